From an optimization exercise on the open Yosys and OpenROAD flow, aimed at small area, a short achievable clock period and few clock cycles; shortcuts taken in it are not production practice.
In this exercise RTL edits were held to simulation tests only and were not proved equivalent to the original.
Runs are listed by start time; runs that overlapped did not see each other's results, and the first one shown may already differ from the original design.
Some runs may be left out. An edit can pass the tests and still lose a function that they never use.

### flow/run.sh
#!/bin/bash
# synth_recipe.tcl (not shown) runs the flow's synth.tcl, then flattens the netlist and writes it again
# the make line also repeats each setting of config.mk as NAME=value (left out here)
make -C /OpenROAD-flow-scripts/flow DESIGN_CONFIG=/design/flow/config.mk WORK_HOME=/design/flow/orfs CLKGATE_MAP_FILE= SYNTH_SCRIPT=/design/flow/synth_recipe.tcl finish
### flow/config.mk
export PLATFORM = sky130hd
export DESIGN_NAME = sicxe_core
export DESIGN_NICKNAME = sicxe_core
export VERILOG_FILES = /design/flow/design.v
export SDC_FILE = /design/flow/constraint.sdc
export NUM_CORES = 4
export LEC_CHECK = 0
export CAP_MARGIN = 20
export CORE_MARGIN = 2
export CORE_UTILIZATION = 40
export SLEW_MARGIN = 20
### flow/constraint.sdc
create_clock -name core_clock -period 15.0 [get_ports {clk}]
set_input_delay 3.0000 -clock core_clock [delete_from_list [all_inputs] [get_ports {clk}]]
set_output_delay 3.0000 -clock core_clock [all_outputs]
set_load 0.01 [all_outputs]
### flow/design.v
module sicxe_core (
    input  wire        clk,
    input  wire        rst,           
    input  wire        start,         
    input  wire [23:0] entry,         
    input  wire [23:0] prog_len,      
    input  wire [23:0] step_limit,    
    output wire        busy,
    output reg  [2:0]  stop_code,
    output reg  [3:0]  err_kind,
    output reg         mem_req,
    output reg         mem_we,
    output reg         mem_byte,
    output reg  [15:0] mem_addr,
    output reg  [23:0] mem_wdata,
    input  wire        mem_gnt,
    input  wire [31:0] mem_rdata,
    output wire        dev_req,
    output wire [1:0]  dev_op,
    output wire [7:0]  dev_id,
    output wire [7:0]  dev_wdata,
    input  wire        dev_gnt,
    input  wire        dev_flag,
    input  wire [7:0]  dev_rdata,
    input  wire [3:0]  dbg_sel,
    output wire [23:0] dbg_rdata
);
    localparam [2:0] STOP_NONE = 3'd0, STOP_NORMAL = 3'd1, STOP_ERROR = 3'd2,
                     STOP_CEILING = 3'd3, STOP_NOT_READY = 3'd4;
    localparam [3:0] E_PC_BOUNDS = 4'd1, E_FETCH_SHORT = 4'd2,
                     E_INDIRECT_BOUNDS = 4'd3, E_UNKNOWN_OPCODE = 4'd4,
                     E_IMMEDIATE_NOT_ALLOWED = 4'd5, E_MEM_BOUNDS = 4'd6,
                     E_DIV_ZERO = 4'd7, E_PC_RANGE = 4'd8;
    localparam [1:0] DEV_TEST = 2'd0, DEV_READ = 2'd1, DEV_WRITE = 2'd2;
    localparam [7:0] OP_LDA = 8'h00, OP_LDX = 8'h04, OP_LDL = 8'h08, OP_STA = 8'h0C,
                     OP_STX = 8'h10, OP_STL = 8'h14, OP_ADD = 8'h18, OP_SUB = 8'h1C,
                     OP_MUL = 8'h20, OP_DIV = 8'h24, OP_COMP = 8'h28, OP_TIX = 8'h2C,
                     OP_JEQ = 8'h30, OP_JGT = 8'h34, OP_JLT = 8'h38, OP_J = 8'h3C,
                     OP_JSUB = 8'h48, OP_RSUB = 8'h4C, OP_LDCH = 8'h50, OP_STCH = 8'h54,
                     OP_LDB = 8'h68, OP_LDS = 8'h6C, OP_LDT = 8'h74, OP_STB = 8'h78,
                     OP_STS = 8'h7C, OP_STT = 8'h84, OP_ADDR = 8'h90, OP_SUBR = 8'h94,
                     OP_MULR = 8'h98, OP_DIVR = 8'h9C, OP_COMPR = 8'hA0, OP_RMO = 8'hAC,
                     OP_CLEAR = 8'hB4, OP_TIXR = 8'hB8, OP_RD = 8'hD8, OP_WD = 8'hDC,
                     OP_TD = 8'hE0;
    localparam [3:0] S_IDLE = 4'd0, S_FETCH = 4'd1, S_FETCH_W = 4'd2, S_DECODE = 4'd3,
                     S_IND_W = 4'd4, S_EXEC = 4'd5, S_OPER_W = 4'd6, S_ALU = 4'd7,
                     S_DIV = 4'd8, S_DEV = 4'd9;
    reg [3:0]  state;
    reg        ready;
    reg        ret_flag;
    reg [23:0] steps;
    reg [23:0] rA, rX, rL, rB, rS, rT, r6, r7, pc, sw;
    reg [31:0] ir;        
    reg [23:0] ta;        
    reg [23:0] opnd;      
    reg [23:0] div_q;     
    reg [23:0] div_d;     
    reg [23:0] div_r;     
    reg        div_neg;
    reg [4:0]  div_cnt;
    assign busy = (state != S_IDLE);
    function [23:0] rdreg(input [3:0] k);
        case (k)
            4'd0: rdreg = rA;
            4'd1: rdreg = rX;
            4'd2: rdreg = rL;
            4'd3: rdreg = rB;
            4'd4: rdreg = rS;
            4'd5: rdreg = rT;
            4'd6: rdreg = r6;
            4'd7: rdreg = r7;
            4'd8: rdreg = pc;
            4'd9: rdreg = sw;
            default: rdreg = 24'd0;
        endcase
    endfunction
    function [23:0] cc(input [23:0] a, input [23:0] b);
        if ($signed(a) < $signed(b))      cc = 24'd1;
        else if (a == b)                  cc = 24'd0;
        else                              cc = 24'd2;
    endfunction
    assign dbg_rdata = rdreg(dbg_sel);
    wire [7:0]  b0 = ir[31:24];
    wire [7:0]  b1 = ir[23:16];
    wire [7:0]  op = {b0[7:2], 2'b00};
    wire is_fmt2 = (op == OP_ADDR) || (op == OP_SUBR) || (op == OP_MULR) ||
                   (op == OP_DIVR) || (op == OP_COMPR) || (op == OP_RMO) ||
                   (op == OP_CLEAR) || (op == OP_TIXR);
    wire f_n = b0[1];
    wire f_i = b0[0];
    wire f_x = b1[7];
    wire f_b = b1[6];
    wire f_p = b1[5];
    wire f_e = b1[4];
    wire [3:0] r1 = b1[7:4];
    wire [3:0] r2 = b1[3:0];
    wire [2:0]  len = is_fmt2 ? 3'd2 : (f_e ? 3'd4 : 3'd3);
    wire [23:0] pc_next = pc + {21'd0, len};
    wire [11:0] disp12 = {b1[3:0], ir[15:8]};
    wire [19:0] addr20 = {b1[3:0], ir[15:0]};
    wire        sext   = (f_b | f_p | (~f_n & ~f_i)) & disp12[11];
    wire [23:0] field  = f_e ? {4'd0, addr20} : {{12{sext}}, disp12};
    wire is_imm = f_i & ~f_n;
    wire is_ind = f_n & ~f_i;
    wire [23:0] base_ta = (f_p & ~f_b) ? pc_next + field :
                          (f_b & ~f_p) ? rB + field : field;
    wire [23:0] ta_calc = base_ta + (f_x ? rX : 24'd0);
    wire [16:0] fetch_end   = {1'b0, pc[15:0]} + {14'd0, len};
    wire        fetch_short = fetch_end > 17'h10000;
    wire is_load   = (op == OP_LDA) || (op == OP_LDX) || (op == OP_LDL) ||
                     (op == OP_LDB) || (op == OP_LDS) || (op == OP_LDT);
    wire is_store3 = (op == OP_STA) || (op == OP_STX) || (op == OP_STL) ||
                     (op == OP_STB) || (op == OP_STS) || (op == OP_STT);
    wire is_store  = is_store3 || (op == OP_STCH);
    wire is_arith  = (op == OP_ADD) || (op == OP_SUB) || (op == OP_MUL) ||
                     (op == OP_DIV) || (op == OP_COMP) || (op == OP_TIX);
    wire is_dev    = (op == OP_TD) || (op == OP_RD) || (op == OP_WD);
    wire is_byteop = (op == OP_LDCH) || is_dev;
    wire is_jump   = (op == OP_J) || (op == OP_JEQ) || (op == OP_JLT) ||
                     (op == OP_JGT) || (op == OP_JSUB);
    wire is_oper   = is_load || is_arith || is_byteop;    
    wire is_known  = is_oper || is_store || is_jump || (op == OP_RSUB);
    reg [3:0] ls_reg;
    always @* begin
        case (op)
            OP_LDA, OP_STA: ls_reg = 4'd0;
            OP_LDX, OP_STX: ls_reg = 4'd1;
            OP_LDL, OP_STL: ls_reg = 4'd2;
            OP_LDB, OP_STB: ls_reg = 4'd3;
            OP_LDS, OP_STS: ls_reg = 4'd4;
            OP_LDT, OP_STT: ls_reg = 4'd5;
            default:        ls_reg = 4'd0;
        endcase
    end
    wire ta_in3 = (ta <= 24'hFFFD);
    wire ta_in1 = (ta <= 24'hFFFF);
    wire at_ceiling = (steps == step_limit);
    wire out_range  = !(pc < prog_len);
    wire pc_oob     = (pc[23:16] != 8'd0);
    always @* begin
        mem_req   = 1'b0;
        mem_we    = 1'b0;
        mem_byte  = 1'b0;
        mem_addr  = pc[15:0];
        mem_wdata = 24'd0;
        case (state)
            S_FETCH: begin
                mem_req  = ready && !at_ceiling && !out_range && !pc_oob;
                mem_addr = pc[15:0];
            end
            S_DECODE: begin
                mem_req  = !fetch_short && !is_fmt2 && is_ind && (ta_calc <= 24'hFFFD);
                mem_addr = ta_calc[15:0];
            end
            S_EXEC: begin
                mem_addr = ta[15:0];
                if (is_known && !is_imm) begin
                    if (is_store3) begin
                        mem_req   = ta_in3;
                        mem_we    = 1'b1;
                        mem_wdata = rdreg(ls_reg);
                    end else if (op == OP_STCH) begin
                        mem_req   = ta_in1;
                        mem_we    = 1'b1;
                        mem_byte  = 1'b1;
                        mem_wdata = {16'd0, rA[7:0]};
                    end else if (is_byteop) begin
                        mem_req   = ta_in1;
                        mem_byte  = 1'b1;
                    end else if (is_oper) begin
                        mem_req   = ta_in3;
                    end
                end
            end
            default: ;
        endcase
    end
    assign dev_req   = (state == S_DEV);
    assign dev_op    = (op == OP_TD) ? DEV_TEST : (op == OP_RD) ? DEV_READ : DEV_WRITE;
    assign dev_id    = opnd[7:0];
    assign dev_wdata = rA[7:0];
    wire [23:0] alu_a = is_fmt2 ? rdreg(r2) : rA;
    wire [23:0] alu_b = is_fmt2 ? rdreg(r1) : opnd;
    wire [23:0] sum  = alu_a + alu_b;
    wire [23:0] diff = alu_a - alu_b;
    wire [23:0] prod = alu_a * alu_b;
    wire [23:0] x_inc = rX + 24'd1;
    wire [23:0] abs_a = alu_a[23] ? (24'd0 - alu_a) : alu_a;
    wire [23:0] abs_b = alu_b[23] ? (24'd0 - alu_b) : alu_b;
    wire [24:0] div_sh   = {div_r, div_q[23]};
    wire [24:0] div_sub  = div_sh - {1'b0, div_d};
    wire        div_bit  = !div_sub[24];
    wire [23:0] div_rn   = div_bit ? div_sub[23:0] : div_sh[23:0];
    wire [23:0] div_qn   = {div_q[22:0], div_bit};
    wire [23:0] div_res  = div_neg ? (24'd0 - div_qn) : div_qn;
    task wrreg(input [3:0] k, input [23:0] v);
        case (k)
            4'd0: rA <= v;
            4'd1: rX <= v;
            4'd2: rL <= v;
            4'd3: rB <= v;
            4'd4: rS <= v;
            4'd5: rT <= v;
            4'd6: r6 <= v;
            4'd7: r7 <= v;
            4'd9: sw <= v;
            default: ;    
        endcase
    endtask
    task commit(input [23:0] npc, input is_ret);
        pc       <= npc;
        ret_flag <= is_ret;
        steps    <= steps + 24'd1;
        state    <= S_FETCH;
    endtask
    task halt_error(input [3:0] kind);
        ready     <= 1'b0;
        stop_code <= STOP_ERROR;
        err_kind  <= kind;
        state     <= S_IDLE;
    endtask
    always @(posedge clk) begin
        if (rst) begin
            state     <= S_IDLE;
            ready     <= 1'b1;
            ret_flag  <= 1'b0;
            steps     <= 24'd0;
            stop_code <= STOP_NONE;
            err_kind  <= 4'd0;
            rA <= 24'd0; rX <= 24'd0; rL <= 24'd0; rB <= 24'd0; rS <= 24'd0;
            rT <= 24'd0; r6 <= 24'd0; r7 <= 24'd0; sw <= 24'd0;
            pc <= entry;
        end else begin
            case (state)
                S_IDLE: begin
                    if (start) begin
                        steps <= 24'd0;
                        state <= S_FETCH;
                    end
                end
                S_FETCH: begin
                    if (!ready) begin
                        stop_code <= STOP_NOT_READY;
                        state     <= S_IDLE;
                    end else if (at_ceiling) begin
                        stop_code <= STOP_CEILING;
                        state     <= S_IDLE;
                    end else if (out_range) begin
                        ready <= 1'b0;
                        if (ret_flag) begin
                            stop_code <= STOP_NORMAL;
                            state     <= S_IDLE;
                        end else begin
                            halt_error(E_PC_RANGE);
                        end
                    end else if (pc_oob) begin
                        halt_error(E_PC_BOUNDS);
                    end else if (mem_gnt) begin
                        state <= S_FETCH_W;
                    end
                end
                S_FETCH_W: begin
                    ir    <= mem_rdata;
                    state <= S_DECODE;
                end
                S_DECODE: begin
                    if (fetch_short) begin
                        halt_error(E_FETCH_SHORT);
                    end else if (is_fmt2) begin
                        state <= S_ALU;
                    end else if (is_ind) begin
                        if (ta_calc > 24'hFFFD)
                            halt_error(E_INDIRECT_BOUNDS);
                        else if (mem_gnt)
                            state <= S_IND_W;
                    end else begin
                        ta    <= is_imm ? field : ta_calc;
                        state <= S_EXEC;
                    end
                end
                S_IND_W: begin
                    ta    <= mem_rdata[31:8];
                    state <= S_EXEC;
                end
                S_EXEC: begin
                    if (!is_known) begin
                        halt_error(E_UNKNOWN_OPCODE);
                    end else if (op == OP_RSUB) begin
                        commit(rL, 1'b1);
                    end else if (is_jump) begin
                        if (is_imm) begin
                            halt_error(E_IMMEDIATE_NOT_ALLOWED);
                        end else begin
                            if (op == OP_JSUB)
                                rL <= pc_next;
                            if ((op == OP_J) || (op == OP_JSUB) ||
                                (op == OP_JEQ && sw == 24'd0) ||
                                (op == OP_JLT && sw == 24'd1) ||
                                (op == OP_JGT && sw == 24'd2))
                                commit(ta, 1'b0);
                            else
                                commit(pc_next, 1'b0);
                        end
                    end else if (is_store) begin
                        if (is_imm)
                            halt_error(E_IMMEDIATE_NOT_ALLOWED);
                        else if (is_store3 ? !ta_in3 : !ta_in1)
                            halt_error(E_MEM_BOUNDS);
                        else if (mem_gnt)
                            commit(pc_next, 1'b0);
                    end else begin
                        if (is_imm) begin
                            opnd  <= is_byteop ? {16'd0, ta[7:0]} : ta;
                            state <= S_ALU;
                        end else if (is_byteop ? !ta_in1 : !ta_in3) begin
                            halt_error(E_MEM_BOUNDS);
                        end else if (mem_gnt) begin
                            state <= S_OPER_W;
                        end
                    end
                end
                S_OPER_W: begin
                    opnd  <= is_byteop ? {16'd0, mem_rdata[31:24]} : mem_rdata[31:8];
                    state <= S_ALU;
                end
                S_ALU: begin
                    if (is_fmt2) begin
                        case (op)
                            OP_ADDR:  begin wrreg(r2, sum);  commit(pc_next, 1'b0); end
                            OP_SUBR:  begin wrreg(r2, diff); commit(pc_next, 1'b0); end
                            OP_MULR:  begin wrreg(r2, prod); commit(pc_next, 1'b0); end
                            OP_COMPR: begin sw <= cc(alu_b, alu_a); commit(pc_next, 1'b0); end
                            OP_RMO:   begin wrreg(r2, alu_b); commit(pc_next, 1'b0); end
                            OP_CLEAR: begin wrreg(r1, 24'd0); commit(pc_next, 1'b0); end
                            OP_TIXR: begin
                                rX <= x_inc;
                                sw <= cc(x_inc, (r1 == 4'd1) ? x_inc : alu_b);
                                commit(pc_next, 1'b0);
                            end
                            default: begin    
                                if (alu_b == 24'd0) begin
                                    halt_error(E_DIV_ZERO);
                                end else begin
                                    div_q   <= abs_a;
                                    div_d   <= abs_b;
                                    div_r   <= 24'd0;
                                    div_neg <= alu_a[23] ^ alu_b[23];
                                    div_cnt <= 5'd0;
                                    state   <= S_DIV;
                                end
                            end
                        endcase
                    end else begin
                        case (op)
                            OP_LDA, OP_LDX, OP_LDL, OP_LDB, OP_LDS, OP_LDT: begin
                                wrreg(ls_reg, opnd);
                                commit(pc_next, 1'b0);
                            end
                            OP_LDCH: begin rA[7:0] <= opnd[7:0]; commit(pc_next, 1'b0); end
                            OP_ADD:  begin rA <= sum;  commit(pc_next, 1'b0); end
                            OP_SUB:  begin rA <= diff; commit(pc_next, 1'b0); end
                            OP_MUL:  begin rA <= prod; commit(pc_next, 1'b0); end
                            OP_COMP: begin sw <= cc(rA, opnd); commit(pc_next, 1'b0); end
                            OP_TIX: begin
                                rX <= x_inc;
                                sw <= cc(x_inc, opnd);
                                commit(pc_next, 1'b0);
                            end
                            OP_DIV: begin
                                if (opnd == 24'd0) begin
                                    halt_error(E_DIV_ZERO);
                                end else begin
                                    div_q   <= abs_a;
                                    div_d   <= abs_b;
                                    div_r   <= 24'd0;
                                    div_neg <= alu_a[23] ^ alu_b[23];
                                    div_cnt <= 5'd0;
                                    state   <= S_DIV;
                                end
                            end
                            default: state <= S_DEV;    
                        endcase
                    end
                end
                S_DIV: begin
                    div_q   <= div_qn;
                    div_r   <= div_rn;
                    div_cnt <= div_cnt + 5'd1;
                    if (div_cnt == 5'd23) begin
                        wrreg(is_fmt2 ? r2 : 4'd0, div_res);
                        commit(pc_next, 1'b0);
                    end
                end
                S_DEV: begin
                    if (dev_gnt) begin
                        if (op == OP_TD)
                            sw <= dev_flag ? 24'd1 : 24'd0;
                        else if (op == OP_RD)
                            rA[7:0] <= dev_flag ? dev_rdata : 8'd0;
                        commit(pc_next, 1'b0);
                    end
                end
                default: state <= S_IDLE;
            endcase
        end
    end
endmodule
==> results of run 1 <==
## layer usage
layer,track usage,part of all wire,routed length [µm],vias up
li1,-,-,-,23791
met1,0.5981,0.39,120400,27752
met2,0.6093,0.38,116800,4770
met3,0.1849,0.15,46600,1074
met4,0.2721,0.076,23210,20
met5,0.0007399,0.00046,141,-
## Yosys cell counts, types with 57 or more instances
cell type / instances
sky130_fd_sc_hd__a21o_1: 90
sky130_fd_sc_hd__nand4_1: 82
sky130_fd_sc_hd__edfxtp_1: 182
sky130_fd_sc_hd__dfxtp_1: 253
sky130_fd_sc_hd__fa_1: 220
sky130_fd_sc_hd__a211oi_1: 157
sky130_fd_sc_hd__clkbuf_1: 362
sky130_fd_sc_hd__nand3_1: 97
sky130_fd_sc_hd__ha_1: 349
sky130_fd_sc_hd__nand2_1: 759
sky130_fd_sc_hd__a21oi_1: 479
sky130_fd_sc_hd__mux2i_1: 153
sky130_fd_sc_hd__xor2_1: 100
sky130_fd_sc_hd__nor2_1: 623
sky130_fd_sc_hd__inv_1: 490
sky130_fd_sc_hd__a221oi_1: 73
sky130_fd_sc_hd__a22o_1: 57
sky130_fd_sc_hd__a31oi_1: 106
sky130_fd_sc_hd__nor2b_1: 72
sky130_fd_sc_hd__a22oi_1: 157
sky130_fd_sc_hd__nor3_1: 126
sky130_fd_sc_hd__nand2b_1: 77
sky130_fd_sc_hd__xnor2_1: 215
sky130_fd_sc_hd__o21ai_0: 402
## worst max-delay path, delay by kind of cell (launching register included)
kind | cells | cell delay, ns
compound gates | 14 | 3.93
xor+xnor | 3 | 1.07
fa+ha+maj | 4 | 1.37
buf+inv | 3 | 0.71
flops | 1 | 0.90
simple gates | 9 | 1.65
## how the worst min path moves through the flow
| stage | slack (ns) | endpoint | startpoint |
|---|---|---|---|
| global route | 0.48 | stop_code[2]$_SDFFE_PP0P_ | stop_code[2]$_SDFFE_PP0P_ |
| finish | 0.46 | stop_code[2]$_SDFFE_PP0P_ | stop_code[2]$_SDFFE_PP0P_ |
| global placement | 0.45 | stop_code[2]$_SDFFE_PP0P_ | stop_code[2]$_SDFFE_PP0P_ |
| detailed placement | 0.45 | stop_code[1]$_SDFFE_PP0P_ | stop_code[1]$_SDFFE_PP0P_ |
| floorplan | 0.45 | ret_flag$_SDFFE_PP0P_ | ret_flag$_SDFFE_PP0P_ |
| CTS | 0.46 | stop_code[2]$_SDFFE_PP0P_ | stop_code[2]$_SDFFE_PP0P_ |
## cells by family (layout without fill, tap and decap cells)
kind of cell,Yosys count,after routing,share of synthesized area
adders and majority gates,569,569,0.1712
DFF,435,435,0.2055
muxes,198,198,0.04198
and+or+nand+nor,2126,2126,0.1901
buffers and inverters,978,1035,0.07664
other,0,21,0
AOI/OAI and AO/OA,1988,1988,0.2567
xor gates and xnor gates,324,324,0.05791
## metrics by stage
step	std cells	hold slack, ns	cell area (µm²)	setup slack, ns
after global routing	8338	0.4819	57360	0.8859
after floorplan	6618	0.4507	51230	3.608
final	8358	0.4600	57410	1.663
after global placement	8232	0.4469	55430	2.667
after CTS	8337	0.4623	57350	1.755
after detailed placement	8232	0.4497	55430	2.504
## layout make-up
class                   count  area [µm²]  area share
diodes                     21       52.55   0.0009154
clock buffers              67        1484     0.02585
clock inverters            38       427.9    0.007454
inverters                 495        1858     0.03236
multi-input cells        5205       37130      0.6468
flip-flops and latches    435       10530      0.1834
well taps                1662        2079     0.03622
repair buffers            435        3845     0.06697
==> run summary, run 1 <==
most used cells in the layout excluding fill and tap cells = 757 x sky130_fd_sc_hd__nand2_1, 606 x sky130_fd_sc_hd__nor2_1, 489 x sky130_fd_sc_hd__inv_1
number of fillers in the final layout = 12832
floorplan die area = 131000 µm²
Worst-Skew Late Latency = 0.72 ns
Congestion Overflow GR = 0
type of the worst min-delay path = register to register
io pins = 216
worst reg2reg setup slack = 2.32 ns
number of max-cap violations = 0
CP Capture Type = output pin
placer congestion estimate = 1.133
largest clock skew in the final design = 0.04237 ns
area added between synthesis and finish = 12.06%
YS warnings = 1
Setup Viol. Count Final = 0
number of buffers added by the clock tree synthesis step = 56
reg2reg start = ir[18]$_DFFE_PP_
number of antenna-violating nets in the routed design = 0
Data arrival, critical path = 10.34 ns
CTS sink count = 435
fraction of layout cells with a size suffix above 1 = 0.07221
launching element type of the critical path = register
RSZ-0062 raised after global routing = false
final setup TNS = 0 ns
post-synthesis instance area = 51230 µm²
maximum level of the CTS H-tree = 2
cell depth of the worst hold path = 2
Slew Viols, Final = 0
cell at the root of the clock tree = sky130_fd_sc_hd__clkbuf_16
Hold-fix buffers, CTS = 0
Async SR Flop Fraction = 0
synthesized instance count = 6618
clock transition at the register clock pins on the worst setup and hold paths after CTS = 0.07 ns
net count after synthesis = 7309
total number of nets in the final design = 7319
drt via density = 6.869
reg2reg path depth = 32
initial antenna violation count = 34
detailed-route via count = 57407
post-synthesis sequential area ratio = 0.2055
most area-consuming cells after synthesis = sky130_fd_sc_hd__edfxtp_1 11%, sky130_fd_sc_hd__dfxtp_1 9.9%, sky130_fd_sc_hd__fa_1 8.6%
width of the chip = 361.9 µm
Largest register FFs = 32
biggest area consumer among synthesized cells = sky130_fd_sc_hd__edfxtp_1
number of library cell types mapped by synthesis = 103
Post-Route WL = 307.2 mm
Post-synth top flop = sky130_fd_sc_hd__dfxtp_1
capture point of the critical path = mem_req
residual DRC count = 0
largest net degree at the start of global routing = 92
average wire length per cell after detail routing = 36.75 µm
per-instance average area after synthesis = 7.741 µm²
result of the run = no timing/DRC/antenna violations
terminus of the critical flop-to-flop path = r7[23]$_SDFFE_PP0P_
type of the worst setup path = register to output pin
measured slew at the worst slew-check pin = 1.376 ns
Std-Cell Rows = 131
Crit-path slowest cell = sky130_fd_sc_hd__edfxtp_1
die height = 361.9 µm
Floorplan Core Area = 127400 µm²
min cycle time layout = 13.34 ns
total half-perimeter wirelength after legalization and detailed placement = 232.3 mm
Final Hold Fails = 0
critical path fanouts, max = 25
initial cell density of the core = 0.4023
global-route wire length before repair = 421.0 mm
start point of the critical path = ir[30]$_DFFE_PP_
upper clock frequency limit = 74.98 MHz
quantity of I/O buffers inserted on ports = 215
utilization of the core after routing = 0.4508
Post-CTS Setup Repair Bufs = 0
number of iterations in the first detailed-routing pass = 10
fraction of post-synthesis cell area in the top cell type by area = 0.1067
clock tree from TritonCTS = done
flip-flop and latch count after synthesis = 435
Post-synth EDFFs = 182
number of global-route vias before repair = 52997
drt first-iter violations = 10040
delay contributed by the slowest stage of the critical path = 0.90 ns
Data required, critical path = 12.00 ns
number of gates given a new drive strength after cts = 0
final worst path period share = 0.8891
largest register by flop count = ir
maximum buffer depth of the clock tree = 3
total track usage = 0.4528
slew margin rel. = 0.08136
most common library cell in the layout ignoring fill and taps = sky130_fd_sc_hd__nand2_1
Testbench counts, summed over its fixed seeds: cycles 224,489.
Power of run 1 is not shown: the default activity estimate is doubtful for this run.
==> inputs of run 2 (changes only) <==
==> flow/design.v (replaced) <==
module sicxe_core (
    input  wire        clk,
    input  wire        rst,           
    input  wire        start,         
    input  wire [23:0] entry,         
    input  wire [23:0] prog_len,      
    input  wire [23:0] step_limit,    
    output wire        busy,
    output reg  [2:0]  stop_code,
    output reg  [3:0]  err_kind,
    output reg         mem_req,
    output reg         mem_we,
    output reg         mem_byte,
    output reg  [15:0] mem_addr,
    output wire [23:0] mem_wdata,
    input  wire        mem_gnt,
    input  wire [31:0] mem_rdata,
    output wire        dev_req,
    output wire [1:0]  dev_op,
    output wire [7:0]  dev_id,
    output wire [7:0]  dev_wdata,
    input  wire        dev_gnt,
    input  wire        dev_flag,
    input  wire [7:0]  dev_rdata,
    input  wire [3:0]  dbg_sel,
    output wire [23:0] dbg_rdata
);
    localparam [2:0] STOP_NONE = 3'd0, STOP_NORMAL = 3'd1, STOP_ERROR = 3'd2,
                     STOP_CEILING = 3'd3, STOP_NOT_READY = 3'd4;
    localparam [3:0] E_PC_BOUNDS = 4'd1, E_FETCH_SHORT = 4'd2,
                     E_INDIRECT_BOUNDS = 4'd3, E_UNKNOWN_OPCODE = 4'd4,
                     E_IMMEDIATE_NOT_ALLOWED = 4'd5, E_MEM_BOUNDS = 4'd6,
                     E_DIV_ZERO = 4'd7, E_PC_RANGE = 4'd8;
    localparam [1:0] DEV_TEST = 2'd0, DEV_READ = 2'd1, DEV_WRITE = 2'd2;
    localparam [7:0] OP_LDA = 8'h00, OP_LDX = 8'h04, OP_LDL = 8'h08, OP_STA = 8'h0C,
                     OP_STX = 8'h10, OP_STL = 8'h14, OP_ADD = 8'h18, OP_SUB = 8'h1C,
                     OP_MUL = 8'h20, OP_DIV = 8'h24, OP_COMP = 8'h28, OP_TIX = 8'h2C,
                     OP_JEQ = 8'h30, OP_JGT = 8'h34, OP_JLT = 8'h38, OP_J = 8'h3C,
                     OP_JSUB = 8'h48, OP_RSUB = 8'h4C, OP_LDCH = 8'h50, OP_STCH = 8'h54,
                     OP_LDB = 8'h68, OP_LDS = 8'h6C, OP_LDT = 8'h74, OP_STB = 8'h78,
                     OP_STS = 8'h7C, OP_STT = 8'h84, OP_ADDR = 8'h90, OP_SUBR = 8'h94,
                     OP_MULR = 8'h98, OP_DIVR = 8'h9C, OP_COMPR = 8'hA0, OP_RMO = 8'hAC,
                     OP_CLEAR = 8'hB4, OP_TIXR = 8'hB8, OP_RD = 8'hD8, OP_WD = 8'hDC,
                     OP_TD = 8'hE0;
    localparam [2:0] S_IDLE = 3'd0, S_RUN = 3'd1, S_W = 3'd2, S_IND = 3'd3,
                     S_E2 = 3'd4, S_MD = 3'd5, S_DEV = 3'd6;
    localparam [1:0] PC_SEQ = 2'd0, PC_TA = 2'd1, PC_L = 2'd2, PC_PTR = 2'd3;
    localparam [2:0] W_ALU = 3'd0, W_P1 = 3'd1, W_ZERO = 3'd2, W_XINC = 3'd3,
                     W_PCN = 3'd4, W_OPND = 3'd5, W_BYTE = 3'd6, W_MD = 3'd7;
    localparam integer MK = 4;        
    reg [2:0]  state;
    reg        ready;
    reg        ret_flag;
    reg [23:0] rem;       
    reg [23:0] rA, rX, rL, rB, rS, rT, r6, r7, pc, sw;
    reg [31:0] w0, w1, w2;
    reg [1:0]  nw;        
    reg        fif;       
    reg [13:0] fwa;       
    reg [23:0] qpc;       
    reg        e_valid;
    reg [7:0]  e_b0, e_b1;
    reg [23:0] ta_q;      
    reg        e_inr;     
    reg        e_fs;      
    reg [23:0] mR;        
    reg [24:0] mD;        
    reg [23:0] mQ;        
    reg        md_div, md_neg, md_prep, md_fin;
    reg [3:0]  md_cnt;
    assign busy = (state != S_IDLE);
    function [23:0] rdreg(input [3:0] k);
        case (k)
            4'd0: rdreg = rA;
            4'd1: rdreg = rX;
            4'd2: rdreg = rL;
            4'd3: rdreg = rB;
            4'd4: rdreg = rS;
            4'd5: rdreg = rT;
            4'd6: rdreg = r6;
            4'd7: rdreg = r7;
            4'd8: rdreg = pc;
            4'd9: rdreg = sw;
            default: rdreg = 24'd0;
        endcase
    endfunction
    function [4:0] bitlen(input [23:0] v);
        integer k;
        begin
            bitlen = 5'd0;
            for (k = 0; k < 24; k = k + 1)
                if (v[k]) bitlen = k + 1;
        end
    endfunction
    function fmt2_op(input [7:0] o);
        fmt2_op = (o == OP_ADDR) || (o == OP_SUBR) || (o == OP_MULR) ||
                  (o == OP_DIVR) || (o == OP_COMPR) || (o == OP_RMO) ||
                  (o == OP_CLEAR) || (o == OP_TIXR);
    endfunction
    assign dbg_rdata = rdreg(dbg_sel);
    wire [1:0]  off = qpc[1:0];
    reg  [31:0] head;
    always @* begin
        case (off)
            2'd0: head = w0;
            2'd1: head = {w0[23:0], w1[31:24]};
            2'd2: head = {w0[15:0], w1[31:16]};
            default: head = {w0[7:0], w1[31:8]};
        endcase
    end
    wire [7:0]  d_b0 = head[31:24];
    wire [7:0]  d_b1 = head[23:16];
    wire [7:0]  d_op = {d_b0[7:2], 2'b00};
    wire        d_fmt2 = fmt2_op(d_op);
    wire        d_n = d_b0[1];
    wire        d_i = d_b0[0];
    wire        d_x = d_b1[7];
    wire        d_b = d_b1[6];
    wire        d_p = d_b1[5];
    wire        d_e = d_b1[4];
    wire [2:0]  d_len = d_fmt2 ? 3'd2 : (d_e ? 3'd4 : 3'd3);
    wire        d_imm = d_i & ~d_n;
    wire [11:0] d_disp = head[19:8];
    wire        d_sext = (d_b | d_p | (~d_n & ~d_i)) & d_disp[11];
    wire [23:0] d_field = d_e ? {4'd0, head[19:0]} : {{12{d_sext}}, d_disp};
    wire        d_pcrel = d_p & ~d_b;
    wire        d_brel  = d_b & ~d_p;
    wire [23:0] ta_calc = (d_pcrel ? qpc : 24'd0) + (d_brel ? rB : 24'd0) + d_field +
                          (d_x ? rX : 24'd0) +
                          {21'd0, d_pcrel & d_e, d_pcrel & ~d_e, d_pcrel & ~d_e};
    wire [2:0]  avail1 = 3'd4 - {1'b0, off};        
    wire        d_have = (nw >= 2'd2) ||
                         ((nw == 2'd1) && (avail1 >= 3'd2) && (avail1 >= d_len));
    wire [2:0]  d_offl = {1'b0, off} + d_len;      
    wire [23:0] qpc_n  = qpc + {21'd0, d_len};
    wire        d_inr  = (qpc < prog_len);
    wire        d_fs   = (&qpc[15:2]) && (d_offl > 3'd4);
    wire        d_usex = ~d_fmt2 & ~d_imm & d_x;
    wire        d_useb = ~d_fmt2 & ~d_imm & d_brel;
    wire [7:0]  op = {e_b0[7:2], 2'b00};
    wire        is_fmt2 = fmt2_op(op);
    wire        f_n = e_b0[1];
    wire        f_i = e_b0[0];
    wire [3:0]  r1 = e_b1[7:4];
    wire [3:0]  r2 = e_b1[3:0];
    wire        is_imm = f_i & ~f_n;
    wire        is_ind = f_n & ~f_i;
    wire is_load   = (op == OP_LDA) || (op == OP_LDX) || (op == OP_LDL) ||
                     (op == OP_LDB) || (op == OP_LDS) || (op == OP_LDT);
    wire is_store3 = (op == OP_STA) || (op == OP_STX) || (op == OP_STL) ||
                     (op == OP_STB) || (op == OP_STS) || (op == OP_STT);
    wire is_stch   = (op == OP_STCH);
    wire is_store  = is_store3 || is_stch;
    wire is_ldch   = (op == OP_LDCH);
    wire is_add    = (op == OP_ADD);
    wire is_sub    = (op == OP_SUB);
    wire is_mul    = (op == OP_MUL);
    wire is_div    = (op == OP_DIV);
    wire is_comp   = (op == OP_COMP);
    wire is_tix    = (op == OP_TIX);
    wire is_tixr   = (op == OP_TIXR);
    wire is_arith  = is_add || is_sub || is_mul || is_div || is_comp || is_tix;
    wire is_dev    = (op == OP_TD) || (op == OP_RD) || (op == OP_WD);
    wire is_byteop = is_ldch || is_dev;
    wire is_jsub   = (op == OP_JSUB);
    wire is_rsub   = (op == OP_RSUB);
    wire is_jump   = (op == OP_J) || (op == OP_JEQ) || (op == OP_JLT) ||
                     (op == OP_JGT) || is_jsub;
    wire is_oper   = is_load || is_arith || is_byteop;
    wire is_known  = is_oper || is_store || is_jump || is_rsub;
    wire taken = (op == OP_J) || is_jsub ||
                 (op == OP_JEQ && sw == 24'd0) ||
                 (op == OP_JLT && sw == 24'd1) ||
                 (op == OP_JGT && sw == 24'd2);
    reg [3:0] ls_reg;
    always @* begin
        case (op)
            OP_LDX, OP_STX: ls_reg = 4'd1;
            OP_LDL, OP_STL: ls_reg = 4'd2;
            OP_LDB, OP_STB: ls_reg = 4'd3;
            OP_LDS, OP_STS: ls_reg = 4'd4;
            OP_LDT, OP_STT: ls_reg = 4'd5;
            default:        ls_reg = 4'd0;
        endcase
    end
    wire f2_wr2 = (op == OP_ADDR) || (op == OP_SUBR) || (op == OP_MULR) ||
                  (op == OP_DIVR) || (op == OP_RMO);
    wire e_wx = (op == OP_LDX) || is_tix || is_tixr || (f2_wr2 && r2 == 4'd1) ||
                ((op == OP_CLEAR) && r1 == 4'd1);
    wire e_wb = (op == OP_LDB) || (f2_wr2 && r2 == 4'd3) ||
                ((op == OP_CLEAR) && r1 == 4'd3);
    wire hz   = e_valid && ((e_wx && d_usex) || (e_wb && d_useb));
    wire        at_ceiling = (rem == 24'd0);
    wire        pc_oob     = (pc[23:16] != 8'd0);
    wire [3:0]  sel1 = is_fmt2 ? r1 : ls_reg;    
    wire [3:0]  sel2 = is_fmt2 ? r2 : 4'd0;      
    wire [23:0] p1 = rdreg(sel1);
    wire [23:0] p2 = rdreg(sel2);
    wire        in_w   = (state == S_W);
    wire [23:0] opnd   = in_w ? mem_rdata[31:8] : ta_q;
    wire [7:0]  opnd8  = in_w ? mem_rdata[31:24] : ta_q[7:0];
    wire        tix_any = is_tix || is_tixr;
    wire [23:0] x_inc = rX + 24'd1;
    wire        alu_sub = is_sub || is_comp || tix_any || (op == OP_SUBR) || (op == OP_COMPR);
    wire [23:0] alu_a = tix_any ? x_inc : p2;
    wire [23:0] alu_b = is_fmt2 ? p1 : opnd;
    wire [23:0] addsub = alu_a + (alu_sub ? ~alu_b : alu_b) + {23'd0, alu_sub};
    wire        c_eq = (addsub == 24'd0);
    wire        c_lt = (alu_a[23] ^ alu_b[23]) ? alu_a[23] : addsub[23];
    wire        tixr_x = is_tixr && (r1 == 4'd1);
    reg  [23:0] cc_res;
    always @* begin
        if (c_eq || tixr_x)                 cc_res = 24'd0;
        else if (c_lt ^ (op == OP_COMPR))   cc_res = 24'd1;
        else                                cc_res = 24'd2;
    end
    wire [23:0] abs_a = alu_a[23] ? (24'd0 - alu_a) : alu_a;
    wire [23:0] abs_b = alu_b[23] ? (24'd0 - alu_b) : alu_b;
    wire [4:0]  la = bitlen(mR);
    wire [4:0]  lb = bitlen(mD[23:0]);
    wire        dv_zero = (la < lb);
    wire [4:0]  dv_s  = la - lb;
    wire [4:0]  dv_sp = dv_s | 5'd1;
    wire [24:0] dv_dsh = mD << dv_sp;
    wire [25:0] dv_t1 = {2'b0, mR} - {1'b0, mD};
    wire        dv_q1 = !dv_t1[25];
    wire [23:0] dv_r1 = dv_q1 ? dv_t1[23:0] : mR;
    wire [25:0] dv_t2 = {2'b0, dv_r1} - {2'b0, mD[24:1]};
    wire        dv_q2 = !dv_t2[25];
    wire [23:0] dv_r2 = dv_q2 ? dv_t2[23:0] : dv_r1;
    wire [23:0] dv_qn = {mQ[21:0], dv_q1, dv_q2};
    wire [23:0] dv_res = md_neg ? (24'd0 - mQ) : mQ;
    wire [23:0] mu_acc = mR + (mQ[0] ? mD[23:0] : 24'd0) +
                         (mQ[1] ? {mD[22:0], 1'b0} : 24'd0) +
                         (mQ[2] ? {mD[21:0], 2'b0} : 24'd0) +
                         (mQ[3] ? {mD[20:0], 3'b0} : 24'd0);
    wire        mu_last = ((mQ >> MK) == 24'd0);
    wire        md_done = md_div ? (md_prep ? dv_zero : md_fin) : mu_last;
    wire [23:0] md_res  = md_div ? (md_prep ? 24'd0 : dv_res) : mu_acc;
    reg  [2:0]  w_src;
    wire [7:0]  byte_in = is_ldch ? opnd8 : (dev_flag ? dev_rdata : 8'd0);
    reg  [23:0] w_d;
    always @* begin
        case (w_src)
            W_ALU:  w_d = addsub;
            W_P1:   w_d = p1;
            W_ZERO: w_d = 24'd0;
            W_XINC: w_d = x_inc;
            W_PCN:  w_d = qpc;               
            W_OPND: w_d = opnd;
            W_BYTE: w_d = {rA[23:8], byte_in};
            default: w_d = md_res;
        endcase
    end
    reg         s_dev;
    wire [23:0] s_d = s_dev ? {23'd0, dev_flag} : cc_res;
    wire        ta_in1 = (ta_q[23:16] == 8'd0);
    wire        ta_in3 = ta_in1 && (ta_q[15:1] != 15'h7FFF);
    wire [11:0] qblk = qpc[15:4];
    wire [11:0] tblk = ta_q[15:4];
    wire        st_hit = (tblk == qblk) || (tblk == qblk + 12'd1) || (tblk == qblk - 12'd1);
    reg [2:0]  nx_state;
    reg        a_commit;          
    reg        a_lbc;             
    reg [1:0]  a_pcsrc;
    reg        a_flush;           
    reg        a_jf;              
    reg        a_stop;
    reg [2:0]  a_code;
    reg [3:0]  a_kind;
    reg        a_unready;
    reg        w_en;
    reg [3:0]  w_sel;
    reg        s_en;
    reg        md_go, md_isdiv;
    reg        ta_we, opb_we;
    reg        e_port;            
    reg        e_fetch;           
    reg        e_rl;              
    reg        e_we, e_byte;
    reg        d_req;
    always @* begin
        nx_state  = state;
        a_commit  = 1'b0;
        a_lbc     = 1'b0;
        a_pcsrc   = PC_SEQ;
        a_flush   = 1'b0;
        a_jf      = 1'b0;
        a_stop    = 1'b0;
        a_code    = STOP_ERROR;
        a_kind    = 4'd0;
        a_unready = 1'b0;
        w_en      = 1'b0;
        w_sel     = 4'd0;
        w_src     = W_ALU;
        s_en      = 1'b0;
        s_dev     = 1'b0;
        md_go     = 1'b0;
        md_isdiv  = 1'b0;
        ta_we     = 1'b0;
        opb_we    = 1'b0;
        e_port    = 1'b0;
        e_fetch   = 1'b0;
        e_rl      = 1'b0;
        e_we      = 1'b0;
        e_byte    = 1'b0;
        d_req     = 1'b0;
        case (state)
            S_IDLE: if (start) nx_state = S_RUN;
            S_RUN: begin
                if (!ready) begin
                    a_stop = 1'b1; a_code = STOP_NOT_READY;
                end else if (!e_valid) begin
                end else if (at_ceiling) begin
                    a_stop = 1'b1; a_code = STOP_CEILING;
                end else if (!e_inr) begin
                    a_stop = 1'b1; a_unready = 1'b1;
                    if (ret_flag) a_code = STOP_NORMAL;
                    else a_kind = E_PC_RANGE;
                end else if (pc_oob) begin
                    a_stop = 1'b1; a_unready = 1'b1; a_kind = E_PC_BOUNDS;
                end else if (e_fs) begin
                    a_stop = 1'b1; a_unready = 1'b1; a_kind = E_FETCH_SHORT;
                end else if (is_fmt2) begin
                    case (op)
                        OP_ADDR, OP_SUBR: begin
                            w_en = 1'b1; w_sel = r2; w_src = W_ALU;
                            a_commit = 1'b1; a_lbc = 1'b1;
                        end
                        OP_RMO: begin
                            w_en = 1'b1; w_sel = r2; w_src = W_P1;
                            a_commit = 1'b1; a_lbc = 1'b1;
                        end
                        OP_CLEAR: begin
                            w_en = 1'b1; w_sel = r1; w_src = W_ZERO;
                            a_commit = 1'b1; a_lbc = 1'b1;
                        end
                        OP_COMPR: begin
                            s_en = 1'b1;
                            a_commit = 1'b1; a_lbc = 1'b1;
                        end
                        OP_TIXR: begin
                            w_en = 1'b1; w_sel = 4'd1; w_src = W_XINC; s_en = 1'b1;
                            a_commit = 1'b1; a_lbc = 1'b1;
                        end
                        OP_MULR: begin md_go = 1'b1; nx_state = S_MD; end
                        default: begin    
                            if (p1 == 24'd0) begin
                                a_stop = 1'b1; a_unready = 1'b1; a_kind = E_DIV_ZERO;
                            end else begin
                                md_go = 1'b1; md_isdiv = 1'b1; nx_state = S_MD;
                            end
                        end
                    endcase
                end else if (is_ind && !ta_in3) begin
                    a_stop = 1'b1; a_unready = 1'b1; a_kind = E_INDIRECT_BOUNDS;
                end else if (!is_known) begin
                    a_stop = 1'b1; a_unready = 1'b1; a_kind = E_UNKNOWN_OPCODE;
                end else if (is_rsub) begin
                    a_commit = 1'b1; a_lbc = 1'b1; a_pcsrc = PC_L; a_flush = 1'b1; a_jf = 1'b1;
                    e_port = 1'b1; e_fetch = 1'b1; e_rl = 1'b1;
                end else if (is_jump) begin
                    if (is_imm) begin
                        a_stop = 1'b1; a_unready = 1'b1; a_kind = E_IMMEDIATE_NOT_ALLOWED;
                    end else if (!taken) begin
                        a_commit = 1'b1; a_lbc = 1'b1;
                    end else if (is_ind) begin
                        e_port = 1'b1;
                        if (mem_gnt) nx_state = S_IND;
                    end else begin
                        if (is_jsub) begin w_en = 1'b1; w_sel = 4'd2; w_src = W_PCN; end
                        a_commit = 1'b1; a_lbc = 1'b1; a_pcsrc = PC_TA; a_flush = 1'b1; a_jf = 1'b1;
                        e_port = 1'b1; e_fetch = 1'b1;
                    end
                end else if (is_ind) begin
                    e_port = 1'b1;
                    if (mem_gnt) nx_state = S_IND;
                end else if (is_imm) begin
                    if (is_store) begin
                        a_stop = 1'b1; a_unready = 1'b1; a_kind = E_IMMEDIATE_NOT_ALLOWED;
                    end else if (is_load) begin
                        w_en = 1'b1; w_sel = ls_reg; w_src = W_OPND;
                        a_commit = 1'b1; a_lbc = 1'b1;
                    end else if (is_ldch) begin
                        w_en = 1'b1; w_sel = 4'd0; w_src = W_BYTE;
                        a_commit = 1'b1; a_lbc = 1'b1;
                    end else if (is_add || is_sub) begin
                        w_en = 1'b1; w_sel = 4'd0; w_src = W_ALU;
                        a_commit = 1'b1; a_lbc = 1'b1;
                    end else if (is_comp) begin
                        s_en = 1'b1;
                        a_commit = 1'b1; a_lbc = 1'b1;
                    end else if (is_tix) begin
                        w_en = 1'b1; w_sel = 4'd1; w_src = W_XINC; s_en = 1'b1;
                        a_commit = 1'b1; a_lbc = 1'b1;
                    end else if (is_mul) begin
                        md_go = 1'b1; nx_state = S_MD;
                    end else if (is_div) begin
                        if (ta_q == 24'd0) begin
                            a_stop = 1'b1; a_unready = 1'b1; a_kind = E_DIV_ZERO;
                        end else begin
                            md_go = 1'b1; md_isdiv = 1'b1; nx_state = S_MD;
                        end
                    end else begin
                        d_req = 1'b1;
                        if (dev_gnt) begin
                            a_commit = 1'b1;
                            if (op == OP_TD) begin
                                s_en = 1'b1; s_dev = 1'b1;
                            end else if (op == OP_RD) begin
                                w_en = 1'b1; w_sel = 4'd0; w_src = W_BYTE;
                            end
                        end
                    end
                end else if (is_store) begin
                    if (is_store3 ? !ta_in3 : !ta_in1) begin
                        a_stop = 1'b1; a_unready = 1'b1; a_kind = E_MEM_BOUNDS;
                    end else begin
                        e_port = 1'b1; e_we = 1'b1; e_byte = is_stch;
                        if (mem_gnt) begin
                            a_commit = 1'b1;
                            a_flush  = st_hit;
                        end
                    end
                end else begin
                    if (is_byteop ? !ta_in1 : !ta_in3) begin
                        a_stop = 1'b1; a_unready = 1'b1; a_kind = E_MEM_BOUNDS;
                    end else begin
                        e_port = 1'b1; e_byte = is_byteop;
                        if (mem_gnt) nx_state = S_W;
                    end
                end
            end
            S_E2: begin
                if (is_store) begin
                    if (is_store3 ? !ta_in3 : !ta_in1) begin
                        a_stop = 1'b1; a_unready = 1'b1; a_kind = E_MEM_BOUNDS;
                    end else begin
                        e_port = 1'b1; e_we = 1'b1; e_byte = is_stch;
                        if (mem_gnt) begin
                            a_commit = 1'b1;
                            a_flush  = st_hit;
                        end
                    end
                end else begin
                    if (is_byteop ? !ta_in1 : !ta_in3) begin
                        a_stop = 1'b1; a_unready = 1'b1; a_kind = E_MEM_BOUNDS;
                    end else begin
                        e_port = 1'b1; e_byte = is_byteop;
                        if (mem_gnt) nx_state = S_W;
                    end
                end
            end
            S_IND: begin
                if (is_jump) begin
                    if (is_jsub) begin w_en = 1'b1; w_sel = 4'd2; w_src = W_PCN; end
                    a_commit = 1'b1; a_lbc = 1'b1; a_pcsrc = PC_PTR; a_flush = 1'b1; a_jf = 1'b1;
                end else begin
                    ta_we = 1'b1; nx_state = S_E2;
                end
            end
            S_W: begin
                if (is_load) begin
                    w_en = 1'b1; w_sel = ls_reg; w_src = W_OPND;
                    a_commit = 1'b1; a_lbc = 1'b1;
                end else if (is_ldch) begin
                    w_en = 1'b1; w_sel = 4'd0; w_src = W_BYTE;
                    a_commit = 1'b1; a_lbc = 1'b1;
                end else if (is_add || is_sub) begin
                    w_en = 1'b1; w_sel = 4'd0; w_src = W_ALU;
                    a_commit = 1'b1; a_lbc = 1'b1;
                end else if (is_comp) begin
                    s_en = 1'b1;
                    a_commit = 1'b1; a_lbc = 1'b1;
                end else if (is_tix) begin
                    w_en = 1'b1; w_sel = 4'd1; w_src = W_XINC; s_en = 1'b1;
                    a_commit = 1'b1; a_lbc = 1'b1;
                end else if (is_mul) begin
                    md_go = 1'b1; nx_state = S_MD;
                end else if (is_div) begin
                    if (opnd == 24'd0) begin
                        a_stop = 1'b1; a_unready = 1'b1; a_kind = E_DIV_ZERO;
                    end else begin
                        md_go = 1'b1; md_isdiv = 1'b1; nx_state = S_MD;
                    end
                end else begin
                    opb_we = 1'b1; nx_state = S_DEV;
                end
            end
            S_DEV: begin
                d_req = 1'b1;
                if (dev_gnt) begin
                    a_commit = 1'b1;
                    if (op == OP_TD) begin
                        s_en = 1'b1; s_dev = 1'b1;
                    end else if (op == OP_RD) begin
                        w_en = 1'b1; w_sel = 4'd0; w_src = W_BYTE;
                    end
                end
            end
            S_MD: begin
                if (md_done) begin
                    w_en = 1'b1; w_sel = is_fmt2 ? r2 : 4'd0; w_src = W_MD;
                    a_commit = 1'b1; a_lbc = 1'b1;
                end
            end
            default: ;
        endcase
        if (a_commit) nx_state = S_RUN;
        if (a_stop)   nx_state = S_IDLE;
    end
    wire e_free    = !e_valid || (a_commit && !a_flush);
    wire e_free_lb = !e_valid || (a_lbc && !a_jf);
    wire d_ok      = (state != S_IDLE) && d_have && !hz;
    wire issue     = d_ok && e_free && !a_stop;
    wire issue_lb  = d_ok && e_free_lb;
    wire       pop_lb  = issue_lb && d_offl[2];
    wire       q_room  = fif ? (nw <= 2'd1 || (nw == 2'd2 && pop_lb)) :
                               (nw <= 2'd2 || pop_lb);
    wire       refill  = (state != S_IDLE) && (state != S_IND) && !e_port && q_room;
    always @* begin
        mem_req  = e_port | refill;
        mem_we   = e_we;
        mem_byte = e_byte;
        if (!e_port)      mem_addr = {fwa, 2'b00};
        else if (e_rl)    mem_addr = {rL[15:2], 2'b00};
        else if (e_fetch) mem_addr = {ta_q[15:2], 2'b00};
        else              mem_addr = ta_q[15:0];
    end
    wire [13:0] fwa_inc = mem_addr[15:2] + 14'd1;
    assign mem_wdata = p1;
    assign dev_req   = d_req;
    assign dev_op    = (op == OP_TD) ? DEV_TEST : (op == OP_RD) ? DEV_READ : DEV_WRITE;
    assign dev_id    = (state == S_DEV) ? mR[7:0] : ta_q[7:0];
    assign dev_wdata = rA[7:0];
    wire        pop = issue && d_offl[2];
    wire [1:0]  nws = nw - {1'b0, pop};
    reg  [31:0] w0n, w1n, w2n;
    always @* begin
        w0n = pop ? w1 : w0;
        w1n = pop ? w2 : w1;
        w2n = w2;
        if (fif) begin
            case (nws)
                2'd0: w0n = mem_rdata;
                2'd1: w1n = mem_rdata;
                default: w2n = mem_rdata;
            endcase
        end
    end
    wire [23:0] wr_d = rst ? 24'd0 : w_d;
    wire        wr_a = rst || w_en;
    always @(posedge clk) begin
        if (wr_a && (rst || w_sel == 4'd0)) rA <= wr_d;
        if (wr_a && (rst || w_sel == 4'd1)) rX <= wr_d;
        if (wr_a && (rst || w_sel == 4'd2)) rL <= wr_d;
        if (wr_a && (rst || w_sel == 4'd3)) rB <= wr_d;
        if (wr_a && (rst || w_sel == 4'd4)) rS <= wr_d;
        if (wr_a && (rst || w_sel == 4'd5)) rT <= wr_d;
        if (wr_a && (rst || w_sel == 4'd6)) r6 <= wr_d;
        if (wr_a && (rst || w_sel == 4'd7)) r7 <= wr_d;
        if (rst || s_en || (w_en && w_sel == 4'd9))
            sw <= (s_en && !rst) ? s_d : wr_d;
    end
    always @(posedge clk) begin
        if (rst) begin
            state     <= S_IDLE;
            ready     <= 1'b1;
            ret_flag  <= 1'b0;
            rem       <= 24'd0;
            stop_code <= STOP_NONE;
            err_kind  <= 4'd0;
            pc        <= entry;
            nw        <= 2'd0;
            fif       <= 1'b0;
            e_valid   <= 1'b0;
        end else begin
            state <= nx_state;
            if (ta_we)  ta_q <= mem_rdata[31:8];
            if (a_stop) begin
                stop_code <= a_code;
                if (a_code == STOP_ERROR) err_kind <= a_kind;
                if (a_unready) ready <= 1'b0;
            end
            if (a_commit) begin
                rem      <= rem - 24'd1;
                ret_flag <= is_rsub;
                case (a_pcsrc)
                    PC_SEQ:  pc <= qpc;
                    PC_TA:   pc <= ta_q;
                    PC_L:    pc <= rL;
                    default: pc <= mem_rdata[31:8];
                endcase
            end
            if (state == S_IDLE || a_stop || (a_commit && !issue)) begin
                e_valid <= 1'b0;
            end else if (issue) begin
                e_valid <= 1'b1;
                e_b0    <= d_b0;
                e_b1    <= d_b1;
                ta_q    <= d_imm ? d_field : ta_calc;
                e_inr   <= d_inr;
                e_fs    <= d_fs;
                pc      <= qpc;
            end
            if (state == S_IDLE) begin
                nw  <= 2'd0;
                fif <= 1'b0;
                fwa <= pc[15:2];
                qpc <= pc;
                if (start) rem <= step_limit;
            end else if (a_flush) begin
                nw <= 2'd0;
                case (a_pcsrc)
                    PC_TA:   qpc <= ta_q;
                    PC_L:    qpc <= rL;
                    PC_PTR:  qpc <= mem_rdata[31:8];
                    default: ;
                endcase
                if (e_fetch) begin
                    fif <= mem_gnt;
                    fwa <= mem_gnt ? fwa_inc : mem_addr[15:2];
                end else begin
                    fif <= 1'b0;
                    fwa <= (a_pcsrc == PC_PTR) ? mem_rdata[23:10] : qpc[15:2];
                end
            end else begin
                w0 <= w0n;
                w1 <= w1n;
                w2 <= w2n;
                nw <= nws + {1'b0, fif};
                fif <= refill && mem_gnt;
                if (refill && mem_gnt) fwa <= fwa_inc;
                if (issue) qpc <= qpc_n;
            end
            if (opb_we) mR <= {16'd0, mem_rdata[31:24]};
            if (md_go) begin
                md_div  <= md_isdiv;
                md_neg  <= alu_a[23] ^ alu_b[23];
                md_prep <= md_isdiv;
                md_fin  <= 1'b0;
                if (md_isdiv) begin
                    mR <= abs_a;
                    mD <= {1'b0, abs_b};
                end else begin
                    mR <= 24'd0;
                    mQ <= alu_b;
                    mD <= {1'b0, alu_a};
                end
            end else if (state == S_MD) begin
                if (md_div) begin
                    if (md_prep) begin
                        md_prep <= 1'b0;
                        mD      <= dv_dsh;
                        mQ      <= 24'd0;
                        md_cnt  <= dv_s[4:1] + 4'd1;
                    end else begin
                        mR     <= dv_r2;
                        mD     <= mD >> 2;
                        mQ     <= dv_qn;
                        md_cnt <= md_cnt - 4'd1;
                        md_fin <= (md_cnt == 4'd1);
                    end
                end else begin
                    mR <= mu_acc;
                    mD <= mD << MK;
                    mQ <= mQ >> MK;
                end
            end
        end
    end
endmodule
==> run summary, run 2 <==
RSZ-0062 raised after global routing = false (unchanged)
io pins = 216 (unchanged)
upper clock frequency limit = 95.57 MHz (was 74.98 MHz)
most common cell in the netlist = sky130_fd_sc_hd__nand2_1 (unchanged)
YS warnings = 1 (unchanged)
slew margin rel. = 0.1248 (was 0.08136)
hold wc startpoint = rem[15]$_SDFF_PP0_ (was stop_code[2]$_SDFFE_PP0P_)
Hold-fix buffers, CTS = 0 (unchanged)
type of the worst setup path = register to output pin (unchanged)
total number of nets in the final design = 6224 (was 7319)
drt first-iter violations = 9923 (was 10040)
maximum level of the CTS H-tree = 3 (was 2)
flip-flop and latch count after synthesis = 537 (was 435)
number of library cell types mapped by synthesis = 107 (was 103)
result of the run = no timing/DRC/antenna violations (unchanged)
final setup TNS = 0 ns (unchanged)
largest clock skew in the final design = 0.04787 ns (was 0.04237 ns)
Floorplan Core Area = 123300 µm² (was 127400 µm²)
most area-consuming cells after synthesis = sky130_fd_sc_hd__edfxtp_1 29%, sky130_fd_sc_hd__fa_1 4.7%, sky130_fd_sc_hd__ha_1 4.7% (was sky130_fd_sc_hd__edfxtp_1 11%, sky130_fd_sc_hd__dfxtp_1 9.9%, sky130_fd_sc_hd__fa_1 8.6%)
Async SR Flop Fraction = 0 (unchanged)
post-synthesis sequential area ratio = 0.3126 (was 0.2055)
initial cell density of the core = 0.4017 (was 0.4023)
number of iterations in the first detailed-routing pass = 13 (was 10)
clock tree from TritonCTS = done (unchanged)
global-route wire length before repair = 383.2 mm (was 421.0 mm)
most common library cells after synthesis = 573 x sky130_fd_sc_hd__nand2_1, 499 x sky130_fd_sc_hd__nor2_1, 473 x sky130_fd_sc_hd__edfxtp_1 (was 759 x sky130_fd_sc_hd__nand2_1, 623 x sky130_fd_sc_hd__nor2_1, 490 x sky130_fd_sc_hd__inv_1)
min cycle time layout = 10.46 ns (was 13.34 ns)
most used cells in the layout excluding fill and tap cells = 569 x sky130_fd_sc_hd__nand2_1, 480 x sky130_fd_sc_hd__nor2_1, 473 x sky130_fd_sc_hd__edfxtp_1 (was 757 x sky130_fd_sc_hd__nand2_1, 606 x sky130_fd_sc_hd__nor2_1, 489 x sky130_fd_sc_hd__inv_1)
launching element type of the critical path = register (unchanged)
residual DRC count = 0 (unchanged)
initial antenna violation count = 25 (was 34)
post-synthesis instance area = 49530 µm² (was 51230 µm²)
critical path's most frequent cell = sky130_fd_sc_hd__a21oi_1
total half-perimeter wirelength after legalization and detailed placement = 209.8 mm (was 232.3 mm)
per-instance average area after synthesis = 8.703 µm² (was 7.741 µm²)
cell type group with the largest total delay on the critical path = compound AO/OA/AOI/OAI gates (unchanged)
Data arrival, critical path = 7.46 ns (was 10.34 ns)
Post-synth top flop = sky130_fd_sc_hd__edfxtp_1 (was sky130_fd_sc_hd__dfxtp_1)
quantity of I/O buffers inserted on ports = 215 (unchanged)
number of gates given a new drive strength after cts = 0 (unchanged)
die height = 355.9 µm (was 361.9 µm)
Worst-Skew Late Latency = 0.73 ns (was 0.72 ns)
start point of the critical path = qpc[1]$_DFFE_PP_ (was ir[30]$_DFFE_PP_)
registers with the most flip-flops = w0: 32 flops, w1: 32 flops, w2: 32 flops
Crit-path slowest cell = sky130_fd_sc_hd__edfxtp_1 (unchanged)
Data required, critical path = 12.00 ns (about the same)
Std-Cell Rows = 129 (was 131)
most common library cell in the layout ignoring fill and taps = sky130_fd_sc_hd__nand2_1 (unchanged)
Post-synth EDFFs = 473 (was 182)
CTS sink count = 537 (was 435)
type of the worst min-delay path = register to register (unchanged)
number of buffers added by the clock tree synthesis step = 69 (was 56)
number of global-route vias before repair = 48448 (was 52997)
fraction of post-synthesis cell area in the top cell type by area = 0.2868 (was 0.1067)
average wire length per cell after detail routing = 37.15 µm (was 36.75 µm)
cell at the root of the clock tree = sky130_fd_sc_hd__clkbuf_16 (unchanged)
critical path fanouts, max = 46 (was 25)
drt via density = 7.011 (was 6.869)
Congestion Overflow GR = 0 (unchanged)
final worst path period share = 0.6976 (was 0.8891)
clock transition at the register clock pins on the worst setup and hold paths after CTS = 0.06 ns (was 0.07 ns)
number of antenna-violating nets in the routed design = 0 (unchanged)
synthesized instance count = 5691 (was 6618)
area added between synthesis and finish = 13.97% (was 12.06%)
delay contributed by the slowest stage of the critical path = 0.84 ns (was 0.90 ns)
Slew Viols, Final = 0 (unchanged)
detailed-route via count = 52702 (was 57407)
biggest area consumer among synthesized cells = sky130_fd_sc_hd__edfxtp_1 (unchanged)
series of cell instances along the critical path = ha_1, inv_1, buf_4, a21oi_1, xnor2_1, nand2_1, xor2_1, nor3b_1, nand2b_1, inv_1, ha_1, a21o_1, a21oi_1, nor3b_1, o21ai_0, a2111o_1, maj3_1, a21oi_1, or2_2, clkdlybuf4s50_1
Setup Viol. Count Final = 0 (unchanged)
net count after synthesis = 6116 (was 7309)
maximum buffer depth of the clock tree = 3 (unchanged)
number of fillers in the final layout = 12163 (was 12832)
CP Capture Type = output pin (unchanged)
sum of buffers and inverters on the critical path = 4 (was 3)
largest net degree at the start of global routing = 69 (was 92)
Post-Route WL = 279.3 mm (was 307.2 mm)
width of the chip = 355.9 µm (was 361.9 µm)
number of max-cap violations = 0 (unchanged)
Final Hold Fails = 0 (unchanged)
placer congestion estimate = 1.095 (was 1.133)
floorplan die area = 126700 µm² (was 131000 µm²)
total track usage = 0.4265 (was 0.4528)
Post-CTS Setup Repair Bufs = 0 (unchanged)
reg2reg start = mD[1]$_DFFE_PP_ (was ir[18]$_DFFE_PP_)
fraction of layout cells with a size suffix above 1 = 0.1037 (was 0.07221)
measured slew at the worst slew-check pin = 1.305 ns (was 1.376 ns)
-- run 2: cell types whose count changed after synthesis, moves of 103 or more --
cell | before | now
sky130_fd_sc_hd__ha_1 | 349 | 186
sky130_fd_sc_hd__nor2_1 | 623 | 499
sky130_fd_sc_hd__edfxtp_1 | 182 | 473
sky130_fd_sc_hd__dfxtp_1 | 253 | 64
sky130_fd_sc_hd__fa_1 | 220 | 117
sky130_fd_sc_hd__nand2_1 | 759 | 573
sky130_fd_sc_hd__inv_1 | 490 | 231
-- run 2: worst reg2reg max path: cells and delay by family (launching register included) --
kind                     cells  cell delay (ns)
adder cells (fa/ha/maj)      3             0.90
AO/OA/AOI/OAI               24             6.07
buffers and inverters        3             0.56
flip-flops                   1             0.62
AND/OR/NAND/NOR              6             1.03
-- run 2: cell type report --
cell class | count | area (µm²) | share of cell area
Antenna cell | 26 | 65.06 | 0.001153
Clock buffer | 85 | 1848 | 0.03274
Sequential cell | 537 | 15480 | 0.2743
Inverter | 236 | 885.9 | 0.01569
Multi-Input combinational cell | 4525 | 31930 | 0.5656
Clock inverter | 41 | 411.6 | 0.007292
Tap cell | 1637 | 2048 | 0.03628
Timing Repair Buffer | 430 | 3779 | 0.06694
-- run 2: routing by layer --
layer / up-vias / track usage / wire (µm)
met5: - / 0.005283 / 274
met2: 4399 / 0.5940 / 110400
met3: 998 / 0.1664 / 41540
met1: 25544 / 0.5688 / 109200
met4: 22 / 0.2145 / 17850
li1: 21739 / - / -
-- run 2: stage by stage --
stage	util	worst slack, ns	cells	hold slack, ns	cell area [µm²]
after detailed placement	0.4385	5.435	7363	0.4770	54080
after global routing	0.4573	4.430	7493	0.5243	56390
final	0.4578	4.536	7517	0.4833	56450
after global placement	0.4384	5.373	7362	0.4738	54060
after CTS	0.4568	4.680	7489	0.4909	56340
after floorplan	-	6.766	5691	0.4396	49530
-- run 2: cells by family after synthesis --
logic type / after synthesis / synth area share
flip-flops: 537 / 0.3126
AO/OA/AOI/OAI: 1762 / 0.2456
XOR/XNOR: 304 / 0.05391
buffers and inverters: 629 / 0.05009
adder cells (fa/ha/maj): 304 / 0.09448
AND/OR/NAND/NOR: 1845 / 0.1754
multiplexers: 310 / 0.06788
-- run 2: final timing paths --
check / end / slack [ns] / cells after the start
setup reg to reg: mR[14]$_DFFE_PN_ / 5.54 / 36
setup / recovery: mem_req / 4.54 / 20
hold reg to reg: rem[15]$_SDFF_PP0_ / 0.48 / 2
hold / removal: rem[15]$_SDFF_PP0_ / 0.48 / 2
Testbench counts for the RTL of run 2, summed over its fixed seeds: cycles 83,167.
Power of run 2 is not shown: the default activity estimate is doubtful for this run.
==> inputs of run 3 (changes only) <==
--- a/flow/design.v
+++ b/flow/design.v
@@ -101,2 +101,6 @@
     wire [1:0]  off = qpc[1:0];
+    wire [31:0] t0 = (fif && nw == 2'd0) ? mem_rdata : w0;
+    wire [31:0] t1 = (fif && nw == 2'd1) ? mem_rdata : w1;
+    wire [31:0] t2 = (fif && nw == 2'd2) ? mem_rdata : w2;
+    wire [2:0]  nwt = {1'b0, nw} + {2'b0, fif};
     reg  [31:0] head;
@@ -104,6 +108,6 @@
         case (off)
-            2'd0: head = w0;
-            2'd1: head = {w0[23:0], w1[31:24]};
-            2'd2: head = {w0[15:0], w1[31:16]};
-            default: head = {w0[7:0], w1[31:8]};
+            2'd0: head = t0;
+            2'd1: head = {t0[23:0], t1[31:24]};
+            2'd2: head = {t0[15:0], t1[31:16]};
+            default: head = {t0[7:0], t1[31:8]};
         endcase
@@ -127,8 +131,12 @@
     wire        d_brel  = d_b & ~d_p;
-    wire [23:0] ta_calc = (d_pcrel ? qpc : 24'd0) + (d_brel ? rB : 24'd0) + d_field +
-                          (d_x ? rX : 24'd0) +
-                          {21'd0, d_pcrel & d_e, d_pcrel & ~d_e, d_pcrel & ~d_e};
+    wire [23:0] qpc3    = qpc + 24'd3;
+    wire [23:0] qpc4    = qpc + 24'd4;
+    wire [23:0] d_base  = d_pcrel ? (d_e ? qpc4 : qpc3) : (d_brel ? rB : 24'd0);
+    wire [23:0] d_xv    = d_x ? rX : 24'd0;
+    wire [23:0] ta_s    = d_base ^ d_field ^ d_xv;
+    wire [23:0] ta_c    = (d_base & d_field) | (d_base & d_xv) | (d_field & d_xv);
+    wire [23:0] ta_calc = ta_s + {ta_c[22:0], 1'b0};
     wire [2:0]  avail1 = 3'd4 - {1'b0, off};        
-    wire        d_have = (nw >= 2'd2) ||
-                         ((nw == 2'd1) && (avail1 >= 3'd2) && (avail1 >= d_len));
+    wire        d_have = (nwt >= 3'd2) ||
+                         ((nwt == 3'd1) && (avail1 >= 3'd2) && (avail1 >= d_len));
     wire [2:0]  d_offl = {1'b0, off} + d_len;      
@@ -237,4 +245,5 @@
     wire        mu_last = ((mQ >> MK) == 24'd0);
-    wire        md_done = md_div ? (md_prep ? dv_zero : md_fin) : mu_last;
-    wire [23:0] md_res  = md_div ? (md_prep ? 24'd0 : dv_res) : mu_acc;
+    wire        dv_last = (md_cnt == 4'd1) && !md_neg;
+    wire        md_done = md_div ? (md_prep ? dv_zero : (md_fin || dv_last)) : mu_last;
+    wire [23:0] md_res  = md_div ? (md_prep ? 24'd0 : (md_fin ? dv_res : dv_qn)) : mu_acc;
     reg  [2:0]  w_src;
@@ -263,6 +272,4 @@
     reg        a_commit;          
-    reg        a_lbc;             
     reg [1:0]  a_pcsrc;
     reg        a_flush;           
-    reg        a_jf;              
     reg        a_stop;
@@ -284,6 +291,4 @@
         a_commit  = 1'b0;
-        a_lbc     = 1'b0;
         a_pcsrc   = PC_SEQ;
         a_flush   = 1'b0;
-        a_jf      = 1'b0;
         a_stop    = 1'b0;
@@ -327,3 +332,3 @@
                             w_en = 1'b1; w_sel = r2; w_src = W_ALU;
-                            a_commit = 1'b1; a_lbc = 1'b1;
+                            a_commit = 1'b1;
                         end
@@ -331,3 +336,3 @@
                             w_en = 1'b1; w_sel = r2; w_src = W_P1;
-                            a_commit = 1'b1; a_lbc = 1'b1;
+                            a_commit = 1'b1;
                         end
@@ -335,3 +340,3 @@
                             w_en = 1'b1; w_sel = r1; w_src = W_ZERO;
-                            a_commit = 1'b1; a_lbc = 1'b1;
+                            a_commit = 1'b1;
                         end
@@ -339,3 +344,3 @@
                             s_en = 1'b1;
-                            a_commit = 1'b1; a_lbc = 1'b1;
+                            a_commit = 1'b1;
                         end
@@ -343,3 +348,3 @@
                             w_en = 1'b1; w_sel = 4'd1; w_src = W_XINC; s_en = 1'b1;
-                            a_commit = 1'b1; a_lbc = 1'b1;
+                            a_commit = 1'b1;
                         end
@@ -359,3 +364,3 @@
                 end else if (is_rsub) begin
-                    a_commit = 1'b1; a_lbc = 1'b1; a_pcsrc = PC_L; a_flush = 1'b1; a_jf = 1'b1;
+                    a_commit = 1'b1; a_pcsrc = PC_L; a_flush = 1'b1;
                     e_port = 1'b1; e_fetch = 1'b1; e_rl = 1'b1;
@@ -365,3 +370,3 @@
                     end else if (!taken) begin
-                        a_commit = 1'b1; a_lbc = 1'b1;
+                        a_commit = 1'b1;
                     end else if (is_ind) begin
@@ -371,3 +376,3 @@
                         if (is_jsub) begin w_en = 1'b1; w_sel = 4'd2; w_src = W_PCN; end
-                        a_commit = 1'b1; a_lbc = 1'b1; a_pcsrc = PC_TA; a_flush = 1'b1; a_jf = 1'b1;
+                        a_commit = 1'b1; a_pcsrc = PC_TA; a_flush = 1'b1;
                         e_port = 1'b1; e_fetch = 1'b1;
@@ -382,15 +387,15 @@
                         w_en = 1'b1; w_sel = ls_reg; w_src = W_OPND;
-                        a_commit = 1'b1; a_lbc = 1'b1;
+                        a_commit = 1'b1;
                     end else if (is_ldch) begin
                         w_en = 1'b1; w_sel = 4'd0; w_src = W_BYTE;
-                        a_commit = 1'b1; a_lbc = 1'b1;
+                        a_commit = 1'b1;
                     end else if (is_add || is_sub) begin
                         w_en = 1'b1; w_sel = 4'd0; w_src = W_ALU;
-                        a_commit = 1'b1; a_lbc = 1'b1;
+                        a_commit = 1'b1;
                     end else if (is_comp) begin
                         s_en = 1'b1;
-                        a_commit = 1'b1; a_lbc = 1'b1;
+                        a_commit = 1'b1;
                     end else if (is_tix) begin
                         w_en = 1'b1; w_sel = 4'd1; w_src = W_XINC; s_en = 1'b1;
-                        a_commit = 1'b1; a_lbc = 1'b1;
+                        a_commit = 1'b1;
                     end else if (is_mul) begin
@@ -456,3 +461,3 @@
                     if (is_jsub) begin w_en = 1'b1; w_sel = 4'd2; w_src = W_PCN; end
-                    a_commit = 1'b1; a_lbc = 1'b1; a_pcsrc = PC_PTR; a_flush = 1'b1; a_jf = 1'b1;
+                    a_commit = 1'b1; a_pcsrc = PC_PTR; a_flush = 1'b1;
                 end else begin
@@ -464,15 +469,15 @@
                     w_en = 1'b1; w_sel = ls_reg; w_src = W_OPND;
-                    a_commit = 1'b1; a_lbc = 1'b1;
+                    a_commit = 1'b1;
                 end else if (is_ldch) begin
                     w_en = 1'b1; w_sel = 4'd0; w_src = W_BYTE;
-                    a_commit = 1'b1; a_lbc = 1'b1;
+                    a_commit = 1'b1;
                 end else if (is_add || is_sub) begin
                     w_en = 1'b1; w_sel = 4'd0; w_src = W_ALU;
-                    a_commit = 1'b1; a_lbc = 1'b1;
+                    a_commit = 1'b1;
                 end else if (is_comp) begin
                     s_en = 1'b1;
-                    a_commit = 1'b1; a_lbc = 1'b1;
+                    a_commit = 1'b1;
                 end else if (is_tix) begin
                     w_en = 1'b1; w_sel = 4'd1; w_src = W_XINC; s_en = 1'b1;
-                    a_commit = 1'b1; a_lbc = 1'b1;
+                    a_commit = 1'b1;
                 end else if (is_mul) begin
@@ -503,3 +508,3 @@
                     w_en = 1'b1; w_sel = is_fmt2 ? r2 : 4'd0; w_src = W_MD;
-                    a_commit = 1'b1; a_lbc = 1'b1;
+                    a_commit = 1'b1;
                 end
@@ -512,9 +517,5 @@
     wire e_free    = !e_valid || (a_commit && !a_flush);
-    wire e_free_lb = !e_valid || (a_lbc && !a_jf);
     wire d_ok      = (state != S_IDLE) && d_have && !hz;
     wire issue     = d_ok && e_free && !a_stop;
-    wire issue_lb  = d_ok && e_free_lb;
-    wire       pop_lb  = issue_lb && d_offl[2];
-    wire       q_room  = fif ? (nw <= 2'd1 || (nw == 2'd2 && pop_lb)) :
-                               (nw <= 2'd2 || pop_lb);
+    wire       q_room  = fif ? (nw <= 2'd1) : (nw <= 2'd2);
     wire       refill  = (state != S_IDLE) && (state != S_IND) && !e_port && q_room;
@@ -536,16 +537,5 @@
     wire        pop = issue && d_offl[2];
-    wire [1:0]  nws = nw - {1'b0, pop};
-    reg  [31:0] w0n, w1n, w2n;
-    always @* begin
-        w0n = pop ? w1 : w0;
-        w1n = pop ? w2 : w1;
-        w2n = w2;
-        if (fif) begin
-            case (nws)
-                2'd0: w0n = mem_rdata;
-                2'd1: w1n = mem_rdata;
-                default: w2n = mem_rdata;
-            endcase
-        end
-    end
+    wire [31:0] w0n = pop ? t1 : t0;
+    wire [31:0] w1n = pop ? t2 : t1;
+    wire [31:0] w2n = t2;
     wire [23:0] wr_d = rst ? 24'd0 : w_d;
@@ -630,3 +620,3 @@
                 w2 <= w2n;
-                nw <= nws + {1'b0, fif};
+                nw <= nwt[1:0] - {1'b0, pop};
                 fif <= refill && mem_gnt;
==> flow/flow/run.sh (new file) <==
#!/bin/bash
# The standard layout (standard.sh: ORFS synthesis, floorplan, placement,
# CTS, routing, finish), with two knobs changed:
#  - repair_timing aims for 7.5 ns of setup slack instead of 0, so the
#    resizer upsizes and buffers the critical paths further;
#  - port buffers are buf_4 instead of the resizer's default choice.
# The clock period and constraints are the standard flow's own.
set -euo pipefail
bash standard.sh SETUP_SLACK_MARGIN=7.5 "BUFFER_PORTS_ARGS=-buffer_cell sky130_fd_sc_hd__buf_4" finish \
    > flow_standard.log 2>&1
==> flow/standard.sh (new file) <==
#!/bin/bash
# synth_recipe.tcl (not shown) runs the flow's synth.tcl, then flattens the netlist and writes it again
# the make line also repeats each setting of config.mk as NAME=value (left out here)
make -C /OpenROAD-flow-scripts/flow DESIGN_CONFIG=/design/flow/config.mk WORK_HOME=/design/flow/orfs CLKGATE_MAP_FILE= SYNTH_SCRIPT=/design/flow/synth_recipe.tcl "${@:-finish}"
removed: flow/run.sh
==> run summary, run 3 <==
Data arrival, critical path = 4.54 ns (was 7.46 ns)
measured slew at the worst slew-check pin = 1.286 ns (was 1.305 ns)
Post-synth EDFFs = 473 (unchanged)
synthesized instance count = 5978 (was 5691)
Data required, critical path = 12.00 ns (about the same)
number of max-cap violations = 0 (unchanged)
number of library cell types mapped by synthesis = 115 (was 107)
biggest area consumer among synthesized cells = sky130_fd_sc_hd__edfxtp_1 (unchanged)
cell at the root of the clock tree = sky130_fd_sc_hd__clkbuf_16 (unchanged)
average wire length per cell after detail routing = 38.35 µm (was 37.15 µm)
total half-perimeter wirelength after legalization and detailed placement = 223.7 mm (was 209.8 mm)
net count after synthesis = 6362 (was 6116)
post-synthesis instance area = 50310 µm² (was 49530 µm²)
type of the worst setup path = primary input to output pin (was register to output pin)
most common library cell in the layout ignoring fill and taps = sky130_fd_sc_hd__nand2_1 (unchanged)
Async SR Flop Fraction = 0 (unchanged)
per-instance average area after synthesis = 8.417 µm² (was 8.703 µm²)
die height = 358.7 µm (was 355.9 µm)
number of antenna-violating nets in the routed design = 0 (unchanged)
residual DRC count = 0 (unchanged)
total track usage = 0.4595 (was 0.4265)
most area-consuming cells after synthesis = sky130_fd_sc_hd__edfxtp_1 28%, sky130_fd_sc_hd__nand2_1 4.9%, sky130_fd_sc_hd__a21oi_1 4.8% (was sky130_fd_sc_hd__edfxtp_1 29%, sky130_fd_sc_hd__fa_1 4.7%, sky130_fd_sc_hd__ha_1 4.7%)
registers with the most flip-flops = w0: 32 flops, w1: 32 flops, w2: 32 flops (unchanged)
Post-synth top flop = sky130_fd_sc_hd__edfxtp_1 (unchanged)
CTS sink count = 537 (unchanged)
clock transition at the register clock pins on the worst setup and hold paths after CTS = 0.05 ns (was 0.06 ns)
number of iterations in the first detailed-routing pass = 13 (unchanged)
initial antenna violation count = 32 (was 25)
Worst-Skew Late Latency = 0.73 ns (about the same)
floorplan die area = 128600 µm² (was 126700 µm²)
detailed-route via count = 56529 (was 52702)
drt via density = 7.087 (was 7.011)
Setup Viol. Count Final = 0 (unchanged)
fraction of post-synthesis cell area in the top cell type by area = 0.2823 (was 0.2868)
number of buffers added by the clock tree synthesis step = 68 (was 69)
YS warnings = 1 (unchanged)
placer congestion estimate = 1.109 (was 1.095)
maximum level of the CTS H-tree = 3 (unchanged)
fraction of layout cells with a size suffix above 1 = 0.1894 (was 0.1037)
type of the worst min-delay path = register to register (unchanged)
flip-flop and latch count after synthesis = 537 (unchanged)
Std-Cell Rows = 130 (was 129)
drt first-iter violations = 10382 (was 9923)
largest net degree at the start of global routing = 72 (was 69)
worst reg2reg setup slack = 7.57 ns (was 5.54 ns)
Post-Route WL = 305.9 mm (was 279.3 mm)
largest clock skew in the final design = 0.04839 ns (was 0.04787 ns)
maximum buffer depth of the clock tree = 3 (unchanged)
upper clock frequency limit = 132.6 MHz (was 95.57 MHz)
final worst path period share = 0.5029 (was 0.6976)
utilization of the core after routing = 0.4821 (was 0.4578)
initial cell density of the core = 0.4017 (about the same)
RSZ-0062 raised after global routing = true (was false)
critical path fanouts, max = 6 (was 46)
most used cells in the layout excluding fill and tap cells = 646 x sky130_fd_sc_hd__nand2_1, 552 x sky130_fd_sc_hd__buf_4, 501 x sky130_fd_sc_hd__nor2_1 (was 569 x sky130_fd_sc_hd__nand2_1, 480 x sky130_fd_sc_hd__nor2_1, 473 x sky130_fd_sc_hd__edfxtp_1)
number of global-route vias before repair = 51925 (was 48448)
io pins = 216 (unchanged)
slew margin rel. = 0.1345 (was 0.1248)
Floorplan Core Area = 125200 µm² (was 123300 µm²)
Final Hold Fails = 0 (unchanged)
Slew Viols, Final = 0 (unchanged)
clock tree from TritonCTS = done (unchanged)
CP Capture Type = output pin (unchanged)
number of fillers in the final layout = 12170 (was 12163)
Congestion Overflow GR = 0 (unchanged)
post-synthesis sequential area ratio = 0.3078 (was 0.3126)
final setup TNS = 0 ns (unchanged)
area added between synthesis and finish = 20.00% (was 13.97%)
total number of nets in the final design = 6621 (was 6224)
launching element type of the critical path = primary input (was register)
min cycle time layout = 7.543 ns (was 10.46 ns)
result of the run = no timing/DRC/antenna violations (unchanged)
global-route wire length before repair = 415.5 mm (was 383.2 mm)
most common cell in the netlist = sky130_fd_sc_hd__nand2_1 (unchanged)
width of the chip = 358.7 µm (was 355.9 µm)
most common library cells after synthesis = 654 x sky130_fd_sc_hd__nand2_1, 517 x sky130_fd_sc_hd__nor2_1, 487 x sky130_fd_sc_hd__a21oi_1 (was 573 x sky130_fd_sc_hd__nand2_1, 499 x sky130_fd_sc_hd__nor2_1, 473 x sky130_fd_sc_hd__edfxtp_1)
quantity of I/O buffers inserted on ports = 215 (unchanged)
## run 3: changes by cell type after synthesis, sizes merged, moves of 29 or more
cell,previous run,this run
mux2,144,72
nand2,574,659
a21oi,404,505
o21ai,321,380
buf,93,126
o211ai,40,69
## run 3: kinds of logic after synthesis
logic type                 synth area share
AOI/OAI and AO/OA                    0.2688
and+or+nand+nor                      0.1894
muxes                               0.04665
buffers and inverters               0.05381
xor gates and xnor gates            0.05399
adders and majority gates           0.07965
DFF                                  0.3078
## run 3: cell type report
class                           instances  area, µm²  share of cell area
Clock buffer                           81       1770             0.02932
Timing Repair inverter                  3      17.52           0.0002901
Multi-Input combinational cell       4790      34090              0.5647
Inverter                              211      820.8             0.01359
Tap cell                             1650       2064             0.03419
Clock inverter                         44      579.3            0.009595
Timing Repair Buffer                  626       5461             0.09046
Antenna cell                           34      85.08            0.001409
Sequential cell                       537      15480              0.2565
## run 3: layer usage
layer / GRT usage / up-vias / wire, µm
met3: 0.1871 / 1121 / 45680
met2: 0.6285 / 4754 / 119200
met1: 0.5860 / 27515 / 113900
li1: - / 23113 / -
met4: 0.3135 / 26 / 26580
met5: 0.006296 / - / 485
## run 3: worst paths after layout
| path | from | endpoint | cells after the start |
|---|---|---|---|
| hold / removal | err_kind[0]$_SDFFE_PP0P_ | err_kind[0]$_SDFFE_PP0P_ | 2 |
| hold reg to reg | err_kind[0]$_SDFFE_PP0P_ | err_kind[0]$_SDFFE_PP0P_ | 2 |
| setup reg to reg | mR[7]$_DFFE_PN_ | sw[1]$_DFFE_PP_ | 19 |
| setup / recovery | dbg_sel[3] | dbg_rdata[15] | 9 |
## run 3: timing repair
item	4_1_cts	5_1_grt
setup endpoints to repair	333	217
setup buffers	85	75
hold endpoints to repair	0	0
hold buffers	0	0
gates resized for setup	225	205
pin swaps	59	101
gates cloned	19	7
## run 3: per-stage QoR
stage | setup slack, ns | instances | hold WS (ns) | instance area, µm²
after global placement | 5.908 | 7629 | 0.4743 | 54280
after floorplan | 7.230 | 5978 | 0.4686 | 50400
after detailed placement | 5.807 | 7629 | 0.4859 | 54290
final | 7.457 | 7976 | 0.4923 | 60380
after CTS | 7.393 | 7858 | 0.4927 | 58610
after global routing | 7.377 | 7950 | 0.5333 | 60310
## run 3: worst max-delay path, stage by stage
cell and delay (ns):
sky130_fd_sc_hd__buf_8 0.07, sky130_fd_sc_hd__nand2b_4 0.13, sky130_fd_sc_hd__nor3_4 0.06, sky130_fd_sc_hd__buf_6 0.12, sky130_fd_sc_hd__buf_12 0.15, sky130_fd_sc_hd__a22o_1 0.22
sky130_fd_sc_hd__a221oi_2 0.18, sky130_fd_sc_hd__nand4_1 0.33, sky130_fd_sc_hd__buf_4 0.27
Testbench counts for the RTL of run 3, summed over its fixed seeds: cycles 77,886.
Power of run 3 is not shown: the default activity estimate is doubtful for this run.
==> inputs of run 4 (changes only) <==
--- a/flow/design.v
+++ b/flow/design.v
@@ -58,4 +58,4 @@
     reg        fif;       
-    reg [13:0] fwa;       
     reg [23:0] qpc;       
+    wire [13:0] fwa = qpc[15:2] + {12'd0, nw} + {13'd0, fif};
     reg        e_valid;
@@ -99,2 +99,21 @@
     endfunction
+    function [26:0] ks26(input [25:0] a, input [25:0] b, input cin);
+        reg [25:0] p, gg, pp;
+        integer i, d;
+        begin
+            p  = a ^ b;
+            gg = a & b;
+            pp = p;
+            gg[0] = gg[0] | (p[0] & cin);
+            for (d = 1; d < 26; d = d * 2)
+                for (i = 25; i >= d; i = i - 1) begin
+                    gg[i] = gg[i] | (pp[i] & gg[i - d]);
+                    pp[i] = pp[i] & pp[i - d];
+                end
+            ks26[0] = p[0] ^ cin;
+            for (i = 1; i < 26; i = i + 1)
+                ks26[i] = p[i] ^ gg[i - 1];
+            ks26[26] = gg[25];
+        end
+    endfunction
     assign dbg_rdata = rdreg(dbg_sel);
@@ -137,3 +156,4 @@
     wire [23:0] ta_c    = (d_base & d_field) | (d_base & d_xv) | (d_field & d_xv);
-    wire [23:0] ta_calc = ta_s + {ta_c[22:0], 1'b0};
+    wire [26:0] ta_sum  = ks26({2'b0, ta_s}, {2'b0, ta_c[22:0], 1'b0}, 1'b0);
+    wire [23:0] ta_calc = ta_sum[23:0];
     wire [2:0]  avail1 = 3'd4 - {1'b0, off};        
@@ -214,3 +234,4 @@
     wire [23:0] alu_b = is_fmt2 ? p1 : opnd;
-    wire [23:0] addsub = alu_a + (alu_sub ? ~alu_b : alu_b) + {23'd0, alu_sub};
+    wire [26:0] as_sum = ks26({2'b0, alu_a}, {2'b0, alu_sub ? ~alu_b : alu_b}, alu_sub);
+    wire [23:0] addsub = as_sum[23:0];
     wire        c_eq = (addsub == 24'd0);
@@ -232,7 +253,7 @@
     wire [24:0] dv_dsh = mD << dv_sp;
-    wire [25:0] dv_t1 = {2'b0, mR} - {1'b0, mD};
-    wire        dv_q1 = !dv_t1[25];
+    wire [26:0] dv_t1 = ks26({2'b0, mR}, ~{1'b0, mD}, 1'b1);
+    wire        dv_q1 = dv_t1[26];
     wire [23:0] dv_r1 = dv_q1 ? dv_t1[23:0] : mR;
-    wire [25:0] dv_t2 = {2'b0, dv_r1} - {2'b0, mD[24:1]};
-    wire        dv_q2 = !dv_t2[25];
+    wire [26:0] dv_t2 = ks26({2'b0, dv_r1}, ~{2'b0, mD[24:1]}, 1'b1);
+    wire        dv_q2 = dv_t2[26];
     wire [23:0] dv_r2 = dv_q2 ? dv_t2[23:0] : dv_r1;
@@ -517,4 +538,4 @@
     wire e_free    = !e_valid || (a_commit && !a_flush);
-    wire d_ok      = (state != S_IDLE) && d_have && !hz;
-    wire issue     = d_ok && e_free && !a_stop;
+    wire e_load    = (state != S_IDLE) && e_free && !a_stop;
+    wire issue     = e_load && d_have && !hz;
     wire       q_room  = fif ? (nw <= 2'd1) : (nw <= 2'd2);
@@ -530,3 +551,2 @@
     end
-    wire [13:0] fwa_inc = mem_addr[15:2] + 14'd1;
     assign mem_wdata = p1;
@@ -584,6 +604,7 @@
             end
-            if (state == S_IDLE || a_stop || (a_commit && !issue)) begin
+            if (state == S_IDLE || a_stop || (a_commit && !issue))
                 e_valid <= 1'b0;
-            end else if (issue) begin
+            else if (issue)
                 e_valid <= 1'b1;
+            if (e_load) begin
                 e_b0    <= d_b0;
@@ -598,3 +619,2 @@
                 fif <= 1'b0;
-                fwa <= pc[15:2];
                 qpc <= pc;
@@ -609,9 +629,3 @@
                 endcase
-                if (e_fetch) begin
-                    fif <= mem_gnt;
-                    fwa <= mem_gnt ? fwa_inc : mem_addr[15:2];
-                end else begin
-                    fif <= 1'b0;
-                    fwa <= (a_pcsrc == PC_PTR) ? mem_rdata[23:10] : qpc[15:2];
-                end
+                fif <= e_fetch && mem_gnt;
             end else begin
@@ -622,3 +636,2 @@
                 fif <= refill && mem_gnt;
-                if (refill && mem_gnt) fwa <= fwa_inc;
                 if (issue) qpc <= qpc_n;
==> run summary, run 4 <==
result of the run = no timing/DRC/antenna violations (unchanged)
number of iterations in the first detailed-routing pass = 10 (was 13)
DP Worst Slack = 5.812 ns (was 5.807 ns)
Floorplan Core Area = 123500 µm² (was 125200 µm²)
slew margin rel. = 0.1027 (was 0.1345)
Post-synth EDFFs = 483 (was 473)
number of fillers in the final layout = 11985 (was 12170)
Worst-Skew Late Latency = 0.69 ns (was 0.73 ns)
maximum buffer depth of the clock tree = 3 (unchanged)
CTS sink count = 523 (was 537)
drt via density = 6.907 (was 7.087)
hold wc startpoint = rem[12]$_SDFF_PP0_ (was err_kind[0]$_SDFFE_PP0P_)
critical path's most frequent cell = sky130_fd_sc_hd__nand3_1
largest net degree at the start of global routing = 77 (was 72)
die height = 356.6 µm (was 358.7 µm)
number of antenna-violating nets in the routed design = 0 (unchanged)
global-route wire length before repair = 378.5 mm (was 415.5 mm)
most area-consuming cells after synthesis = sky130_fd_sc_hd__edfxtp_1 29%, sky130_fd_sc_hd__a21oi_1 4.3%, sky130_fd_sc_hd__ha_1 4.3% (was sky130_fd_sc_hd__edfxtp_1 28%, sky130_fd_sc_hd__nand2_1 4.9%, sky130_fd_sc_hd__a21oi_1 4.8%)
worst reg2reg setup slack = 7.57 ns (about the same)
total track usage = 0.4186 (was 0.4595)
largest clock skew in the final design = 0.04094 ns (was 0.04839 ns)
type of the worst min-delay path = register to register (unchanged)
average wire length per cell after detail routing = 36.27 µm (was 38.35 µm)
post-synthesis instance area = 49730 µm² (was 50310 µm²)
detailed-route via count = 52787 (was 56529)
flip-flop and latch count after synthesis = 523 (was 537)
net count after synthesis = 6136 (was 6362)
initial cell density of the core = 0.4027 (was 0.4017)
series of cell instances along the critical path = buf_4, inv_1, o21ai_1, nor4_1, nand3_1, inv_1, nand3_1, a21boi_1, nand2_1, nor2_2, nand3_1, a211oi_4, buf_4 (was buf_8, nand2b_4, nor3_4, buf_6, buf_12, a22o_1, a221oi_2, nand4_1, buf_4)
most common library cells after synthesis = 533 x sky130_fd_sc_hd__nor2_1, 508 x sky130_fd_sc_hd__nand2_1, 483 x sky130_fd_sc_hd__edfxtp_1 (was 654 x sky130_fd_sc_hd__nand2_1, 517 x sky130_fd_sc_hd__nor2_1, 487 x sky130_fd_sc_hd__a21oi_1)
most common cell in the netlist = sky130_fd_sc_hd__nor2_1 (was sky130_fd_sc_hd__nand2_1)
final setup TNS = 0 ns (unchanged)
cell at the root of the clock tree = sky130_fd_sc_hd__clkbuf_16 (unchanged)
clock transition at the register clock pins on the worst setup and hold paths after CTS = 0.06 ns (was 0.05 ns)
Setup Viol. Count Final = 0 (unchanged)
number of global-route vias before repair = 48741 (was 51925)
type of the worst setup path = primary input to register (was primary input to output pin)
final critical-path setup slack = 7.372 ns (was 7.457 ns)
post-place instance area = 53580 µm² (was 54290 µm²)
post-synthesis sequential area ratio = 0.3078 (about the same)
critical path fanouts, max = 24 (was 6)
clock tree from TritonCTS = done (unchanged)
Data required, critical path = 15.33 ns (was 12.00 ns)
Crit-path slowest cell = sky130_fd_sc_hd__a21boi_1 (was sky130_fd_sc_hd__nand4_1)
most used cells in the layout excluding fill and tap cells = 515 x sky130_fd_sc_hd__nor2_1, 496 x sky130_fd_sc_hd__nand2_1, 483 x sky130_fd_sc_hd__edfxtp_1 (was 646 x sky130_fd_sc_hd__nand2_1, 552 x sky130_fd_sc_hd__buf_4, 501 x sky130_fd_sc_hd__nor2_1)
area used by sequential logic in the layout = 15300 µm² (was 15480 µm²)
Final Hold Fails = 0 (unchanged)
floorplan die area = 127200 µm² (was 128600 µm²)
post-route design area = 58310 µm² (was 60380 µm²)
sum of buffers and inverters on the critical path = 4 (unchanged)
drt first-iter violations = 9015 (was 10382)
width of the chip = 356.6 µm (was 358.7 µm)
launching element type of the critical path = primary input (unchanged)
placer congestion estimate = 1.082 (was 1.109)
registers with the most flip-flops = w0: 32 flops, w1: 32 flops, w2: 32 flops (unchanged)
maximum level of the CTS H-tree = 3 (unchanged)
synthesized instance count = 5750 (was 5978)
Slew Viols, Final = 0 (unchanged)
fraction of post-synthesis cell area in the top cell type by area = 0.2917 (was 0.2823)
total half-perimeter wirelength after legalization and detailed placement = 203.1 mm (was 223.7 mm)
Async SR Flop Fraction = 0 (unchanged)
number of max-cap violations = 0 (unchanged)
fraction of layout cells with a size suffix above 1 = 0.1813 (was 0.1894)
number of buffers added by the clock tree synthesis step = 66 (was 68)
final worst path period share = 0.5085 (was 0.5029)
biggest area consumer among synthesized cells = sky130_fd_sc_hd__edfxtp_1 (unchanged)
Post-Route WL = 277.2 mm (was 305.9 mm)
YS warnings = 1 (unchanged)
measured slew at the worst slew-check pin = 1.337 ns (was 1.286 ns)
per-instance average area after synthesis = 8.649 µm² (was 8.417 µm²)
reg2reg start = e_b0[3]$_DFFE_PP_ (was mR[7]$_DFFE_PN_)
Std-Cell Rows = 129 (was 130)
start point of the critical path = mem_rdata[30] (was dbg_sel[3])
area taken by multi-input logic gates = 33340 µm² (was 34090 µm²)
cell type group with the largest total delay on the critical path = compound AO/OA/AOI/OAI gates (was buffers and inverters)
Data arrival, critical path = 7.95 ns (was 4.54 ns)
min cycle time layout = 7.628 ns (was 7.543 ns)
initial antenna violation count = 28 (was 32)
Hold-fix buffers, CTS = 0 (unchanged)
most common library cell in the layout ignoring fill and taps = sky130_fd_sc_hd__nor2_1 (was sky130_fd_sc_hd__nand2_1)
Congestion Overflow GR = 0 (unchanged)
area added between synthesis and finish = 17.26% (was 20.00%)
utilization of the core after routing = 0.4723 (was 0.4821)
RSZ-0062 raised after global routing = true (unchanged)
io pins = 216 (unchanged)
upper clock frequency limit = 131.1 MHz (was 132.6 MHz)
total number of nets in the final design = 6326 (was 6621)
delay contributed by the slowest stage of the critical path = 1.03 ns (was 0.33 ns)
quantity of I/O buffers inserted on ports = 215 (unchanged)
Post-synth top flop = sky130_fd_sc_hd__edfxtp_1 (unchanged)
number of library cell types mapped by synthesis = 117 (was 115)
CP Capture Type = register (was output pin)
residual DRC count = 0 (unchanged)
-- run 4: cell count changes after synthesis, moves of 27 or more --
cell / delta
sky130_fd_sc_hd__mux2_2: +53
sky130_fd_sc_hd__clkbuf_1: -30
sky130_fd_sc_hd__o21ai_0: -55
sky130_fd_sc_hd__a21oi_1: -63
sky130_fd_sc_hd__o221ai_1: -45
sky130_fd_sc_hd__nand2_1: -146
sky130_fd_sc_hd__mux2i_1: +43
sky130_fd_sc_hd__o22ai_1: +27
-- run 4: logic make-up (layout without fill, tap and decap cells) --
kind of cell / count (synthesis) / count (layout) / synth area share
multiplexers: 324 / 324 / 0.07183
other: 0 / 15 / 0
AO/OA/AOI/OAI: 1827 / 1830 / 0.2528
buffers and inverters: 629 / 861 / 0.05138
flip-flops: 523 / 523 / 0.3078
XOR/XNOR: 313 / 313 / 0.05528
adder cells (fa/ha/maj): 266 / 266 / 0.08117
AND/OR/NAND/NOR: 1868 / 1873 / 0.1798
-- run 4: stage by stage --
stage	cells	hold WS, ns
2_1_floorplan	5750	0.4583
3_3_place_gp	7388	0.4720
3_5_place_dp	7388	0.4795
4_1_cts	7572	0.4940
5_1_grt	7627	0.5232
6_report	7642	0.4957
-- run 4: layout make-up --
type,instances,share of cell area
clock inverters,41,0.009248
inverters,211,0.01395
multi-input cells,4606,0.5717
diodes,15,0.0006437
clock buffers,77,0.02920
well taps,1637,0.03512
repair buffers,532,0.07770
flip-flops and latches,523,0.2625
-- run 4: per-layer routing --
| metal | up-vias | GRT usage | routed length (µm) |
|---|---|---|---|
| li1 | 22123 | - | - |
| met1 | 25580 | 0.5350 | 104100 |
| met2 | 4076 | 0.6121 | 114500 |
| met3 | 994 | 0.1183 | 34140 |
| met4 | 14 | 0.2840 | 24360 |
| met5 | - | 0 | 86 |
-- run 4: final timing paths --
path	end	cells after the start
setup / recovery	qpc[10]$_DFFE_PP_	13
hold reg to reg	rem[12]$_SDFF_PP0_	2
hold / removal	rem[12]$_SDFF_PP0_	2
setup reg to reg	sw[1]$_DFFE_PP_	25
-- run 4: tightest hold or removal path: stages, from the launching register on --
cell                       delay (ns)
sky130_fd_sc_hd__dfxtp_1         0.30
sky130_fd_sc_hd__nand2_1         0.06
sky130_fd_sc_hd__a311oi_1        0.08
-- run 4: what timing repair did --
item                       CTS  global route
setup endpoints to repair  575           366
cloned                      10             4
pin swaps                   31            45
setup buffers               56            50
gates resized for setup    136           159
Testbench counts for the RTL of run 4, summed over its fixed seeds: cycles 77,886.
Power of run 4 is not shown: the default activity estimate is doubtful for this run.
==> inputs of run 5 (changes only) <==
==> flow/flow/run.sh (replaced) <==
#!/bin/bash
# The standard layout (standard.sh: ORFS synthesis, floorplan, placement,
# CTS, routing, finish), with two knobs changed:
#  - repair_timing aims for 8 ns of setup slack instead of 0, so the
#    resizer upsizes and buffers the critical paths further;
#  - port buffers are buf_4 instead of the resizer's default choice.
# The clock period and constraints are the standard flow's own.
set -euo pipefail
bash standard.sh SETUP_SLACK_MARGIN=8 "BUFFER_PORTS_ARGS=-buffer_cell sky130_fd_sc_hd__buf_4" finish \
    > flow_standard.log 2>&1
==> run summary, run 5 <==
slew margin rel. = 0.1371 (was 0.1027)
final setup TNS = 0 ns (unchanged)
Async SR Flop Fraction = 0 (unchanged)
YS warnings = 1 (unchanged)
upper clock frequency limit = 131.3 MHz (was 131.1 MHz)
instance count on the critical path = 8 (was 13)
initial cell density of the core = 0.4027 (unchanged)
Post-Route WL = 281.0 mm (was 277.2 mm)
CTS sink count = 523 (unchanged)
total half-perimeter wirelength after legalization and detailed placement = 201.5 mm (was 203.1 mm)
largest clock skew in the final design = 0.04454 ns (was 0.04094 ns)
global-route wire length before repair = 381.0 mm (was 378.5 mm)
clock tree from TritonCTS = done (unchanged)
sum of buffers and inverters on the critical path = 3 (was 4)
final worst path period share = 0.5077 (was 0.5085)
biggest area consumer among synthesized cells = sky130_fd_sc_hd__edfxtp_1 (unchanged)
Crit-path slowest cell = sky130_fd_sc_hd__nand4_1 (was sky130_fd_sc_hd__a21boi_1)
Post-Layout Cell Count = 7808 (was 7642)
number of antenna-violating nets in the routed design = 0 (unchanged)
utilization of the core after routing = 0.4957 (was 0.4723)
drt via density = 6.904 (was 6.907)
RSZ-0062 raised after global routing = true (unchanged)
placer congestion estimate = 1.060 (was 1.082)
residual DRC count = 0 (unchanged)
most common library cells after synthesis = 533 x sky130_fd_sc_hd__nor2_1, 508 x sky130_fd_sc_hd__nand2_1, 483 x sky130_fd_sc_hd__edfxtp_1 (unchanged)
per-instance average area after synthesis = 8.649 µm² (unchanged)
delay contributed by the slowest stage of the critical path = 0.36 ns (was 1.03 ns)
total number of nets in the final design = 6494 (was 6326)
die height = 356.6 µm (unchanged)
reg2reg path depth = 26 (was 25)
registers with the most flip-flops = w0: 32 flops, w1: 32 flops, w2: 32 flops (unchanged)
fraction of post-synthesis cell area in the top cell type by area = 0.2917 (unchanged)
Std-Cell Rows = 129 (unchanged)
drt first-iter violations = 8793 (was 9015)
clock transition at the register clock pins on the worst setup and hold paths after CTS = 0.06 ns (about the same)
width of the chip = 356.6 µm (unchanged)
Data arrival, critical path = 4.62 ns (was 7.95 ns)
post-synthesis instance area = 49730 µm² (unchanged)
fraction of layout cells with a size suffix above 1 = 0.2233 (was 0.1813)
maximum buffer depth of the clock tree = 3 (unchanged)
initial antenna violation count = 21 (was 28)
Post-synth EDFFs = 483 (unchanged)
flip-flop and latch count after synthesis = 523 (unchanged)
quantity of I/O buffers inserted on ports = 215 (unchanged)
Floorplan Core Area = 123500 µm² (unchanged)
detailed-route via count = 53903 (was 52787)
number of instances in the placed design = 7399 (was 7388)
maximum level of the CTS H-tree = 3 (unchanged)
post-synthesis sequential area ratio = 0.3078 (unchanged)
cell type group with the largest total delay on the critical path = simple AND/OR/NAND/NOR gates (was compound AO/OA/AOI/OAI gates)
measured slew at the worst slew-check pin = 1.258 ns (was 1.337 ns)
number of buffers added by the clock tree synthesis step = 66 (unchanged)
Post-synth top flop = sky130_fd_sc_hd__edfxtp_1 (unchanged)
critical path's most frequent cell = sky130_fd_sc_hd__buf_12 (was sky130_fd_sc_hd__nand3_1)
Slew Viols, Final = 0 (unchanged)
type of the worst setup path = primary input to output pin (was primary input to register)
Final Hold Fails = 0 (unchanged)
most common library cell in the layout ignoring fill and taps = sky130_fd_sc_hd__buf_4 (was sky130_fd_sc_hd__nor2_1)
launching element type of the critical path = primary input (unchanged)
CP Capture Type = output pin (was register)
critical path fanouts, max = 6 (was 24)
area added between synthesis and finish = 23.09% (was 17.26%)
cell at the root of the clock tree = sky130_fd_sc_hd__clkbuf_16 (unchanged)
total track usage = 0.4203 (was 0.4186)
average wire length per cell after detail routing = 35.98 µm (was 36.27 µm)
min cycle time layout = 7.616 ns (was 7.628 ns)
result of the run = no timing/DRC/antenna violations (unchanged)
number of library cell types mapped by synthesis = 117 (unchanged)
Data required, critical path = 12.00 ns (was 15.33 ns)
Setup Viol. Count Final = 0 (unchanged)
Congestion Overflow GR = 0 (unchanged)
number of global-route vias before repair = 49720 (was 48741)
number of iterations in the first detailed-routing pass = 10 (unchanged)
most area-consuming cells after synthesis = sky130_fd_sc_hd__edfxtp_1 29%, sky130_fd_sc_hd__a21oi_1 4.3%, sky130_fd_sc_hd__ha_1 4.3% (unchanged)
synthesized instance count = 5750 (unchanged)
series of cell instances along the critical path = buf_12, nand2b_4, nor2_4, buf_12, a22o_4, a221oi_4, nand4_1, buf_4 (was buf_4, inv_1, o21ai_1, nor4_1, nand3_1, inv_1, nand3_1, a21boi_1, nand2_1, nor2_2, nand3_1, a211oi_4, buf_4)
number of max-cap violations = 0 (unchanged)
net count after synthesis = 6136 (unchanged)
cell depth of the worst hold path = 2 (unchanged)
floorplan die area = 127200 µm² (unchanged)
most common cell in the netlist = sky130_fd_sc_hd__nor2_1 (unchanged)
type of the worst min-delay path = register to register (unchanged)
most used cells in the layout excluding fill and tap cells = 582 x sky130_fd_sc_hd__buf_4, 506 x sky130_fd_sc_hd__nor2_1, 488 x sky130_fd_sc_hd__nand2_1 (was 515 x sky130_fd_sc_hd__nor2_1, 496 x sky130_fd_sc_hd__nand2_1, 483 x sky130_fd_sc_hd__edfxtp_1)
io pins = 216 (unchanged)
Worst-Skew Late Latency = 0.67 ns (was 0.69 ns)
largest net degree at the start of global routing = 65 (was 77)
## run 5: cell counts after synthesis
Identical to the previous run, type by type.
## run 5: area by class of cell
type,count,area (µm²)
flip-flops and latches,523,15300
multi-input cells,4605,34140
inverters,211,837.1
clock inverters,39,504.2
fillers,11750,62260
well taps,1637,2048
clock buffers,82,1774
repair buffers,699,6566
diodes,10,25.02
repair inverters,2,12.51
## run 5: kinds of logic (layout without fill, tap and decap cells)
family / after synthesis / count (layout) / synth area share
mux: 324 / 324 / 0.07183
simple gates: 1868 / 1875 / 0.1798
flops: 523 / 523 / 0.3078
buf+inv: 629 / 1033 / 0.05138
compound gates: 1827 / 1827 / 0.2528
xor+xnor: 313 / 313 / 0.05528
fa+ha+maj: 266 / 266 / 0.08117
other cells: 0 / 10 / 0
## run 5: routing by layer
layer  global-route usage  vias up  routed length, µm  share of wire
met2               0.6143     4200             115800           0.41
li1                     -    22453                  -              -
met1               0.5327    26154             104200           0.37
met4               0.2992       14              24660          0.088
met3               0.1175     1082              36140           0.13
met5             0.002963        -                131        0.00047
## run 5: tightest hold or removal path: cells and delay by family, from the launching register on
| kind | cells | cell delay (ns) |
|---|---|---|
| AND/OR/NAND/NOR | 1 | 0.06 |
| AO/OA/AOI/OAI | 1 | 0.09 |
| flip-flops | 1 | 0.31 |
## run 5: worst paths after layout
kind                                    startpoint                 end  slack (ns)
worst min-delay path            rem[12]$_SDFF_PP0_  rem[12]$_SDFF_PP0_        0.50
worst max register to register   e_b0[7]$_DFFE_PP_     sw[1]$_DFFE_PP_        7.69
worst min register to register  rem[12]$_SDFF_PP0_  rem[12]$_SDFF_PP0_        0.50
worst max-delay path                    dbg_sel[1]        dbg_rdata[0]        7.38
## run 5: stage by stage
step	worst slack, ns	cell area, µm²	hold WS (ns)
after floorplan	7.319	50010	0.4583
after global placement	5.911	53780	0.4766
after detailed placement	5.874	53780	0.4892
after CTS	7.515	58850	0.5008
after global routing	7.403	61190	0.5336
final	7.384	61210	0.5014
## run 5: repair_timing
item,4_1_cts,5_1_grt
hold buffers,0,0
gates cloned,20,13
resized for setup,289,253
endpoints found under the setup margin,701,645
setup buffers,126,117
pin swaps,92,105
Power of run 5 is not shown: the default activity estimate is doubtful for this run.
==> inputs of run 6 (changes only) <==
==> flow/flow/run.sh (replaced) <==
#!/bin/bash
# The standard layout (standard.sh: ORFS synthesis, floorplan, placement,
# CTS, routing, finish), with two knobs changed:
#  - repair_timing aims for 7.5 ns of setup slack instead of 0, so the
#    resizer upsizes and buffers the critical paths further;
#  - port buffers are buf_4 instead of the resizer's default choice.
# The clock period and constraints are the standard flow's own.
set -euo pipefail
bash standard.sh SETUP_SLACK_MARGIN=7.5 "BUFFER_PORTS_ARGS=-buffer_cell sky130_fd_sc_hd__buf_4" finish \
    > flow_standard.log 2>&1
--- a/flow/config.mk
+++ b/flow/config.mk
@@ -9,3 +9,5 @@
 export CORE_MARGIN = 2
-export CORE_UTILIZATION = 40
+export CORE_UTILIZATION = 50
+export PLACE_DENSITY = 0.66
 export SLEW_MARGIN = 20
+export TNS_END_PERCENT = 5
==> run summary, run 6 <==
synthesized instance count = 5750 (unchanged)
global-route wire length before repair = 374.0 mm (was 381.0 mm)
per-instance average area after synthesis = 8.649 µm² (unchanged)
critical path fanouts, max = 24 (was 6)
upper clock frequency limit = 127.1 MHz (was 131.3 MHz)
number of buffers added by the clock tree synthesis step = 61 (was 66)
number of library cell types mapped by synthesis = 117 (unchanged)
Std-Cell Rows = 115 (was 129)
drt via density = 7.404 (was 6.904)
Post-Layout Cell Count = 7243 (was 7808)
Post-Route WL = 269.0 mm (was 281.0 mm)
most used cells in the layout excluding fill and tap cells = 520 x sky130_fd_sc_hd__nor2_1, 502 x sky130_fd_sc_hd__nand2_1, 483 x sky130_fd_sc_hd__edfxtp_1 (was 582 x sky130_fd_sc_hd__buf_4, 506 x sky130_fd_sc_hd__nor2_1, 488 x sky130_fd_sc_hd__nand2_1)
number of iterations in the first detailed-routing pass = 17 (was 10)
number of instances in the placed design = 7051 (was 7399)
net count after synthesis = 6136 (unchanged)
largest clock skew in the final design = 0.04018 ns (was 0.04454 ns)
post-synthesis instance area = 49730 µm² (unchanged)
placer congestion estimate = 1.087 (was 1.060)
post-route design area = 56880 µm² (was 61210 µm²)
average wire length per cell after detail routing = 37.14 µm (was 35.98 µm)
number of antenna-violating nets in the routed design = 0 (unchanged)
initial cell density of the core = 0.5053 (was 0.4027)
Async SR Flop Fraction = 0 (unchanged)
Worst-Skew Late Latency = 0.73 ns (was 0.67 ns)
cell at the root of the clock tree = sky130_fd_sc_hd__clkbuf_16 (unchanged)
Hold-fix buffers, CTS = 0 (unchanged)
Final Hold Fails = 0 (unchanged)
maximum level of the CTS H-tree = 2 (was 3)
clock tree from TritonCTS = done (unchanged)
post-synthesis sequential area ratio = 0.3078 (unchanged)
die height = 319.4 µm (was 356.6 µm)
largest net degree at the start of global routing = 83 (was 65)
floorplan die area = 102000 µm² (was 127200 µm²)
worst reg2reg setup slack = 7.26 ns (was 7.69 ns)
biggest area consumer among synthesized cells = sky130_fd_sc_hd__edfxtp_1 (unchanged)
Post-synth top flop = sky130_fd_sc_hd__edfxtp_1 (unchanged)
Data arrival, critical path = 4.87 ns (was 4.62 ns)
final worst path period share = 0.5245 (was 0.5077)
slew margin rel. = 0.08448 (was 0.1371)
fraction of layout cells with a size suffix above 1 = 0.1673 (was 0.2233)
most common library cell in the layout ignoring fill and taps = sky130_fd_sc_hd__nor2_1 (was sky130_fd_sc_hd__buf_4)
number of fillers in the final layout = 9056 (was 11750)
Congestion Overflow GR = 0 (unchanged)
most common library cells after synthesis = 533 x sky130_fd_sc_hd__nor2_1, 508 x sky130_fd_sc_hd__nand2_1, 483 x sky130_fd_sc_hd__edfxtp_1 (unchanged)
RSZ-0062 raised after global routing = true (unchanged)
YS warnings = 1 (unchanged)
registers with the most flip-flops = w0: 32 flops, w1: 32 flops, w2: 32 flops (unchanged)
Crit-path slowest cell = sky130_fd_sc_hd__nand4_1 (unchanged)
Data required, critical path = 12.00 ns (about the same)
number of global-route vias before repair = 49520 (was 49720)
result of the run = no timing/DRC/antenna violations (unchanged)
residual DRC count = 0 (unchanged)
total track usage = 0.5121 (was 0.4203)
io pins = 216 (unchanged)
area used by sequential logic in the layout = 15300 µm² (unchanged)
Setup Viol. Count Final = 0 (unchanged)
delay contributed by the slowest stage of the critical path = 0.35 ns (was 0.36 ns)
min cycle time layout = 7.867 ns (was 7.616 ns)
width of the chip = 319.4 µm (was 356.6 µm)
fraction of post-synthesis cell area in the top cell type by area = 0.2917 (unchanged)
Post-synth EDFFs = 483 (unchanged)
Floorplan Core Area = 98420 µm² (was 123500 µm²)
most common cell in the netlist = sky130_fd_sc_hd__nor2_1 (unchanged)
series of cell instances along the critical path = buf_4, nand2b_4, nor3_2, buf_4, a22o_1, a221oi_1, nand4_1, buf_4 (was buf_12, nand2b_4, nor2_4, buf_12, a22o_4, a221oi_4, nand4_1, buf_4)
CP Capture Type = output pin (unchanged)
critical path's most frequent cell = sky130_fd_sc_hd__buf_4 (was sky130_fd_sc_hd__buf_12)
Slew Viols, Final = 0 (unchanged)
number of max-cap violations = 0 (unchanged)
area taken by multi-input logic gates = 32950 µm² (was 34140 µm²)
final setup TNS = 0 ns (unchanged)
launching element type of the critical path = primary input (unchanged)
area added between synthesis and finish = 14.38% (was 23.09%)
type of the worst min-delay path = register to register (unchanged)
clock transition at the register clock pins on the worst setup and hold paths after CTS = 0.07 ns (was 0.06 ns)
post-place instance area = 53180 µm² (was 53780 µm²)
minimum hold slack = 0.4988 ns (was 0.5014 ns)
most area-consuming cells after synthesis = sky130_fd_sc_hd__edfxtp_1 29%, sky130_fd_sc_hd__a21oi_1 4.3%, sky130_fd_sc_hd__ha_1 4.3% (unchanged)
total half-perimeter wirelength after legalization and detailed placement = 195.7 mm (was 201.5 mm)
flip-flop and latch count after synthesis = 523 (unchanged)
type of the worst setup path = primary input to output pin (unchanged)
total number of nets in the final design = 6280 (was 6494)
detailed-route via count = 53628 (was 53903)
quantity of I/O buffers inserted on ports = 215 (unchanged)
measured slew at the worst slew-check pin = 1.363 ns (was 1.258 ns)
maximum buffer depth of the clock tree = 3 (unchanged)
drt first-iter violations = 9689 (was 8793)
CTS sink count = 523 (unchanged)
initial antenna violation count = 18 (was 21)
run 6: per-layer routing:
layer / GRT usage / share of wire / vias up
li1: - / - / 22004
met4: 0.4283 / 0.11 / 10
met5: 0 / 0.00059 / -
met3: 0.1894 / 0.14 / 1279
met1: 0.6116 / 0.34 / 25576
met2: 0.7303 / 0.40 / 4759
run 6: worst max-delay path: cells and delay by family:
family                 cells  cell delay (ns)
AO/OA/AOI/OAI              2             0.55
buffers and inverters      3             0.69
AND/OR/NAND/NOR            3             0.61
run 6: metrics by stage:
stage               setup slack (ns)  utilization
finish                         7.133       0.5779
global route                   7.146       0.5777
CTS                            7.264       0.5698
detailed placement             5.475       0.5404
global placement               5.623       0.5401
floorplan                      6.850            -
run 6: logic make-up after synthesis:
kind of cell               count (synthesis)  synth area share
AOI/OAI and AO/OA                       1827            0.2528
xor gates and xnor gates                 313           0.05528
adders and majority gates                266           0.08117
buffers and inverters                    629           0.05138
DFF                                      523            0.3078
muxes                                    324           0.07183
and+or+nand+nor                         1868            0.1798
run 6: layout make-up:
class                           count  share of cell area
Clock buffer                       73             0.02930
Inverter                          211             0.01443
Timing Repair Buffer              495             0.07041
Sequential cell                   523              0.2691
Antenna cell                        9           0.0003960
Timing Repair inverter              1          0.00008799
Clock inverter                     43            0.008777
Tap cell                         1287             0.02831
Multi-Input combinational cell   4601              0.5792
run 6: repair_timing:
action	in CTS	in global routing
pin swaps	27	15
setup buffers	22	32
resized for setup	116	92
gates cloned	6	3
endpoints found under the setup margin	511	291
run 6: final timing paths:
kind,start,end,cells after the start
worst max register to register,mD[4]$_DFFE_PP_,rT[11]$_DFFE_PP_,28
worst max-delay path,dbg_sel[1],dbg_rdata[1],8
worst min-delay path,rem[12]$_SDFF_PP0_,rem[12]$_SDFF_PP0_,2
worst min register to register,rem[12]$_SDFF_PP0_,rem[12]$_SDFF_PP0_,2
Power of run 6 is not shown: the default activity estimate is doubtful for this run.
==> inputs of run 7 (changes only) <==
==> flow/flow/run.sh (replaced) <==
#!/bin/bash
# The standard layout (standard.sh: ORFS synthesis, floorplan, placement,
# CTS, routing, finish), with two knobs changed:
#  - repair_timing aims for 7.5 ns of setup slack instead of 0, so the
#    resizer upsizes and buffers the critical paths further;
#  - port buffers are buf_1 (repair upsizes the ones on critical paths) instead of the resizer's default choice.
# The clock period and constraints are the standard flow's own.
set -euo pipefail
bash standard.sh SETUP_SLACK_MARGIN=7.5 "BUFFER_PORTS_ARGS=-buffer_cell sky130_fd_sc_hd__buf_1" finish \
    > flow_standard.log 2>&1
--- a/flow/config.mk
+++ b/flow/config.mk
@@ -9,4 +9,3 @@
 export CORE_MARGIN = 2
-export CORE_UTILIZATION = 50
-export PLACE_DENSITY = 0.66
+export CORE_UTILIZATION = 40
 export SLEW_MARGIN = 20
==> run summary, run 7 <==
drt via density = 6.917 (was 7.404)
Final Hold Fails = 0 (unchanged)
clock transition at the register clock pins on the worst setup and hold paths after CTS = 0.06 ns (was 0.07 ns)
terminus of the critical flop-to-flop path = pc[1]$_DFFE_PP_ (was rT[11]$_DFFE_PP_)
CP Capture Type = register (was output pin)
start point of the critical path = e_b0[6]$_DFFE_PP_ (was dbg_sel[1])
reg2reg path depth = 19 (was 28)
Floorplan Core Area = 123500 µm² (was 98420 µm²)
upper clock frequency limit = 125.0 MHz (was 127.1 MHz)
worst reg2reg setup slack = 7.00 ns (was 7.26 ns)
Setup Viol. Count Final = 0 (unchanged)
maximum level of the CTS H-tree = 3 (was 2)
Congestion Overflow GR = 0 (unchanged)
quantity of I/O buffers inserted on ports = 215 (unchanged)
Data arrival, critical path = 8.40 ns (was 4.87 ns)
post-synthesis instance area = 49730 µm² (unchanged)
capture point of the critical path = pc[1]$_DFFE_PP_ (was dbg_rdata[1])
Slew Viols, Final = 0 (unchanged)
final critical-path setup slack = 7.001 ns (was 7.133 ns)
result of the run = no timing/DRC/antenna violations (unchanged)
number of library cell types mapped by synthesis = 117 (unchanged)
clock tree from TritonCTS = done (unchanged)
number of instances in the placed design = 7413 (was 7051)
total number of nets in the final design = 6314 (was 6280)
die height = 356.6 µm (was 319.4 µm)
final worst path period share = 0.5333 (was 0.5245)
registers with the most flip-flops = w0: 32 flops, w1: 32 flops, w2: 32 flops (unchanged)
Post-synth top flop = sky130_fd_sc_hd__edfxtp_1 (unchanged)
most used cells in the layout excluding fill and tap cells = 518 x sky130_fd_sc_hd__nor2_1, 503 x sky130_fd_sc_hd__nand2_1, 483 x sky130_fd_sc_hd__edfxtp_1 (was 520 x sky130_fd_sc_hd__nor2_1, 502 x sky130_fd_sc_hd__nand2_1, 483 x sky130_fd_sc_hd__edfxtp_1)
number of iterations in the first detailed-routing pass = 10 (was 17)
area taken by multi-input logic gates = 32920 µm² (was 32950 µm²)
Post-Route WL = 274.3 mm (was 269.0 mm)
largest clock skew in the final design = 0.04533 ns (was 0.04018 ns)
type of the worst setup path = register to register (was primary input to output pin)
number of max-cap violations = 0 (unchanged)
net count after synthesis = 6136 (unchanged)
number of fillers in the final layout = 12220 (was 9056)
flip-flop and latch count after synthesis = 523 (unchanged)
Worst-Skew Late Latency = 0.71 ns (was 0.73 ns)
total half-perimeter wirelength after legalization and detailed placement = 200.5 mm (was 195.7 mm)
fraction of post-synthesis cell area in the top cell type by area = 0.2917 (unchanged)
number of antenna-violating nets in the routed design = 0 (unchanged)
total track usage = 0.4194 (was 0.5121)
min cycle time layout = 7.999 ns (was 7.867 ns)
area used by sequential logic in the layout = 15300 µm² (unchanged)
biggest area consumer among synthesized cells = sky130_fd_sc_hd__edfxtp_1 (unchanged)
measured slew at the worst slew-check pin = 1.262 ns (was 1.363 ns)
most area-consuming cells after synthesis = sky130_fd_sc_hd__edfxtp_1 29%, sky130_fd_sc_hd__a21oi_1 4.3%, sky130_fd_sc_hd__ha_1 4.3% (unchanged)
most common library cell in the layout ignoring fill and taps = sky130_fd_sc_hd__nor2_1 (unchanged)
area added between synthesis and finish = 13.88% (was 14.38%)
placer congestion estimate = 1.067 (was 1.087)
drt first-iter violations = 9031 (was 9689)
io pins = 216 (unchanged)
RSZ-0062 raised after global routing = true (unchanged)
critical path fanouts, max = 67 (was 24)
type of the worst min-delay path = register to register (unchanged)
initial antenna violation count = 25 (was 18)
maximum buffer depth of the clock tree = 3 (unchanged)
launching element type of the critical path = register (was primary input)
most common cell in the netlist = sky130_fd_sc_hd__nor2_1 (unchanged)
synthesized instance count = 5750 (unchanged)
Post-Layout Cell Count = 7628 (was 7243)
most common library cells after synthesis = 533 x sky130_fd_sc_hd__nor2_1, 508 x sky130_fd_sc_hd__nand2_1, 483 x sky130_fd_sc_hd__edfxtp_1 (unchanged)
number of global-route vias before repair = 49282 (was 49520)
CTS sink count = 523 (unchanged)
final setup TNS = 0 ns (unchanged)
global-route wire length before repair = 379.4 mm (was 374.0 mm)
post-synthesis sequential area ratio = 0.3078 (unchanged)
reg2reg start = e_b0[6]$_DFFE_PP_ (was mD[4]$_DFFE_PP_)
largest net degree at the start of global routing = 104 (was 83)
slew margin rel. = 0.1528 (was 0.08448)
minimum hold slack = 0.4908 ns (was 0.4988 ns)
width of the chip = 356.6 µm (was 319.4 µm)
Async SR Flop Fraction = 0 (unchanged)
average wire length per cell after detail routing = 35.96 µm (was 37.14 µm)
per-instance average area after synthesis = 8.649 µm² (unchanged)
Std-Cell Rows = 129 (was 115)
floorplan die area = 127200 µm² (was 102000 µm²)
Post-synth EDFFs = 483 (unchanged)
cell at the root of the clock tree = sky130_fd_sc_hd__clkbuf_16 (unchanged)
YS warnings = 1 (unchanged)
fraction of layout cells with a size suffix above 1 = 0.1365 (was 0.1673)
number of buffers added by the clock tree synthesis step = 67 (was 61)
detailed-route via count = 52763 (was 53628)
residual DRC count = 0 (unchanged)
DP Worst Slack = 5.373 ns (was 5.475 ns)
initial cell density of the core = 0.4027 (was 0.5053)
Data required, critical path = 15.40 ns (was 12.00 ns)
==> run 7: critical path, stage by stage, from the launching register on <==
cell and delay (ns):
sky130_fd_sc_hd__edfxtp_1 0.40, sky130_fd_sc_hd__buf_8 0.21, sky130_fd_sc_hd__nand2b_4 0.15, sky130_fd_sc_hd__a2bb2o_1 0.33
sky130_fd_sc_hd__o211a_2 0.34, sky130_fd_sc_hd__o22ai_4 0.16, sky130_fd_sc_hd__buf_12 0.21, sky130_fd_sc_hd__mux4_2 0.53
sky130_fd_sc_hd__a221oi_2 0.64, sky130_fd_sc_hd__nand2_1 0.42, sky130_fd_sc_hd__nor4_1 0.78, sky130_fd_sc_hd__nand4_1 0.56
sky130_fd_sc_hd__nor4_4 0.69, sky130_fd_sc_hd__o21ai_2 0.23, sky130_fd_sc_hd__nand3b_4 0.11, sky130_fd_sc_hd__buf_4 0.65
sky130_fd_sc_hd__o21ai_2 0.10, sky130_fd_sc_hd__buf_4 0.31, sky130_fd_sc_hd__a2bb2oi_1 0.69, sky130_fd_sc_hd__o21ai_1 0.10
==> run 7: logic make-up after synthesis <==
family / Yosys count / synth area share
simple gates: 1868 / 0.1798
compound gates: 1827 / 0.2528
buf+inv: 629 / 0.05138
flops: 523 / 0.3078
mux: 324 / 0.07183
xor+xnor: 313 / 0.05528
fa+ha+maj: 266 / 0.08117
==> run 7: per-stage QoR <==
stage,cell area (µm²),utilization
finish,56630,0.4587
global route,56600,0.4584
CTS,56000,0.4536
detailed placement,52880,0.4283
global placement,52860,0.4281
floorplan,49730,-
==> run 7: how the worst min path moves through the flow <==
stage / start / endpoint / depth (start not counted) / slack, ns
after floorplan: rem[12]$_SDFF_PP0_ / rem[12]$_SDFF_PP0_ / 2 / 0.46
after global placement: err_kind[0]$_SDFFE_PP0P_ / err_kind[0]$_SDFFE_PP0P_ / 2 / 0.48
after detailed placement: rem[12]$_SDFF_PP0_ / rem[12]$_SDFF_PP0_ / 2 / 0.48
after CTS: rem[12]$_SDFF_PP0_ / rem[12]$_SDFF_PP0_ / 2 / 0.49
after global routing: err_kind[0]$_SDFFE_PP0P_ / err_kind[0]$_SDFFE_PP0P_ / 2 / 0.52
final: rem[12]$_SDFF_PP0_ / rem[12]$_SDFF_PP0_ / 2 / 0.49
==> run 7: cell type report <==
type,count,share of cell area
Multi-Input combinational cell,4603,0.5814
Antenna cell,14,0.0006186
Timing Repair Buffer,521,0.06135
Tap cell,1637,0.03617
Inverter,211,0.01421
Clock buffer,76,0.03038
Sequential cell,523,0.2702
Clock inverter,42,0.005568
Timing Repair inverter,1,0.00008837
==> run 7: routing by layer <==
layer | wire, µm | up-vias | global-route usage | share of wire
li1 | - | 22073 | - | -
met5 | 70 | - | 0 | 0.00026
met1 | 103600 | 25659 | 0.5331 | 0.38
met4 | 23780 | 10 | 0.3106 | 0.087
met3 | 34010 | 942 | 0.1201 | 0.12
met2 | 112800 | 4079 | 0.6034 | 0.41
==> run 7: timing repair <==
| action | CTS | global route |
|---|---|---|
| setup buffers | 44 | 24 |
| hold buffers | 0 | 0 |
| cloned | 9 | 2 |
| endpoints found under the setup margin | 436 | 281 |
| resized for setup | 150 | 73 |
| pin swaps | 45 | 16 |
Power of run 7 is not shown: the default activity estimate is doubtful for this run.

[re-timing with driven ports]
In the flow no input, the clock included, has a driving cell. The finished layouts below were timed again as built, in two steps.
Step 1: set_driving_cell puts a clkbuf_16 on clk and a buf_2 on each other input, an assumption about the parent block.
Step 2 adds t to the input delays and takes it off the output delays; t is the mean of the earliest and latest rising clock arrival at the registers after step 1. Input paths then give back, and output paths get back, about the clock's delay inside the block.
Three values: ideal ports, drivers, drivers and shift; two values: the first two.
run | t (ns) | setup WS [ns] | worst register clock-pin slew, ns | cell pins on the clock port's net
run 1 | 0.782 | 1.663 / 1.577 / 2.317 | 0.08 / 0.08 | 1
run 2 | 0.786 | 4.536 / 4.451 / 5.237 | 0.08 / 0.08 | 1
run 3 | 0.786 | 7.457 / 7.391 / 6.764 | 0.07 / 0.07 | 1
run 4 | 0.748 | 7.372 / 7.384 / 6.677 | 0.07 / 0.07 | 1
run 5 | 0.730 | 7.384 / 7.320 / 6.808 | 0.08 / 0.08 | 1
run 6 | 0.793 | 7.133 / 7.097 / 6.631 | 0.07 / 0.07 | 1
run 7 | 0.770 | 7.001 / 7.001 / 6.568 | 0.08 / 0.08 | 1
After both steps setup and hold are still met in every run listed. The setup slack of run 4, which loses most, moves by +0.012 ns with the drivers and by -0.695 ns with both steps.
